Source: an optimization exercise on an open RTL-to-GDS flow (aim: small area, a short achievable clock period and few clock cycles per item). Production flows keep margins and buffers that such runs may drop. At most, simulation tests tie the RTL to the original design; equivalence was not proved. Runs are listed by start time; runs that overlapped did not see each other's results, and the first one shown may already differ from the original design. Some runs may be left out. An edit can pass the tests and still lose a function that they never use. The RTL of runs 6 to 9 and 13 to 15 was laid out without a check of its function. No activity file was given, so power comes from the tool's default toggle rates.

==> flow/design.v <==
module sps_eval (
    input  wire        clk,
    input  wire        rst,           
    input  wire        in_valid,
    output wire        in_ready,
    input  wire [58:0] disc_in,       
    input  wire [42:0] amul_in,       
    input  wire [15:0] pos_in,        
    input  wire [27:0] v0_in,         
    input  wire [30:0] tmul_in,       
    output reg         out_valid,
    output reg  [1:0]  err_out,       
    output wire [57:0] disc_out,      
    output wire [31:0] delta_out      
);
    localparam [1:0] E_OK    = 2'd0;
    localparam [1:0] E_RANGE = 2'd1;
    localparam [1:0] E_DIV0  = 2'd2;
    localparam [1:0] E_NEG   = 2'd3;
    localparam [1:0] P_IDLE = 2'd0;
    localparam [1:0] P_ADD  = 2'd1;
    localparam [1:0] P_SQRT = 2'd2;
    localparam [1:0] P_FULL = 2'd3;
    reg [1:0]  s1;
    reg [3:0]  c1;
    reg [57:0] rad;       
    reg [29:0] rem;       
    reg [28:0] root;      
    reg [15:0] pos1;
    reg [27:0] v01;
    reg [30:0] tmul1;
    reg        neg1, big1;
    assign in_ready = s1[0] == s1[1];     
    function [59:0] sq_step;              
        input [29:0] r;
        input [28:0] s;
        input [1:0]  t;
        reg   [31:0] rs;
        reg   [32:0] df;
        begin
            rs = {r, t};
            df = {1'b0, rs} - {2'b00, s[28:0], 2'b01};
            if (!df[32]) sq_step = {df[29:0], s[27:0], 1'b1};
            else         sq_step = {rs[29:0], s[27:0], 1'b0};
        end
    endfunction
    wire signed [60:0] d_ex = {{2{root[13]}}, root[13], rad[57:0]} + {{18{root[12]}}, root[12:0], rem[29:0]};
    wire d_neg = d_ex[60];
    wire d_big = !d_ex[60] && d_ex[58];
    wire [57:0] d = d_ex[57:0];
    wire [59:0] a1 = sq_step(30'd0, 29'd0, d[57:56]);
    wire [59:0] a2 = sq_step(a1[59:29], a1[28:0], d[55:54]);
    wire [59:0] a3 = sq_step(a2[59:29], a2[28:0], d[53:52]);
    wire [59:0] r1 = sq_step(rem, root, rad[57:56]);
    wire [59:0] r2 = sq_step(r1[59:29], r1[28:0], rad[55:54]);
    wire [29:0] vsum = {2'b00, v01} + {1'b0, root};
    wire        pz   = (pos1 == 16'd0);
    wire        div0 = (vsum[29:1] == 29'd0);
    always @(posedge clk) begin
        if (rst) begin
            s1 <= P_IDLE;
        end else begin
            case (s1)
                P_ADD:   s1 <= P_SQRT;
                P_SQRT:  if (c1 == 4'd12) s1 <= P_FULL;
                default: s1 <= in_valid ? P_ADD : P_IDLE;
            endcase
        end
        c1 <= (s1 == P_SQRT) ? c1 + 4'd1 : 4'd0;
        case (s1)
            P_ADD: begin
                rad  <= (d_neg || d_big) ? 58'd0 : {d[51:0], d[57:52]};
                rem  <= a3[59:29];
                root <= a3[28:0];
                neg1 <= d_neg;
                big1 <= d_big;
            end
            P_SQRT: begin
                rad  <= {rad[53:0], rad[57:54]};
                rem  <= r2[59:29];
                root <= r2[28:0];
            end
            default: begin
                rad  <= disc_in[57:0];
                rem  <= amul_in[29:0];
                root <= {15'd0, disc_in[58], amul_in[42:30]};
            end
        endcase
        if (in_ready) begin
            pos1  <= pos_in;
            v01   <= v0_in;
            tmul1 <= tmul_in;
        end
    end
    wire handoff = (s1 == P_FULL);
    reg        busy2;
    reg [3:0]  c2;
    reg [57:0] disc2;
    reg [28:0] q2;
    reg [28:0] drem;
    reg [30:0] tmul2;
    reg [55:0] acc;
    reg [1:0]  qb;
    reg        rerr;
    assign disc_out  = disc2;
    assign delta_out = acc[55:24];
    function [29:0] dv_step;              
        input [28:0] r;
        input [28:0] dq;
        reg   [29:0] rs;
        reg   [30:0] df;
        begin
            rs = {r, 1'b0};
            df = {1'b0, rs} - {2'b00, dq};
            if (!df[30]) dv_step = {df[28:0], 1'b1};
            else         dv_step = {rs[28:0], 1'b0};
        end
    endfunction
    wire [29:0] e1 = dv_step(drem, q2);
    wire [29:0] e2 = dv_step(e1[29:1], q2);
    wire [55:0] acc_nx = {acc[53:0], 2'b00} + (qb[1] ? {24'd0, tmul2, 1'b0} : 56'd0)
                                            + (qb[0] ? {25'd0, tmul2} : 56'd0);
    wire skip = neg1 | big1 | pz | div0;
    always @(posedge clk) begin
        if (rst) begin
            busy2     <= 1'b0;
            out_valid <= 1'b0;
        end else begin
            out_valid <= 1'b0;
            if (handoff) begin
                busy2     <= !skip;
                out_valid <= skip;
            end else if (busy2 && c2 == 4'd13) begin
                busy2     <= 1'b0;
                out_valid <= 1'b1;
            end
        end
        if (handoff) begin
            c2    <= 4'd0;
            disc2 <= rad;
            q2    <= vsum[29:1];
            drem  <= {3'd0, pos1, 10'd0};
            tmul2 <= tmul1;
            acc   <= 56'd0;
            qb    <= 2'b00;
            rerr  <= 1'b0;
            err_out <= neg1 ? E_NEG : big1 ? E_RANGE : pz ? E_OK : div0 ? E_DIV0 : E_OK;
        end else begin
            c2   <= c2 + 4'd1;
            drem <= e2[29:1];
            qb   <= {e1[0], e2[0]};
            if (c2 == 4'd0 && e1[0]) begin
                rerr    <= 1'b1;
                err_out <= E_RANGE;
            end
            if (!rerr)
                acc <= acc_nx;
        end
    end
endmodule
==> flow/run.sh <==
#!/bin/bash
# synth_recipe.tcl (not shown) runs the flow's synth.tcl, then flattens the netlist and writes it again
# the make line also repeats each setting of config.mk as NAME=value (left out here)
make -C /OpenROAD-flow-scripts/flow DESIGN_CONFIG=/design/flow/config.mk WORK_HOME=/design/flow/orfs CLKGATE_MAP_FILE= SYNTH_SCRIPT=/design/flow/synth_recipe.tcl finish
==> flow/config.mk <==
export PLATFORM = sky130hd
export DESIGN_NAME = sps_eval
export DESIGN_NICKNAME = sps_eval
export VERILOG_FILES = /design/flow/design.v
export SDC_FILE = /design/flow/constraint.sdc
export NUM_CORES = 4
export LEC_CHECK = 0
export CAP_MARGIN = 20
export CORE_MARGIN = 2
export CORE_UTILIZATION = 40
export PLACE_DENSITY = 0.6
export SLEW_MARGIN = 20
==> flow/constraint.sdc <==
create_clock -name core_clock -period 10.0 [get_ports {clk}]
set_input_delay 2.0000 -clock core_clock [delete_from_list [all_inputs] [get_ports {clk}]]
set_output_delay 2.0000 -clock core_clock [all_outputs]
set_load 0.01 [all_outputs]
==> qor.yml, run 1 <==
outcome: "complete, no violations"
synth_cells: 3324
maxCapViolCount: 0
die_w_um: 273.6
utilization_pct: 47.78
arrival_ps: 8060
grt_pass1_wl_um: 135700
yosysWarningCount: 1
worst_pin_slew_ps: 1074
layout_min_cycle_time_ps: 7523
cts_tree: "built"
whs_path_depth: 0
place_area_um2: 32480
critPathCaptureType: "flip-flop"
rows: 98
synth_most_common_cell: "nand2_1"
hp-start: "tmul1[6]"
crit_top_cell: "a21oi_1"
clk_latency_ps: 610
routabilityCongestion: 0.9578
ctsLongestPathBuffers: 3
drc: 0
root_buffer: "clkbuf_16"
post_cts_resized: 0
via_per_inst: 5.506
regArea_um2: 10260
antenna_found_initial: 1
nets: 3986
slowest_delay_ps: 580
maxSlewHeadroom_pct: 27.49
port_buffers: 273
cts_made_buffers: 51
worstHoldEndpoint: "tmul2[6]"
min_path_type: "reg2reg"
drt-wirelength-per-cell_um: 19.58
synth_seq_cells: 414
fin_crit_sh_pct: 75.23
cts_setup_buffers: 0
synth_edf_count: 197
cts_hold_repair.buffers: 0
r2r_cells: 27
synth-main-ff-cell: "dfxtp_1"
hold_ws_ps: 416.6
ant_nets: 0
clock.fmax_ghz: 0.1329
ys_seq_area_share_pct: 35.29
skew_ps: 15.42
drt-initial-drc-count: 1637
synth.avg_cell_area_um2: 8.746
r2r-end: "drem[21]"
vias: 24880
setup_tns_ps: 0
drive_above_1_share_pct: 4.989
dr.pass1.iters: 5
multi_input_area_um2: 17240
worstPathRequired_ps: 10530
core_um2: 71730
post-dp-hpwl_um: 67460
synthesis.area_um2: 29070
reg2reg_slack_ps: 2480
dieArea_um2: 74850
ys_top_cells_by_count: "nand2_1, a21oi_1, nor2_1"
start_util_pct: 40.53
cts.clk_slew.worst_paths_ps: 60
synth.top_cells.by_area: "edfxtp_1, dfxtp_1, ha_1, a21oi_1, nand2_1"
routed_wl_um: 88500
fill_cells: 6977
cts_sinks: 414
synth_top_area_share_pct: 20.35
track_usage_pct: 23.08
rsz0062_at_grt: "no"
fp.dieH_um: 273.6
grt_start_max_net_pins: 75
htree_num_levels: 2
setup_viol: 0
overflow: 0
slowest_stage: "o41ai_1"
slew_violations: 0
ys_types: 104
synth_fp_nets: 3785
syn_to_final_growth_pct: 17.89
grt_pass1_vias: 24050
hold_viol: 0
synth_async_sr_flop_share_pct: 0
crit_path_start_kind: "flip-flop"
crit_type: "reg2reg"
boundaryPins: 274
rr_startpoint: "q2[0]"
crit_fanout: 56
yosysTopAreaCell: "edfxtp_1"
final_area_um2: 34270
==> flip-flops by register name (all words and copies together), names as in the netlist, 2 cells and up <==
register	cells
err_out	2
pos1	16
c1	4
rad	58
rem	30
v01	28
disc2	58
q2	29
qb	2
s1	2
tmul2	31
root	29
drem	29
acc	56
c2	4
tmul1	31
==> worst max-delay path by stage <==
stage | start | endpoint | cells after the start | slack (ps)
finish | q2[0] | drem[21] | 27 | 2480
global placement | q2[0] | drem[21] | 27 | 2580
global route | q2[0] | drem[1] | 27 | 1820
detailed placement | q2[0] | drem[21] | 27 | 2490
floorplan | q2[0] | drem[25] | 26 | 3840
CTS | q2[0] | drem[21] | 27 | 2470
==> worst max-delay path: cells and delay by family, from the launching register on <==
kind	cells	cell delay, ps
adders and majority gates	2	790
DFF	1	430
and+or+nand+nor	5	1040
buffers and inverters	3	740
AOI/OAI and AO/OA	17	4440
==> placed cells by master, fill, tap and decap left out, types with 16 or more instances in the layout <==
| cell | count |
|---|---|
| ha_1 | 246 |
| a21o_1 | 95 |
| and2_1 | 22 |
| and4_1 | 16 |
| clkbuf_16 | 51 |
| nand4_1 | 19 |
| a21oi_1 | 295 |
| xnor2_1 | 116 |
| nand2b_1 | 34 |
| o21ai_0 | 237 |
| dfxtp_1 | 216 |
| mux2i_1 | 35 |
| nand3_1 | 49 |
| o31ai_1 | 19 |
| o211ai_1 | 23 |
| a22oi_1 | 67 |
| nor3_1 | 63 |
| a211oi_1 | 36 |
| fa_1 | 33 |
| nor2b_1 | 40 |
| o21a_1 | 40 |
| and3_1 | 27 |
| clkdlybuf4s50_1 | 273 |
| a31oi_1 | 21 |
| or3_1 | 22 |
| inv_1 | 244 |
| edfxtp_1 | 197 |
| xor2_1 | 95 |
| nand2_1 | 318 |
| nor2_1 | 289 |
| buf_4 | 18 |
| o21bai_1 | 38 |
==> cell families after synthesis <==
family                     share of synthesized area (%)
adders and majority gates                          12.95
buffers and inverters                              5.634
and+or+nand+nor                                    15.58
xor gates and xnor gates                           6.357
AOI/OAI and AO/OA                                  22.64
DFF                                                35.29
muxes                                              1.554
==> layout make-up <==
class                           instances  share of cell area [%]
Antenna cell                            1                0.007301
Clock buffer                           62                   3.932
Clock inverter                         34                   1.281
Inverter                              246                   2.702
Multi-Input combinational cell       2521                   50.30
Sequential cell                       414                   29.94
Tap cell                              950                   3.468
Timing Repair Buffer                  291                   8.367
==> routing by layer <==
layer | track usage, % | vias up | routed length, µm
met3 | 2.746 | 133 | 4246
met1 | 30.67 | 11710 | 40230
met4 | 7.693 | 0 | 2862
li1 | - | 12380 | -
met5 | 0 | - | 0
met2 | 38.83 | 660 | 41160
==> through the flow <==
step                setup slack [ps]  cells
floorplan                       3841   3324
global placement                2584   4422
detailed placement              2495   4422
CTS                             2466   4518
global route                    1821   4519
finish                          2477   4519
Testbench counts, summed over its fixed seeds: cycles 48,106, items 3,200.
Power of run 1 is not shown: default switching activity piles up to over one toggle a cycle in this logic, so the estimate is an artifact.
==> run 2, diff against run 1 <==
--- a/flow/design.v
+++ b/flow/design.v
@@ -52,6 +52,16 @@
     wire [59:0] a2 = sq_step(a1[59:29], a1[28:0], d[55:54]);
     wire [59:0] a3 = sq_step(a2[59:29], a2[28:0], d[53:52]);
-    wire [59:0] r1 = sq_step(rem, root, rad[57:56]);
-    wire [59:0] r2 = sq_step(r1[59:29], r1[28:0], rad[55:54]);
+    wire [35:0] sx  = {2'b00, rem, rad[57:54]};
+    wire [35:0] nr3 = {{4{1'b1}}, ~root[28:0], 3'b111};
+    wire [35:0] nr4 = {{3{1'b1}}, ~root[28:0], 4'b1100};
+    wire [35:0] nr8 = {{3{1'b1}}, ~root[28:0], 4'b1000};
+    wire [35:0] sd1 = sx + nr3;
+    wire [35:0] sd2 = sx + nr4;
+    wire [35:0] scs = sx ^ nr8 ^ nr3;
+    wire [35:0] scc = (sx & nr8) | (sx & nr3) | (nr8 & nr3);
+    wire [35:0] sd3 = scs + {scc[34:0], 1'b0};
+    wire        sg1 = !sd1[35], sg2 = !sd2[35], sg3 = !sd3[35];
+    wire [29:0] srem_nx = sg3 ? sd3[29:0] : sg2 ? sd2[29:0] : sg1 ? sd1[29:0] : sx[29:0];
+    wire [28:0] root_nx = {root[26:0], sg2, sg3 | (sg1 & !sg2)};
     wire [29:0] vsum = {2'b00, v01} + {1'b0, root};
     wire        pz   = (pos1 == 16'd0);
@@ -78,6 +88,6 @@
             P_SQRT: begin
                 rad  <= {rad[53:0], rad[57:54]};
-                rem  <= r2[59:29];
-                root <= r2[28:0];
+                rem  <= srem_nx;
+                root <= root_nx;
             end
             default: begin
@@ -105,20 +115,21 @@
     assign disc_out  = disc2;
     assign delta_out = acc[55:24];
-    function [29:0] dv_step;              
-        input [28:0] r;
-        input [28:0] dq;
-        reg   [29:0] rs;
-        reg   [30:0] df;
-        begin
-            rs = {r, 1'b0};
-            df = {1'b0, rs} - {2'b00, dq};
-            if (!df[30]) dv_step = {df[28:0], 1'b1};
-            else         dv_step = {rs[28:0], 1'b0};
-        end
-    endfunction
-    wire [29:0] e1 = dv_step(drem, q2);
-    wire [29:0] e2 = dv_step(e1[29:1], q2);
-    wire [55:0] acc_nx = {acc[53:0], 2'b00} + (qb[1] ? {24'd0, tmul2, 1'b0} : 56'd0)
-                                            + (qb[0] ? {25'd0, tmul2} : 56'd0);
+    wire [32:0] dx1 = {2'b00, drem, 2'b01};
+    wire [32:0] nq1 = {{4{1'b1}}, ~q2};
+    wire [32:0] nq2 = {{3{1'b1}}, ~q2, 1'b1};
+    wire [32:0] dd1 = dx1 + nq1;
+    wire [32:0] dd2 = dx1 + nq2;
+    wire [32:0] dcs = dx1 ^ nq1 ^ nq2;
+    wire [32:0] dcc = (dx1 & nq1) | (dx1 & nq2) | (nq1 & nq2);
+    wire [32:0] dd3 = dcs + {dcc[31:0], 1'b1};
+    wire        dg1 = !dd1[32], dg2 = !dd2[32], dg3 = !dd3[32];
+    wire [28:0] drem_nx = dg3 ? dd3[28:0] : dg2 ? dd2[28:0] : dg1 ? dd1[28:0] : {drem[26:0], 2'b00};
+    wire [1:0]  dq_nx   = {dg2, dg3 | (dg1 & !dg2)};
+    wire [55:0] ma  = {acc[53:0], 2'b00};
+    wire [55:0] mb  = qb[1] ? {24'd0, tmul2, 1'b0} : 56'd0;
+    wire [55:0] mc  = qb[0] ? {25'd0, tmul2} : 56'd0;
+    wire [55:0] mcs = ma ^ mb ^ mc;
+    wire [55:0] mcc = (ma & mb) | (ma & mc) | (mb & mc);
+    wire [55:0] acc_nx = mcs + {mcc[54:0], 1'b0};
     wire skip = neg1 | big1 | pz | div0;
     always @(posedge clk) begin
@@ -148,7 +159,7 @@
         end else begin
             c2   <= c2 + 4'd1;
-            drem <= e2[29:1];
-            qb   <= {e1[0], e2[0]};
-            if (c2 == 4'd0 && e1[0]) begin
+            drem <= drem_nx;
+            qb   <= dq_nx;
+            if (c2 == 4'd0 && dg2) begin
                 rerr    <= 1'b1;
                 err_out <= E_RANGE;
==> qor.yml, run 2 <==
outcome: "complete, no violations"
fin_ws_ps: 4459
dr.pass1.iters: 6
boundaryPins: 274
rows: 104
fp.dieH_um: 289.6
cts_made_buffers: 50
synth-main-ff-cell: "dfxtp_1"
worstPathCellList: "ha_1 -> a21o_1 -> o21bai_1 -> a221oi_1 -> o21ai_0 -> a21oi_1 -> o21ai_0 -> a211oi_2 -> nand2_1 -> ha_1 -> nor2b_1 -> nand2_1 -> mux2i_1 -> o21a_2 -> a211oi_4 -> or3_1"
synth_most_common_cell: "ha_1"
ant_nets: 0
ys_seq_area_share_pct: 31.45
post-dp-hpwl_um: 78210
synth_fp_nets: 4170
slowest_stage: "dfxtp_1"
routabilityCongestion: 0.9495
routed_wl_um: 100300
min_path_type: "reg2reg"
regArea_um2: 10260
drt-initial-drc-count: 1917
dieArea_um2: 83850
place_ws_ps: 4551
maxCapViolCount: 0
whs_path_depth: 0
track_usage_pct: 23.58
yosysTopAreaCell: "edfxtp_1"
post_cts_resized: 0
synth_async_sr_flop_share_pct: 0
setup_viol: 0
cts.clk_slew.worst_paths_ps: 60
crit_path_start_kind: "flip-flop"
via_per_inst: 5.644
top_regs: "disc2 x58, rad x58, acc x56"
ys_types: 106
ys_top_cells_by_count: "ha_1, a21oi_1, nor2_1"
worstPathRequired_ps: 10480
critPathCaptureType: "flip-flop"
slew_violations: 0
synth.top_cells.by_area: "edfxtp_1, dfxtp_1, ha_1, fa_1, a21oi_1"
grt_pass1_wl_um: 154000
syn_to_final_growth_pct: 16.07
layout_commonest_cell: "ha_1"
nets: 4359
hold_ws_ps: 401.5
multi_input_area_um2: 21050
root_buffer: "clkbuf_16"
worst_pin_slew_ps: 1111
yosysWarningCount: 1
cts_hold_repair.buffers: 0
setup_tns_ps: 0
synth_cells: 3584
start_util_pct: 40.43
cts_tree: "built"
die_w_um: 289.6
synth.avg_cell_area_um2: 9.101
layout_common_cells: "ha_1, a21oi_1, clkdlybuf4s50_1, nor2_1, nand2_1"
drive_above_1_share_pct: 4.377
hold_viol: 0
vias: 27540
htree_num_levels: 2
r2r_cells: 16
synthesis.area_um2: 32620
ctsLongestPathBuffers: 3
clock.fmax_ghz: 0.1805
grt_start_max_net_pins: 94
maxSlewHeadroom_pct: 24.95
skew_ps: 35.05
synth_top_area_share_pct: 18.14
cts_setup_buffers: 0
core_um2: 80680
fin_crit_sh_pct: 55.41
grt_pass1_vias: 26720
clk_latency_ps: 630
drt-wirelength-per-cell_um: 20.56
synth_edf_count: 197
drc: 0
crit_type: "reg2reg"
slowest_delay_ps: 830
rsz0062_at_grt: "no"
antenna_found_initial: 5
arrival_ps: 6020
synth_seq_cells: 414
port_buffers: 273
fill_cells: 7770
cts_sinks: 414
layout_min_cycle_time_ps: 5541
crit_fanout: 19
overflow: 0
run 2: cell count changes in the layout (fill, tap and decap cells not counted), moves of 16 or more:
cell and change:
a31oi_1 +16, xnor2_1 +46, a21o_1 +69, fa_1 +57, o211ai_1 +25, nand4_1 +23
xor2_1 +18, ha_1 +68, nand2_1 -66, nor3_1 -20, and2_1 +61, inv_1 -82
nor2_1 -25
run 2: metal layers:
| layer | vias to the layer above | part of all wire (%) | wire length [µm] | track usage, % |
|---|---|---|---|---|
| met3 | 181 | 6.2 | 6194 | 4.160 |
| met5 | - | 0 | 0 | 0 |
| met1 | 13040 | 45 | 45050 | 31.48 |
| li1 | 13520 | - | - | - |
| met4 | 0 | 3.9 | 3928 | 9.269 |
| met2 | 800 | 45 | 45120 | 37.92 |
run 2: layout make-up:
cell class / count / area share [%]
repair buffers: 293 / 7.614
multi-input cells: 2850 / 55.59
flip-flops and latches: 414 / 27.11
clock inverters: 33 / 1.005
well taps: 1060 / 3.503
clock buffers: 61 / 3.523
inverters: 164 / 1.626
diodes: 4 / 0.02644
run 2: kinds of logic (layout without fill, tap and decap cells):
| group | Yosys count | count (layout) | synth area share (%) |
|---|---|---|---|
| buffers and inverters | 320 | 551 | 4.189 |
| other | 0 | 4 | 0 |
| xor gates and xnor gates | 275 | 275 | 7.384 |
| adders and majority gates | 406 | 406 | 17.65 |
| muxes | 44 | 44 | 1.385 |
| and+or+nand+nor | 930 | 930 | 13.92 |
| DFF | 414 | 414 | 31.45 |
| AOI/OAI and AO/OA | 1195 | 1195 | 24.02 |
run 2: final timing paths:
check | start | endpoint | slack [ps]
worst max-delay path | root[12] | rem[25] | 4460
worst min-delay path | tmul1[18] | tmul2[18] | 400
worst max register to register | root[12] | rem[25] | 4460
worst min register to register | tmul1[18] | tmul2[18] | 400
run 2: worst max-delay path, delay by kind of cell (launching register included):
| family | cells | cell delay (ps) |
|---|---|---|
| flip-flops | 1 | 830 |
| AND/OR/NAND/NOR | 4 | 1020 |
| multiplexers | 1 | 270 |
| adder cells (fa/ha/maj) | 2 | 940 |
| AO/OA/AOI/OAI | 9 | 2320 |
run 2: stage by stage:
step           instance area [µm²]  instances  util (%)
6_report                     37860       4879     46.93
5_1_grt                      37860       4877     46.92
4_1_cts                      37850       4875     46.92
3_5_place_dp                 36140       4781     44.79
3_3_place_gp                 36140       4781     44.79
2_1_floorplan                32620       3584         -
Testbench counts for the RTL of run 2, summed over its fixed seeds: cycles 48,106, items 3,200.
Power of run 2 is left out for the same reason.
==> run 3, diff against run 2 <==
--- a/flow/config.mk
+++ b/flow/config.mk
@@ -8,5 +8,6 @@
 export CAP_MARGIN = 20
 export CORE_MARGIN = 2
-export CORE_UTILIZATION = 40
-export PLACE_DENSITY = 0.6
+export CORE_UTILIZATION = 60
+export PLACE_DENSITY = 0.75
+export SETUP_SLACK_MARGIN = 5
 export SLEW_MARGIN = 20
==> qor.yml, run 3 <==
worst_pin_slew_ps: 1051
multi_input_area_um2: 21250
synth_fp_nets: 4170
cts_made_buffers: 49
yosysTopAreaCell: "edfxtp_1"
root_buffer: "clkbuf_16"
antenna_found_initial: 5
ys_types: 106
post-dp-hpwl_um: 78040
clk_latency_ps: 620
yosysWarningCount: 1
utilization_pct: 70.01
grt_pass1_vias: 28830
critPathCaptureType: "flip-flop"
synth_top_area_share_pct: 18.14
crit_type: "reg2reg"
drt-wirelength-per-cell_um: 22.53
dieArea_um2: 56240
synth_seq_cells: 414
crit_fanout: 40
gr-max-usage-layer: "met2"
synthesis.area_um2: 32620
port_buffers: 273
synth_edf_count: 197
core_um2: 53810
slew_violations: 0
rsz0062_at_grt: "yes"
grt_start_max_net_pins: 93
synth_cells: 3584
cts_tree: "built"
outcome: "complete, no violations"
synth.top_cells.by_area: "edfxtp_1, dfxtp_1, ha_1, fa_1, a21oi_1"
nets: 4369
place_area_um2: 35670
layout_common_cells: "ha_1, a21oi_1, clkdlybuf4s50_1, nor2_1, nand2_1"
drt-initial-drc-count: 2602
dr.pass1.iters: 9
worstPathRequired_ps: 10550
ctsLongestPathBuffers: 3
boundaryPins: 274
syn_to_final_growth_pct: 15.50
synth.avg_cell_area_um2: 9.101
rows: 85
ys_seq_area_share_pct: 31.45
top_regs: "disc2 x58, rad x58, acc x56"
final_area_um2: 37670
grtUsageMet3_pct: 5.807
fin_crit_sh_pct: 49.80
fill_cells: 4261
track_usage_pct: 35.66
hold_viol: 0
synth-main-ff-cell: "dfxtp_1"
regArea_um2: 10270
start_util_pct: 60.61
routed_wl_um: 101900
fp.dieH_um: 237.2
use_met1_pct: 46.47
die_w_um: 237.2
cts_sinks: 414
drc: 0
setup_viol: 0
ant_nets: 0
cts.clk_slew.worst_paths_ps: 60
ys_top_cells_by_count: "ha_1, a21oi_1, nor2_1"
htree_num_levels: 2
setup_tns_ps: 0
skew_ps: 34.27
vias: 29070
synth_async_sr_flop_share_pct: 0
placed_cells: 4415
maxCapViolCount: 0
crit_path_start_kind: "flip-flop"
fin_cells: 4521
layout_min_cycle_time_ps: 4980
overflow: 0
synth_most_common_cell: "ha_1"
routabilityCongestion: 1.066
drive_above_1_share_pct: 5.544
gr-usage-met2_pct: 59.27
reg2reg_slack_ps: 5020
grt_pass1_wl_um: 158400
min_path_type: "reg2reg"
layout_commonest_cell: "ha_1"
arrival_ps: 5530
clock.fmax_ghz: 0.2008
maxSlewHeadroom_pct: 29.96
via_per_inst: 6.430
-- run 3: logic make-up after synthesis --
| kind of cell | synth area share [%] |
|---|---|
| adders and majority gates | 17.65 |
| and+or+nand+nor | 13.92 |
| DFF | 31.45 |
| xor gates and xnor gates | 7.384 |
| muxes | 1.385 |
| buffers and inverters | 4.189 |
| AOI/OAI and AO/OA | 24.02 |
-- run 3: path summary, 6_finish.rpt --
path             start   endpoint  cells after the start
max reg2reg    root[3]    rem[17]                     16
min reg2reg  tmul1[17]  tmul2[17]                      0
max            root[3]    rem[17]                     16
min          tmul1[17]  tmul2[17]                      0
-- run 3: worst max-delay path, stage by stage, from the launching register on --
cell and delay (ps):
dfxtp_1 510, inv_1 230, fa_1 530, ha_1 400
o21ai_0 180, a211oi_1 390, o311ai_1 240, o21ai_1 360
a21oi_1 210, o21ai_1 350, nand3_1 160, a21oi_2 170
buf_6 330, nand2_1 350, nor2_1 230, a21oi_1 90
nand3b_1 160
-- run 3: routing by layer --
layer / part of all wire [%] / up-vias / wire length, µm
met4: 4.4 / 6 / 4504
li1: - / 13530 / -
met1: 41 / 13940 / 41500
met3: 8.2 / 270 / 8347
met5: 0.030 / - / 31
met2: 47 / 1326 / 47470
-- run 3: per-stage QoR --
| step | hold slack (ps) | setup slack, ps |
|---|---|---|
| 2_1_floorplan | 400.3 | 5517 |
| 3_3_place_gp | 400.4 | 4587 |
| 3_5_place_dp | 404.5 | 4587 |
| 4_1_cts | 417.6 | 5004 |
| 5_1_grt | 421.3 | 4994 |
| 6_report | 420.6 | 5020 |
-- run 3: what timing repair did --
action,4_1_cts,5_1_grt
endpoints found under the setup margin,25,56
setup buffers,4,8
pin swaps,2,12
resized for setup,11,37
hold buffers,0,0
-- run 3: area by class of cell --
class	count	area share (%)
clock buffers	65	3.577
multi-input cells	2850	56.41
inverters	164	1.634
repair buffers	304	7.901
well taps	696	2.312
flip-flops and latches	414	27.27
diodes	1	0.006642
clock inverters	27	0.8901
Power of run 3 is left out for the same reason.
==> run 4, diff against run 3 <==
--- a/flow/config.mk
+++ b/flow/config.mk
@@ -10,4 +10,3 @@
 export CORE_UTILIZATION = 60
 export PLACE_DENSITY = 0.75
-export SETUP_SLACK_MARGIN = 5
 export SLEW_MARGIN = 20
==> qor.yml, run 4 <==
crit_fanout: 19
syn_to_final_growth_pct: 14.62
setup_viol: 0
hp-start: "tmul1[28]"
overflow: 0
post_cts_resized: 0
fill_cells: 4283
cts_setup_buffers: 0
worstPathRequired_ps: 10500
maxSlewHeadroom_pct: 27.26
drt-initial-drc-count: 2654
slowest_stage: "dfxtp_1"
synth_edf_count: 197
root_buffer: "clkbuf_16"
maxCapViolCount: 0
worst_pin_slew_ps: 1091
fin_crit_sh_pct: 55.68
synth_seq_cells: 414
via_per_inst: 6.444
crit_path_start_kind: "flip-flop"
startpoint: "root[12]"
drt-wirelength-per-cell_um: 22.48
setup_tns_ps: 0
synth_fp_nets: 4170
die_w_um: 237.2
arrival_ps: 6070
synth_most_common_cell: "ha_1"
post-dp-hpwl_um: 78040
boundaryPins: 274
yosysWarningCount: 1
clock.fmax_ghz: 0.1796
cts_tree: "built"
layout_min_cycle_time_ps: 5568
synthesis.area_um2: 32620
drc: 0
start_util_pct: 60.61
nets: 4357
core_um2: 53810
htree_num_levels: 2
routed_wl_um: 101400
rr_startpoint: "root[12]"
port_buffers: 273
layout_commonest_cell: "ha_1"
rsz0062_at_grt: "no"
synth-main-ff-cell: "dfxtp_1"
crit_type: "reg2reg"
crit_top_cell: "a21o_1"
top_regs: "disc2 x58, rad x58, acc x56"
clk_latency_ps: 620
skew_ps: 32.46
yosysTopAreaCell: "edfxtp_1"
grt_start_max_net_pins: 93
slowest_delay_ps: 900
outcome: "complete, no violations"
path_buf_inv: 3
fp.dieH_um: 237.2
routabilityCongestion: 1.066
layout_common_cells: "ha_1, a21oi_1, clkdlybuf4s50_1, nor2_1, nand2_1"
synth_cells: 3584
ys_types: 106
synth.top_cells.by_area: "edfxtp_1, dfxtp_1, ha_1, fa_1, a21oi_1"
grt_pass1_wl_um: 158000
dr.pass1.iters: 7
synth.avg_cell_area_um2: 9.101
cts_hold_repair.buffers: 0
track_usage_pct: 35.57
dieArea_um2: 56240
drive_above_1_share_pct: 4.512
place_ws_ps: 4587
ctsLongestPathBuffers: 3
synth_top_area_share_pct: 18.14
worstPathCellList: "ha_1 -> a21o_1 -> a21o_1 -> a21oi_1 -> o21ai_0 -> a221o_1 -> a21o_1 -> xnor2_1 -> inv_2 -> a21oi_4 -> nor2_1 -> inv_1 -> nand2_1 -> inv_1 -> ha_1 -> nor2_1 -> a31oi_1 -> a221o_2 -> a211oi_4 -> or3_1"
rows: 85
min_path_type: "reg2reg"
grt_pass1_vias: 28750
fin_ws_ps: 4432
synth_async_sr_flop_share_pct: 0
cts.clk_slew.worst_paths_ps: 60
cts_made_buffers: 49
antenna_found_initial: 6
cts_sinks: 414
slew_violations: 0
ant_nets: 0
critPathCaptureType: "flip-flop"
ys_top_cells_by_count: "ha_1, a21oi_1, nor2_1"
crit_family: "compound AO/OA/AOI/OAI gates"
ys_seq_area_share_pct: 31.45
hold_viol: 0
vias: 29060
-- run 4: per-layer routing --
layer	global-route usage [%]	routed length, µm	share of wire [%]	up-vias
li1	-	-	-	13500
met3	5.725	8254	8.1	275
met2	59.18	47200	47	1298
met1	46.46	41480	41	13970
met5	0	45	0.044	-
met4	14.27	4390	4.3	8
-- run 4: path summary, 6_finish.rpt --
kind                            cells after the start   endpoint  slack [ps]
worst min-delay path                                0  tmul2[28]         420
worst max-delay path                               20    rem[25]        4430
worst min register to register                      0  tmul2[28]         420
worst max register to register                     20    rem[25]        4430
-- run 4: kinds of logic after synthesis --
kind of cell / share of synthesized area [%]
adder cells (fa/ha/maj): 17.65
AO/OA/AOI/OAI: 24.02
buffers and inverters: 4.189
AND/OR/NAND/NOR: 13.92
flip-flops: 31.45
XOR/XNOR: 7.384
multiplexers: 1.385
-- run 4: area by class of cell --
type,instances,area (µm²),area share [%]
clock inverter,27,335.3,0.8970
antenna,1,2.502,0.006694
sequential,414,10260,27.45
timing repair buffer,292,2879,7.701
tap,696,870.8,2.329
multi-input combinational,2850,21070,56.36
inverter,164,615.6,1.647
clock buffer,65,1348,3.605
-- run 4: stage by stage --
| stage | cell area (µm²) | util, % | cells | hold WS, ps |
|---|---|---|---|---|
| after floorplan | 32620 | - | 3584 | 400.3 |
| after global placement | 35670 | 66.29 | 4415 | 400.4 |
| after detailed placement | 35670 | 66.29 | 4415 | 404.5 |
| after CTS | 37360 | 69.42 | 4507 | 417.6 |
| after global routing | 37380 | 69.47 | 4508 | 421.3 |
| final | 37380 | 69.47 | 4509 | 417.8 |
Power of run 4 is left out for the same reason.
==> run 5, diff against run 4 <==
--- a/flow/config.mk
+++ b/flow/config.mk
@@ -6,7 +6,9 @@
 export NUM_CORES = 4
 export LEC_CHECK = 0
+export ABC_AREA = 1
 export CAP_MARGIN = 20
 export CORE_MARGIN = 2
 export CORE_UTILIZATION = 60
 export PLACE_DENSITY = 0.75
+export SETUP_SLACK_MARGIN = 5
 export SLEW_MARGIN = 20
==> qor.yml, run 5 <==
setup_viol: 0
grt_start_max_net_pins: 75
vias: 34870
crit_fanout: 61
outcome: "complete, no violations"
boundaryPins: 274
dr.pass1.iters: 6
die_w_um: 249.9
startpoint: "s1[0]"
synthesis.area_um2: 36280
worstPathRequired_ps: 8000
synth_fp_nets: 5591
antenna_found_initial: 2
ys_seq_area_share_pct: 28.28
arrival_ps: 2610
fin_crit_sh_pct: 46.14
hold_viol: 0
synth_most_common_cell: "nand2_1"
synth_cells: 5005
rr_startpoint: "rem[0]"
critPathCaptureType: "primary output"
clock.fmax_ghz: 0.2167
cts_made_buffers: 46
cts_hold_repair.buffers: 0
cts_setup_buffers: 0
routed_wl_um: 117400
fp.dieH_um: 249.9
post-dp-hpwl_um: 93720
synth_seq_cells: 414
drt-initial-drc-count: 2745
start_util_pct: 60.44
synth.avg_cell_area_um2: 7.248
port_buffers: 273
clk_latency_ps: 610
cts.clk_slew.worst_paths_ps: 60
synth_async_sr_flop_share_pct: 0
drive_above_1_share_pct: 5.225
cts_sinks: 414
whs_path_depth: 0
crit_path_start_kind: "flip-flop"
hold_ws_ps: 416.8
rsz0062_at_grt: "no"
setup_tns_ps: 0
layout_common_cells: "nand2_1, inv_1, a21oi_1, nor2_1, ha_1"
grt_pass1_vias: 33590
via_per_inst: 5.768
slew_violations: 0
layout_commonest_cell: "nand2_1"
yosysWarningCount: 1
syn_to_final_growth_pct: 13.38
hp-start: "tmul1[27]"
grt_pass1_wl_um: 182400
layout_min_cycle_time_ps: 4614
diodes: 0
cts_tree: "built"
routabilityCongestion: 1.024
maxCapViolCount: 0
overflow: 0
r2r_cells: 27
crit_type: "reg2out"
dieArea_um2: 62440
nets: 5811
ant_nets: 0
htree_num_levels: 2
maxSlewHeadroom_pct: 34.11
yosysTopAreaCell: "edfxtp_1"
synth.top_cells.by_area: "edfxtp_1, nand2_1, dfxtp_1, ha_1, inv_1"
worst_pin_slew_ps: 979.4
synth_edf_count: 197
core_um2: 60020
fin_ws_ps: 5386
drc: 0
drt-wirelength-per-cell_um: 19.41
top_regs: "disc2 x58, rad x58, acc x56"
rows: 90
post_cts_resized: 0
root_buffer: "clkbuf_16"
skew_ps: 24.11
place_ws_ps: 5537
synth_top_area_share_pct: 16.31
ys_types: 64
track_usage_pct: 36.95
synth-main-ff-cell: "dfxtp_1"
min_path_type: "reg2reg"
ctsLongestPathBuffers: 3
ys_top_cells_by_count: "nand2_1, inv_1, a21oi_1"
run 5: cell count changes in the layout (fill, tap and decap cells not counted), moves of 52 or more:
cell,previous run,this run
nor2_1,264,426
nand2_1,252,1281
nand3_1,49,213
inv_1,162,661
xnor2_1,162,110
a22oi_1,63,0
a21oi_1,302,433
and2_1,83,3
a21o_1,164,31
run 5: worst max-delay path, stage by stage, from the launching register on:
cell	delay, ps
dfxtp_1	430
inv_1	110
ha_4	710
clkdlybuf4s50_1	760
run 5: layout make-up:
class	count	area, µm²
Tap cell	782	978.4
Clock inverter	33	375.4
Sequential cell	414	10260
Inverter	685	2571
Clock buffer	53	1209
Fill cell	5231	18890
Multi-Input combinational cell	3783	22820
Timing Repair Buffer	295	2913
run 5: metrics by stage:
| step | std cells | utilization, % | instance area (µm²) |
|---|---|---|---|
| 3_3_place_gp | 5957 | 65.84 | 39520 |
| 2_1_floorplan | 5005 | - | 36280 |
| 5_1_grt | 6045 | 68.53 | 41130 |
| 4_1_cts | 6045 | 68.53 | 41130 |
| 3_5_place_dp | 5959 | 65.89 | 39550 |
| 6_report | 6045 | 68.53 | 41130 |
run 5: logic make-up after synthesis:
family	synth area share, %
multiplexers	0.02759
XOR/XNOR	5.550
adder cells (fa/ha/maj)	15.87
AND/OR/NAND/NOR	24.78
buffers and inverters	8.909
flip-flops	28.28
AO/OA/AOI/OAI	16.58
run 5: worst paths after layout:
path                             endpoint  slack, ps
worst min register to register  tmul2[27]        420
worst max-delay path             in_ready       5390
worst max register to register    rem[11]       5520
worst min-delay path            tmul2[27]        420
run 5: per-layer routing:
metal	share of wire [%]	up-vias	GRT usage, %
li1	-	17000	-
met1	41	16110	47.36
met2	46	1444	61.38
met3	7.5	311	5.382
met4	5.3	4	17.61
met5	0.026	-	0
Power of run 5 is left out for the same reason.
==> run 6, diff against run 5 <==
--- a/flow/design.v
+++ b/flow/design.v
@@ -25,5 +25,5 @@
     reg [3:0]  c1;
     reg [57:0] rad;       
-    reg [29:0] rem;       
+    reg [27:0] rem;       
     reg [28:0] root;      
     reg [15:0] pos1;
@@ -45,5 +45,5 @@
         end
     endfunction
-    wire signed [60:0] d_ex = {{2{root[13]}}, root[13], rad[57:0]} + {{18{root[12]}}, root[12:0], rem[29:0]};
+    wire signed [60:0] d_ex = {{2{root[15]}}, root[15], rad[57:0]} + {{18{root[14]}}, root[14:0], rem[27:0]};
     wire d_neg = d_ex[60];
     wire d_big = !d_ex[60] && d_ex[58];
@@ -52,17 +52,19 @@
     wire [59:0] a2 = sq_step(a1[59:29], a1[28:0], d[55:54]);
     wire [59:0] a3 = sq_step(a2[59:29], a2[28:0], d[53:52]);
-    wire [35:0] sx  = {2'b00, rem, rad[57:54]};
-    wire [35:0] nr3 = {{4{1'b1}}, ~root[28:0], 3'b111};
-    wire [35:0] nr4 = {{3{1'b1}}, ~root[28:0], 4'b1100};
-    wire [35:0] nr8 = {{3{1'b1}}, ~root[28:0], 4'b1000};
-    wire [35:0] sd1 = sx + nr3;
-    wire [35:0] sd2 = sx + nr4;
-    wire [35:0] scs = sx ^ nr8 ^ nr3;
-    wire [35:0] scc = (sx & nr8) | (sx & nr3) | (nr8 & nr3);
-    wire [35:0] sd3 = scs + {scc[34:0], 1'b0};
-    wire        sg1 = !sd1[35], sg2 = !sd2[35], sg3 = !sd3[35];
-    wire [29:0] srem_nx = sg3 ? sd3[29:0] : sg2 ? sd2[29:0] : sg1 ? sd1[29:0] : sx[29:0];
+    wire [32:0] sx  = {1'b0, rem, rad[57:54]};
+    wire [32:0] nr3 = {{3{1'b1}}, ~root[26:0], 3'b111};
+    wire [32:0] nr4 = {{2{1'b1}}, ~root[26:0], 4'b1100};
+    wire [32:0] nr8 = {{2{1'b1}}, ~root[26:0], 4'b1000};
+    wire [32:0] sd1 = sx + nr3;
+    wire [32:0] sd2 = sx + nr4;
+    wire [32:0] scs = sx ^ nr8 ^ nr3;
+    wire [32:0] scc = (sx & nr8) | (sx & nr3) | (nr8 & nr3);
+    wire [32:0] sd3 = scs + {scc[31:0], 1'b0};
+    wire        sg1 = !sd1[32], sg2 = !sd2[32], sg3 = !sd3[32];
+    wire [27:0] srem_nx = sg3 ? sd3[27:0] : sg2 ? sd2[27:0] : sg1 ? sd1[27:0] : sx[27:0];
     wire [28:0] root_nx = {root[26:0], sg2, sg3 | (sg1 & !sg2)};
-    wire [29:0] vsum = {2'b00, v01} + {1'b0, root};
+    wire [29:0] vsum;
+    wire        vs_co;
+    add_bk #(30) u_vsum ({2'b00, v01}, {1'b0, root}, 1'b0, vsum, vs_co);
     wire        pz   = (pos1 == 16'd0);
     wire        div0 = (vsum[29:1] == 29'd0);
@@ -81,5 +83,5 @@
             P_ADD: begin
                 rad  <= (d_neg || d_big) ? 58'd0 : {d[51:0], d[57:52]};
-                rem  <= a3[59:29];
+                rem  <= a3[56:29];
                 root <= a3[28:0];
                 neg1 <= d_neg;
@@ -93,6 +95,6 @@
             default: begin
                 rad  <= disc_in[57:0];
-                rem  <= amul_in[29:0];
-                root <= {15'd0, disc_in[58], amul_in[42:30]};
+                rem  <= amul_in[27:0];
+                root <= {13'd0, disc_in[58], amul_in[42:28]};
             end
         endcase
@@ -115,13 +117,15 @@
     assign disc_out  = disc2;
     assign delta_out = acc[55:24];
-    wire [32:0] dx1 = {2'b00, drem, 2'b01};
-    wire [32:0] nq1 = {{4{1'b1}}, ~q2};
-    wire [32:0] nq2 = {{3{1'b1}}, ~q2, 1'b1};
-    wire [32:0] dd1 = dx1 + nq1;
-    wire [32:0] dd2 = dx1 + nq2;
-    wire [32:0] dcs = dx1 ^ nq1 ^ nq2;
-    wire [32:0] dcc = (dx1 & nq1) | (dx1 & nq2) | (nq1 & nq2);
-    wire [32:0] dd3 = dcs + {dcc[31:0], 1'b1};
-    wire        dg1 = !dd1[32], dg2 = !dd2[32], dg3 = !dd3[32];
+    wire [31:0] dx1 = {1'b0, drem, 2'b01};
+    wire [31:0] nq1 = {{3{1'b1}}, ~q2};
+    wire [31:0] nq2 = {{2{1'b1}}, ~q2, 1'b1};
+    wire [31:0] dcs = dx1 ^ nq1 ^ nq2;
+    wire [31:0] dcc = (dx1 & nq1) | (dx1 & nq2) | (nq1 & nq2);
+    wire [31:0] dd1, dd2, dd3;
+    wire        dc1, dc2, dc3;
+    add_bk #(32) u_dd1 (dx1, nq1, 1'b0, dd1, dc1);
+    add_bk #(32) u_dd2 (dx1, nq2, 1'b0, dd2, dc2);
+    add_bk #(32) u_dd3 (dcs, {dcc[30:0], 1'b1}, 1'b0, dd3, dc3);
+    wire        dg1 = !dd1[31], dg2 = !dd2[31], dg3 = !dd3[31];
     wire [28:0] drem_nx = dg3 ? dd3[28:0] : dg2 ? dd2[28:0] : dg1 ? dd1[28:0] : {drem[26:0], 2'b00};
     wire [1:0]  dq_nx   = {dg2, dg3 | (dg1 & !dg2)};
@@ -131,5 +135,7 @@
     wire [55:0] mcs = ma ^ mb ^ mc;
     wire [55:0] mcc = (ma & mb) | (ma & mc) | (mb & mc);
-    wire [55:0] acc_nx = mcs + {mcc[54:0], 1'b0};
+    wire [55:0] acc_nx;
+    wire        acc_co;
+    add_bk #(56) u_acc (mcs, {mcc[54:0], 1'b0}, 1'b0, acc_nx, acc_co);
     wire skip = neg1 | big1 | pz | div0;
     always @(posedge clk) begin
@@ -170,2 +176,33 @@
     end
 endmodule
+module add_bk #(parameter W = 8) (
+    input  wire [W-1:0] a,
+    input  wire [W-1:0] b,
+    input  wire         ci,
+    output wire [W-1:0] y,
+    output wire         co
+);
+    localparam L = $clog2(W);
+    reg [W-1:0] g, p, px;
+    integer i, k;
+    always @* begin
+        px = a ^ b;
+        g  = a & b;
+        g[0] = (a[0] & b[0]) | (px[0] & ci);
+        p  = px;
+        for (k = 0; k < L; k = k + 1) begin
+            for (i = (2 << k) - 1; i < W; i = i + (2 << k)) begin
+                g[i] = g[i] | (p[i] & g[i-(1<<k)]);
+                p[i] = p[i] & p[i-(1<<k)];
+            end
+        end
+        for (k = L - 1; k > 0; k = k - 1) begin
+            for (i = 3*(1 << (k-1)) - 1; i < W; i = i + (1 << k)) begin
+                g[i] = g[i] | (p[i] & g[i-(1<<(k-1))]);
+                p[i] = p[i] & p[i-(1<<(k-1))];
+            end
+        end
+    end
+    assign y  = px ^ {g[W-2:0], ci};
+    assign co = g[W-1];
+endmodule
--- a/flow/config.mk
+++ b/flow/config.mk
@@ -6,5 +6,4 @@
 export NUM_CORES = 4
 export LEC_CHECK = 0
-export ABC_AREA = 1
 export CAP_MARGIN = 20
 export CORE_MARGIN = 2
==> qor.yml, run 6 <==
synth-main-ff-cell: "dfxtp_1"
cts_hold_repair.buffers: 0
dr.pass1.iters: 5
grt_start_max_net_pins: 86
fin_crit_sh_pct: 51.27
routed_wl_um: 94420
routabilityCongestion: 1.059
final_area_um2: 36590
slew_violations: 0
outcome: "complete, no violations"
fp.dieH_um: 231.0
worstPathCellList: "ha_4 -> fa_2 -> a211oi_4 -> o211ai_1 -> nand3_1 -> a211oi_4 -> nor3_4 -> o21ai_4 -> a221o_4 -> xor2_4 -> buf_4 -> nand2_1 -> ha_4 -> inv_1 -> o21ai_2 -> a221o_1 -> nor3b_4 -> buf_4 -> or4_4 -> nand3_2 -> o2111ai_2"
dieArea_um2: 53340
nets: 4103
synth_edf_count: 197
drt-initial-drc-count: 2055
path_buf_inv: 3
via_per_inst: 6.257
synth.avg_cell_area_um2: 9.648
cts.clk_slew.worst_paths_ps: 60
overflow: 0
min_path_type: "reg2reg"
grt_pass1_vias: 26160
ys_top_cells_by_count: "ha_1, a21oi_1, o21ai_0"
core_um2: 51090
synth_cells: 3203
htree_num_levels: 2
track_usage_pct: 34.45
maxSlewHeadroom_pct: 25.85
syn_to_final_growth_pct: 18.39
crit_fanout: 6
place_ws_ps: 3760
vias: 26100
synth_seq_cells: 412
arrival_ps: 5560
post-dp-hpwl_um: 70330
synth_async_sr_flop_share_pct: 0
skew_ps: 28.13
synth_fp_nets: 3857
antenna_found_initial: 7
crit_path_start_kind: "flip-flop"
fill_cells: 3779
rsz0062_at_grt: "yes"
synth_most_common_cell: "ha_1"
ctsLongestPathBuffers: 3
synth.top_cells.by_area: "edfxtp_1, dfxtp_1, ha_1, fa_1, a21oi_1"
yosysTopAreaCell: "edfxtp_1"
maxCapViolCount: 0
ys_types: 91
start_util_pct: 60.48
setup_tns_ps: 0
slowest_stage: "or4_4"
worstPathRequired_ps: 10440
setup_viol: 0
synth_top_area_share_pct: 19.14
drt-wirelength-per-cell_um: 22.64
clk_latency_ps: 610
cts_made_buffers: 46
clock.fmax_ghz: 0.1950
grt_pass1_wl_um: 143500
root_buffer: "clkbuf_16"
rows: 83
crit_type: "reg2reg"
ant_nets: 0
place_area_um2: 33950
synthesis.area_um2: 30900
drc: 0
die_w_um: 231.0
boundaryPins: 274
layout_common_cells: "ha_1, clkdlybuf4s50_1, a21oi_1, o21ai_0, nor2_1"
layout_commonest_cell: "ha_1"
ys_seq_area_share_pct: 33.07
crit_family: "compound AO/OA/AOI/OAI gates"
fin_ws_ps: 4873
drive_above_1_share_pct: 8.632
cts_sinks: 412
cts_tree: "built"
hold_viol: 0
layout_min_cycle_time_ps: 5127
port_buffers: 273
top_regs: "disc2 x58, rad x58, acc x56"
critPathCaptureType: "flip-flop"
yosysWarningCount: 4
slowest_delay_ps: 470
worst_pin_slew_ps: 1112
-- run 6: cells by family (layout without fill, tap and decap cells) --
kind of cell / after synthesis / in the layout / share of synthesized area, %
AND/OR/NAND/NOR: 799 / 800 / 12.57
AO/OA/AOI/OAI: 939 / 940 / 19.26
multiplexers: 50 / 50 / 1.656
XOR/XNOR: 212 / 212 / 6.142
buffers and inverters: 317 / 599 / 4.393
flip-flops: 412 / 412 / 33.07
adder cells (fa/ha/maj): 474 / 474 / 22.91
other: 0 / 4 / 0
-- run 6: per-stage QoR --
stage,cells,utilization [%],hold slack (ps)
after floorplan,3203,-,400.3
after global placement,4023,66.44,406.8
after detailed placement,4023,66.44,406.4
after CTS,4142,70.60,422.4
after global routing,4171,71.61,424.1
final,4171,71.61,419.6
-- run 6: layout make-up --
cell class                 count  area, µm²  area share [%]
clock inverter                35      402.9           1.101
antenna                        4      10.01         0.02736
sequential                   412      10270           28.07
multi-input combinational   2476      19900           54.40
clock buffer                  51       1180           3.225
tap                          680      850.8           2.325
timing repair buffer         344       3327           9.093
inverter                     169      644.4           1.761
-- run 6: worst paths after layout --
check	end	slack, ps	depth (start not counted)	start
setup / recovery	rem[5]	4870	21	rem[0]
setup reg to reg	rem[5]	4870	21	rem[0]
hold reg to reg	tmul2[24]	420	0	tmul1[24]
hold / removal	tmul2[24]	420	0	tmul1[24]
-- run 6: routing by layer --
layer | vias up | GRT usage (%) | part of all wire [%]
met3 | 254 | 5.040 | 6.8
met2 | 1061 | 58.09 | 48
met4 | 4 | 15.97 | 4.9
met5 | - | 0 | 0.019
met1 | 12730 | 43.73 | 40
li1 | 12050 | - | -
-- run 6: worst reg2reg max path, delay by kind of cell (launching register included) --
family / cells / cell delay (ps)
AND/OR/NAND/NOR: 6 / 1390
flip-flops: 1 / 350
adder cells (fa/ha/maj): 3 / 830
XOR/XNOR: 1 / 240
AO/OA/AOI/OAI: 8 / 1740
buffers and inverters: 3 / 430
-- run 6: repair_timing --
item	CTS	global route
pin swaps	32	33
gates resized for setup	74	86
setup endpoints to repair	72	79
setup buffers	32	24
hold endpoints to repair	0	0
cloned	1	1
Power of run 6 is left out for the same reason.
==> run 7, diff against run 6 <==
==> flow/flow/run.sh (new file) <==
#!/bin/bash
# Standard layout, with the port buffers made of the smallest buffer cell
# instead of the cell buffer_ports picks by itself.
set -euo pipefail
export BUFFER_PORTS_ARGS="-buffer_cell sky130_fd_sc_hd__buf_1"
bash standard.sh > standard_flow.log 2>&1
==> flow/standard.sh (new file) <==
#!/bin/bash
# synth_recipe.tcl (not shown) runs the flow's synth.tcl, then flattens the netlist and writes it again
# the make line also repeats each setting of config.mk as NAME=value (left out here)
make -C /OpenROAD-flow-scripts/flow DESIGN_CONFIG=/design/flow/config.mk WORK_HOME=/design/flow/orfs CLKGATE_MAP_FILE= SYNTH_SCRIPT=/design/flow/synth_recipe.tcl "${@:-finish}"
--- a/flow/config.mk
+++ b/flow/config.mk
@@ -9,4 +9,5 @@
 export CORE_MARGIN = 2
 export CORE_UTILIZATION = 60
+export CTS_BUF_LIST = sky130_fd_sc_hd__clkbuf_4 sky130_fd_sc_hd__clkbuf_8
 export PLACE_DENSITY = 0.75
 export SETUP_SLACK_MARGIN = 5
removed: flow/run.sh
==> qor.yml, run 7 <==
overflow: 0
top_layer: "met5"
synth_fp_nets: 3857
cts_made_buffers: 73
top_regs: "disc2 x58, rad x58, acc x56"
antenna_found_initial: 8
boundaryPins: 274
synth_edf_count: 197
yosysTopAreaCell: "edfxtp_1"
outcome: "complete, no violations"
crit_fanout: 4
yosysWarningCount: 4
ys_top_cells_by_count: "ha_1, a21oi_1, o21ai_0"
track_usage_pct: 34.42
clock.fmax_ghz: 0.1900
crit_path_start_kind: "flip-flop"
synth_most_common_cell: "ha_1"
routabilityCongestion: 0.9982
placed_cells: 4024
synth.top_cells.by_area: "edfxtp_1, dfxtp_1, ha_1, fa_1, a21oi_1"
fill_cells: 4012
grt_start_max_net_pins: 86
wl_met3_um: 6655
synth_async_sr_flop_share_pct: 0
root_buffer: "clkbuf_8"
final_area_um2: 34800
routed_wl_um: 92690
fin_cells: 4221
cts_hold_repair.buffers: 0
maxSlewHeadroom_pct: 27.34
synth_top_area_share_pct: 19.14
drc: 0
ant_nets: 0
post-dp-hpwl_um: 70230
layout_min_cycle_time_ps: 5262
rows: 83
setup_tns_ps: 0
synth_cells: 3203
drt-wirelength-per-cell_um: 21.96
crit_type: "reg2reg"
cts_sinks: 412
via_per_inst: 6.186
synth_seq_cells: 412
fin_crit_sh_pct: 52.62
drt-initial-drc-count: 2043
min_path_type: "reg2reg"
fp.dieH_um: 231.0
place_area_um2: 32250
met1_length_um: 37260
cts.clk_slew.worst_paths_ps: 70
layout_commonest_cell: "ha_1"
dr.pass1.iters: 8
drive_above_1_share_pct: 9.703
worst_pin_slew_ps: 1090
skew_ps: 26.53
critPathCaptureType: "flip-flop"
routed-wl-met2_um: 43510
worstPathRequired_ps: 10520
clk_latency_ps: 680
core_um2: 51090
port_buffers: 273
rsz0062_at_grt: "yes"
die_w_um: 231.0
layout_common_cells: "ha_1, buf_1, a21oi_1, o21ai_0, nor2_1"
hold_viol: 0
grt_pass1_wl_um: 143200
syn_to_final_growth_pct: 12.62
cts_tree: "built"
start_util_pct: 60.48
ys_seq_area_share_pct: 33.07
slew_violations: 0
grt_pass1_vias: 26280
utilization_pct: 68.11
ys_types: 91
synth-main-ff-cell: "dfxtp_1"
vias: 26110
arrival_ps: 5780
synth.avg_cell_area_um2: 9.648
maxCapViolCount: 0
setup_viol: 0
synthesis.area_um2: 30900
ctsLongestPathBuffers: 3
htree_num_levels: 3
nets: 4130
dieArea_um2: 53340
-- run 7: cell counts after synthesis --
Identical to the previous run, type by type.
-- run 7: layout make-up --
class	instances	area, µm²	share of cell area, %
diodes	6	15.01	0.04314
clock buffers	106	1328	3.814
repair buffers	346	1618	4.649
clock inverters	28	229.0	0.6579
multi-input cells	2474	19860	57.07
well taps	680	850.8	2.445
flip-flops and latches	412	10260	29.47
inverters	169	643.1	1.848
-- run 7: critical path, stage by stage, from the launching register on --
cell	delay, ps
dfxtp_4	350
ha_4	160
fa_2	360
a211oi_2	270
o211ai_1	270
a41oi_2	330
nand3_2	120
a31o_4	260
a41o_4	230
a31oi_4	160
xor2_2	220
ha_4	190
inv_4	40
mux2_4	290
inv_4	60
mux2i_2	220
ha_1	310
a21oi_2	200
o21ai_2	110
nor3b_4	310
mux2_4	340
a221oi_2	240
a21oi_1	60
-- run 7: kinds of logic after synthesis --
| group | count (synthesis) | synth area share [%] |
|---|---|---|
| compound gates | 939 | 19.26 |
| xor+xnor | 212 | 6.142 |
| fa+ha+maj | 474 | 22.91 |
| buf+inv | 317 | 4.393 |
| flops | 412 | 33.07 |
| mux | 50 | 1.656 |
| simple gates | 799 | 12.57 |
-- run 7: worst paths after layout --
path | slack [ps] | cells past startpoint | from | endpoint
worst min register to register | 420 | 0 | tmul1[1] | tmul2[1]
worst min-delay path | 420 | 0 | tmul1[1] | tmul2[1]
worst max register to register | 4740 | 22 | rem[0] | rem[3]
worst max-delay path | 4740 | 22 | rem[0] | rem[3]
-- run 7: routing by layer --
metal	global-route usage [%]	up-vias
met1	43.25	12610
met5	0	-
li1	-	12110
met3	5.410	287
met4	18.99	2
met2	56.86	1099
-- run 7: stage by stage --
stage	hold WS [ps]	setup slack, ps
after detailed placement	405.4	3818
after floorplan	400.3	5014
after global routing	426.3	4589
after CTS	417.2	4812
final	419.4	4738
after global placement	403.5	3928
-- run 7: repair_timing --
item / CTS / global route
setup endpoints to repair: 83 / 78
setup buffers: 36 / 21
gates resized for setup: 72 / 80
pin swaps: 30 / 40
Power of run 7 is left out for the same reason.
==> run 8, diff against run 7 <==
--- a/flow/design.v
+++ b/flow/design.v
@@ -64,4 +64,8 @@
     wire [27:0] srem_nx = sg3 ? sd3[27:0] : sg2 ? sd2[27:0] : sg1 ? sd1[27:0] : sx[27:0];
     wire [28:0] root_nx = {root[26:0], sg2, sg3 | (sg1 & !sg2)};
+    wire        side_take = (d_neg || d_big || pos1 == 16'd0) && !side_v;
+    reg         side_v;
+    reg  [57:0] side_d;
+    reg  [1:0]  side_e;
     wire [29:0] vsum;
     wire        vs_co;
@@ -74,5 +78,5 @@
         end else begin
             case (s1)
-                P_ADD:   s1 <= P_SQRT;
+                P_ADD:   s1 <= side_take ? P_IDLE : P_SQRT;
                 P_SQRT:  if (c1 == 4'd12) s1 <= P_FULL;
                 default: s1 <= in_valid ? P_ADD : P_IDLE;
@@ -99,4 +103,8 @@
             end
         endcase
+        if (s1 == P_ADD && side_take) begin
+            side_d <= (d_neg || d_big) ? 58'd0 : d;
+            side_e <= d_neg ? E_NEG : d_big ? E_RANGE : E_OK;
+        end
         if (in_ready) begin
             pos1  <= pos_in;
@@ -139,10 +147,16 @@
     add_bk #(56) u_acc (mcs, {mcc[54:0], 1'b0}, 1'b0, acc_nx, acc_co);
     wire skip = neg1 | big1 | pz | div0;
+    wire drain = side_v && !busy2;
     always @(posedge clk) begin
         if (rst) begin
             busy2     <= 1'b0;
             out_valid <= 1'b0;
+            side_v    <= 1'b0;
         end else begin
             out_valid <= 1'b0;
+            if (s1 == P_ADD && side_take)
+                side_v <= 1'b1;
+            else if (drain && !handoff)
+                side_v <= 1'b0;
             if (handoff) begin
                 busy2     <= !skip;
@@ -150,4 +164,6 @@
             end else if (busy2 && c2 == 4'd13) begin
                 busy2     <= 1'b0;
+                out_valid <= 1'b1;
+            end else if (drain) begin
                 out_valid <= 1'b1;
             end
@@ -163,4 +179,8 @@
             rerr  <= 1'b0;
             err_out <= neg1 ? E_NEG : big1 ? E_RANGE : pz ? E_OK : div0 ? E_DIV0 : E_OK;
+        end else if (drain) begin
+            disc2   <= side_d;
+            err_out <= side_e;
+            acc     <= 56'd0;
         end else begin
             c2   <= c2 + 4'd1;
==> flow/run.sh (new file) <==
#!/bin/bash
# synth_recipe.tcl (not shown) runs the flow's synth.tcl, then flattens the netlist and writes it again
# the make line also repeats each setting of config.mk as NAME=value (left out here)
make -C /OpenROAD-flow-scripts/flow DESIGN_CONFIG=/design/flow/config.mk WORK_HOME=/design/flow/orfs CLKGATE_MAP_FILE= SYNTH_SCRIPT=/design/flow/synth_recipe.tcl finish
--- a/flow/config.mk
+++ b/flow/config.mk
@@ -9,5 +9,4 @@
 export CORE_MARGIN = 2
 export CORE_UTILIZATION = 60
-export CTS_BUF_LIST = sky130_fd_sc_hd__clkbuf_4 sky130_fd_sc_hd__clkbuf_8
 export PLACE_DENSITY = 0.75
 export SETUP_SLACK_MARGIN = 5
removed: flow/flow/run.sh
removed: flow/standard.sh
==> qor.yml, run 8 <==
outcome: "complete, no violations"
cts_hold_repair.buffers: 0
clk_latency_ps: 630
port_buffers: 273
power_mw: 10.30
clock.fmax_ghz: 0.1998
slowest_stage: "a2111oi_0"
layout_commonest_cell: "ha_1"
grt_pass1_wl_um: 164200
slowest_delay_ps: 620
fin_crit_sh_pct: 50.06
synth_top_area_share_pct: 23.80
synth.top_cells.by_area: "edfxtp_1, dfxtp_1, ha_1, fa_1, a21oi_1"
core_um2: 56600
synth_edf_count: 273
fin_cells: 4456
worst_pin_slew_ps: 1120
synth_async_sr_flop_share_pct: 0
root_buffer: "clkbuf_16"
hold_ws_ps: 418.9
yosysWarningCount: 4
peakVddDrop_mv: 0.2161
ctsLongestPathBuffers: 3
cts.clk_slew.worst_paths_ps: 60
layout_min_cycle_time_ps: 5006
crit_type: "reg2reg"
setup_viol: 0
r2r-end: "err_out[1]"
syn_to_final_growth_pct: 15.68
utilization_pct: 70.40
final_area_um2: 39850
drc: 0
drt-wirelength-per-cell_um: 24.05
synth_most_common_cell: "ha_1"
track_usage_pct: 35.51
worstPathRequired_ps: 10490
setup_tns_ps: 0
dieArea_um2: 59350
htree_num_levels: 2
antenna_found_initial: 1
skew_ps: 37.74
placed_cells: 4348
grt_pass1_vias: 28630
place_ws_ps: 4472
drt-initial-drc-count: 2633
synth.avg_cell_area_um2: 9.989
ys_types: 102
via_per_inst: 6.421
p_leak_nw: 16.35
min_path_type: "reg2reg"
synthesis.area_um2: 34450
yosysTopAreaCell: "edfxtp_1"
fin_ws_ps: 4994
rr_startpoint: "root[13]"
maxSlewHeadroom_pct: 25.35
maxCapViolCount: 0
reg2reg_slack_ps: 4990
drive_above_1_share_pct: 8.354
crit_family: "compound AO/OA/AOI/OAI gates"
place_area_um2: 37600
rsz0062_at_grt: "yes"
critPathCaptureType: "flip-flop"
crit_path_start_kind: "flip-flop"
hp-start: "tmul1[23]"
synth-main-ff-cell: "edfxtp_1"
ant_nets: 0
worstHoldEndpoint: "tmul2[23]"
routed_wl_um: 107200
vias: 28610
whs_path_depth: 0
synth_seq_cells: 473
grt_start_max_net_pins: 86
worstPathCellList: "ha_1 -> a21o_1 -> a21o_1 -> a21oi_1 -> o21ai_0 -> a2111oi_0 -> a21oi_2 -> a41oi_2 -> a21oi_2 -> a21boi_0 -> inv_1 -> fa_1 -> xor2_1 -> nor4_1 -> nand3_1 -> nor4_4 -> and3b_1 -> o21ai_0 -> nand2_1"
cts_tree: "built"
boundaryPins: 274
die_w_um: 243.6
ys_seq_area_share_pct: 35.42
rows: 87
hold_viol: 0
routabilityCongestion: 1.009
layout_common_cells: "ha_1, nor2_1, edfxtp_1, clkdlybuf4s50_1, a21oi_1"
synth_cells: 3449
cts_made_buffers: 51
post-dp-hpwl_um: 80450
ys_top_cells_by_count: "ha_1, nor2_1, edfxtp_1"
r2r_cells: 19
path_buf_inv: 1
fp.dieH_um: 243.6
overflow: 0
dr.pass1.iters: 7
slew_violations: 0
p_per_area_nw_per_um2: 258.5
arrival_ps: 5500
start_util_pct: 60.86
cts_sinks: 473
crit_fanout: 4
top_regs: "disc2 x58, rad x58, side_d x58"
nets: 4309
synth_fp_nets: 4102
## run 8: cell count changes after synthesis, moves of 18 or more
cell | previous run | this run
edfxtp_1 | 197 | 273
o21ai_0 | 246 | 182
nor2_1 | 232 | 288
mux2_2 | 5 | 60
xnor2_1 | 109 | 131
xor2_1 | 99 | 78
o21ai_2 | 1 | 21
a21o_1 | 93 | 112
nand2_1 | 202 | 220
## run 8: kinds of logic after synthesis
group                    Yosys count  synth area share [%]
AND/OR/NAND/NOR                  885                 12.17
flip-flops                       473                 35.42
adder cells (fa/ha/maj)          473                 20.51
multiplexers                     114                 3.534
AO/OA/AOI/OAI                    966                 18.77
XOR/XNOR                         212                 5.455
buffers and inverters            326                 4.137
## run 8: how the worst max path moves through the flow
stage / to / startpoint / cells past startpoint / slack, ps
6_report: err_out[1] / root[13] / 19 / 4990
5_1_grt: err_out[1] / root[13] / 19 / 4790
4_1_cts: rem[17] / rem[0] / 19 / 5000
3_5_place_dp: side_d[16] / rem[22] / 14 / 4470
3_3_place_gp: side_d[13] / rem[0] / 15 / 4000
2_1_floorplan: side_d[0] / rem[0] / 15 / 5010
## run 8: what timing repair did
item                       4_1_cts  5_1_grt
setup endpoints to repair      227      187
pin swaps                        3       13
resized for setup               26       61
setup buffers                    5        6
## run 8: layer usage
layer / part of all wire, % / track usage, %
met4: 5.0 / 16.16
met2: 46 / 57.01
met1: 41 / 48.25
met5: 0 / 0
met3: 7.6 / 4.450
## run 8: area by class of cell
type	count	area, µm²
Multi-Input combinational cell	2650	21190
Tap cell	756	945.9
Inverter	172	653.1
Clock inverter	27	382.9
Fill cell	4227	16750
Timing Repair Buffer	308	3023
Sequential cell	473	12220
Clock buffer	69	1436
Antenna cell	1	2.502
## run 8: report_power, final
| group | internal [mW] | total [mW] | switching, mW |
|---|---|---|---|
| Clock | 1.22 | 2.07 | 0.851 |
| Combinational | 2.34 | 5.33 | 3.00 |
| Sequential | 2.46 | 2.89 | 0.432 |
==> run 9, diff against run 8 <==
==> flow/flow/run.sh (new file) <==
#!/bin/bash
# Standard layout, with the port buffers made of the smallest buffer cell
# instead of the cell buffer_ports picks by itself.
set -euo pipefail
export BUFFER_PORTS_ARGS="-buffer_cell sky130_fd_sc_hd__buf_1"
bash standard.sh > standard_flow.log 2>&1
==> flow/standard.sh (new file) <==
#!/bin/bash
# synth_recipe.tcl (not shown) runs the flow's synth.tcl, then flattens the netlist and writes it again
# the make line also repeats each setting of config.mk as NAME=value (left out here)
make -C /OpenROAD-flow-scripts/flow DESIGN_CONFIG=/design/flow/config.mk WORK_HOME=/design/flow/orfs CLKGATE_MAP_FILE= SYNTH_SCRIPT=/design/flow/synth_recipe.tcl "${@:-finish}"
--- a/flow/config.mk
+++ b/flow/config.mk
@@ -9,4 +9,5 @@
 export CORE_MARGIN = 2
 export CORE_UTILIZATION = 60
+export CTS_BUF_LIST = sky130_fd_sc_hd__clkbuf_4 sky130_fd_sc_hd__clkbuf_8
 export PLACE_DENSITY = 0.75
 export SETUP_SLACK_MARGIN = 5
removed: flow/run.sh
==> qor.yml, run 9 <==
outcome: "complete, no violations"
p_sw_mw: 4.267
synth_seq_cells: 473
post-dp-hpwl_um: 78560
internal_power_mw: 5.811
rows: 87
drt-initial-drc-count: 2516
cts.clk_slew.worst_paths_ps: 60
grt_pass1_vias: 28570
synth_most_common_cell: "ha_1"
fill_cells: 4519
hold_viol: 0
ys_seq_area_share_pct: 35.42
layout_common_cells: "ha_1, nor2_1, edfxtp_1, buf_1, a21oi_1"
ys_types: 102
clock.fmax_ghz: 0.2007
die_w_um: 243.6
dieArea_um2: 59350
core_um2: 56600
synth-main-ff-cell: "edfxtp_1"
synthesis.area_um2: 34450
drc: 0
critPathCaptureType: "flip-flop"
worst_pin_slew_ps: 1112
maxSlewHeadroom_pct: 25.87
p_per_area_nw_per_um2: 263.2
final_area_um2: 38290
worstPathRequired_ps: 10610
skew_ps: 41.10
crit_path_start_kind: "flip-flop"
ys_top_cells_by_count: "ha_1, nor2_1, edfxtp_1"
p_leak_nw: 15.77
maxCapViolCount: 0
rsz0062_at_grt: "yes"
start_util_pct: 60.86
synth_cells: 3449
vias: 28650
antenna_found_initial: 2
syn_to_final_growth_pct: 11.15
boundaryPins: 274
track_usage_pct: 34.70
via_per_inst: 6.330
hold_ws_ps: 421.6
setup_viol: 0
power_mw: 10.08
ant_nets: 0
yosysWarningCount: 4
pwr-share-comb_pct: 51.5
arrival_ps: 5600
routed_wl_um: 105100
slew_violations: 0
port_buffers: 273
overflow: 0
fin_cells: 4526
cts_tree: "built"
multi_input_area_um2: 21180
clkPwrFrac_pct: 19.9
routabilityCongestion: 0.9786
synth_edf_count: 273
nets: 4350
synth.avg_cell_area_um2: 9.989
place_area_um2: 35860
htree_num_levels: 3
fin_crit_sh_pct: 49.83
layout_min_cycle_time_ps: 4983
yosysTopAreaCell: "edfxtp_1"
cts_made_buffers: 83
synth_async_sr_flop_share_pct: 0
drt-wirelength-per-cell_um: 23.21
regArea_um2: 12230
dr.pass1.iters: 7
fp.dieH_um: 243.6
min_path_type: "reg2reg"
grt_start_max_net_pins: 86
layout_commonest_cell: "ha_1"
clk_latency_ps: 700
peakVddDrop_mv: 0.2192
crit_type: "reg2reg"
drive_above_1_share_pct: 10.16
ctsLongestPathBuffers: 3
synth.top_cells.by_area: "edfxtp_1, dfxtp_1, ha_1, fa_1, a21oi_1"
grt_pass1_wl_um: 161000
setup_tns_ps: 0
netSwitchingFraction_pct: 42.34
root_buffer: "clkbuf_8"
top_regs: "disc2 x58, rad x58, side_d x58"
synth_top_area_share_pct: 23.80
synth_fp_nets: 4102
placed_cells: 4343
pwr-share-seq_pct: 28.7
crit_fanout: 6
cts_sinks: 473
run 9: power groups by stage:
| stage | combinational, mW | sequential (mW) | clock [mW] |
|---|---|---|---|
| CTS | 4.97 | 2.89 | 2.02 |
| floorplan | 3.83 | 2.72 | 0 |
| global route | 5.74 | 2.92 | 2.10 |
| global placement | 4.73 | 2.91 | 0 |
| finish | 5.19 | 2.89 | 2.00 |
| detailed placement | 4.89 | 2.93 | 0 |
run 9: timing repair:
action	4_1_cts	5_1_grt
gates resized for setup	26	65
hold buffers	0	0
endpoints found under the setup margin	214	148
setup buffers	2	22
pin swaps	3	12
gates cloned	0	1
run 9: logic make-up after synthesis:
group                      count (synthesis)  synth area share (%)
muxes                                    114                 3.534
adders and majority gates                473                 20.51
buffers and inverters                    326                 4.137
and+or+nand+nor                          885                 12.17
AOI/OAI and AO/OA                        966                 18.77
DFF                                      473                 35.42
xor gates and xnor gates                 212                 5.455
run 9: worst max-delay path: stages (launching register included):
cell and delay, ps:
dfxtp_1 640, ha_1 400, a21oi_1 270, o21ai_0 210, or3_1 450, o211ai_1 350, a311o_1 280, a22o_1 330
a21oi_1 90, a21oi_1 190, o22ai_2 140, ha_4 310, nand2b_1 100, o21a_1 240, or4_1 490, a31oi_2 260
o31a_1 160
run 9: worst paths after layout:
| path | slack [ps] | to | cells after the start | from |
|---|---|---|---|---|
| worst max register to register | 5020 | rem[4] | 16 | rem[20] |
| worst max-delay path | 5020 | rem[4] | 16 | rem[20] |
| worst min-delay path | 420 | tmul2[19] | 0 | tmul1[19] |
| worst min register to register | 420 | tmul2[19] | 0 | tmul1[19] |
run 9: cell type report:
type | count | share of cell area [%]
diodes | 2 | 0.01307
clock buffers | 128 | 4.176
clock inverters | 28 | 0.7058
inverters | 172 | 1.706
multi-input cells | 2650 | 55.32
flip-flops and latches | 473 | 31.93
well taps | 756 | 2.470
repair buffers | 317 | 3.676
run 9: metrics by stage:
step	setup WS, ps	util (%)
after detailed placement	4445	63.35
after floorplan	5013	-
after global routing	4938	67.64
after global placement	4211	63.34
after CTS	4935	66.88
final	5017	67.65
run 9: routing by layer:
metal / up-vias / wire, µm / GRT usage, %
li1: 13110 / - / -
met1: 13960 / 44060 / 47.54
met2: 1318 / 48330 / 55.40
met3: 261 / 7997 / 5.365
met4: 2 / 4664 / 13.95
met5: - / 13 / 0
==> run 10, diff against run 9 <==
--- a/flow/design.v
+++ b/flow/design.v
@@ -203,5 +203,12 @@
     output wire         co
 );
-    localparam L = $clog2(W);
+    function integer lg2;
+        input integer n;
+        begin
+            lg2 = 0;
+            while ((1 << lg2) < n) lg2 = lg2 + 1;
+        end
+    endfunction
+    localparam L = lg2(W);
     reg [W-1:0] g, p, px;
     integer i, k;
==> qor.yml, run 10 <==
synth.avg_cell_area_um2: 9.989
yosysWarningCount: 4
crit_fanout: 6
r2r_cells: 16
fin_crit_sh_pct: 49.83
rows: 87
ant_nets: 0
grt_start_max_net_pins: 86
crit_top_cell: "a21oi_1"
peakVddDrop_mv: 0.2192
top_regs: "disc2 x58, rad x58, side_d x58"
cts_tree: "built"
synth_most_common_cell: "ha_1"
worst_pin_slew_ps: 1112
cts_sinks: 473
worstPathRequired_ps: 10610
place_area_um2: 35860
port_buffers: 273
drive_above_1_share_pct: 10.16
post-dp-hpwl_um: 78560
cts.clk_slew.worst_paths_ps: 60
syn_to_final_growth_pct: 11.15
slowest_delay_ps: 640
grt_pass1_vias: 28570
rr_startpoint: "rem[20]"
final_area_um2: 38290
ys_top_cells_by_count: "ha_1, nor2_1, edfxtp_1"
synth_fp_nets: 4102
fp.dieH_um: 243.6
drc: 0
p_leak_nw: 15.77
worstPathCellList: "ha_1 -> a21oi_1 -> o21ai_0 -> or3_1 -> o211ai_1 -> a311o_1 -> a22o_1 -> a21oi_1 -> a21oi_1 -> o22ai_2 -> ha_4 -> nand2b_1 -> o21a_1 -> or4_1 -> a31oi_2 -> o31a_1"
crit_end: "rem[4]"
maxCapViolCount: 0
r2r-end: "rem[4]"
die_w_um: 243.6
path_buf_inv: 0
layout_commonest_cell: "ha_1"
fill_cells: 4519
p_per_area_nw_per_um2: 263.2
core_um2: 56600
reg2reg_slack_ps: 5020
vias: 28650
synth_seq_cells: 473
via_per_inst: 6.330
routed_wl_um: 105100
crit_type: "reg2reg"
min_path_type: "reg2reg"
root_buffer: "clkbuf_8"
ctsLongestPathBuffers: 3
htree_num_levels: 3
hold_viol: 0
yosysTopAreaCell: "edfxtp_1"
synth-main-ff-cell: "edfxtp_1"
nets: 4350
maxSlewHeadroom_pct: 25.87
internal_power_mw: 5.811
drt-initial-drc-count: 2516
fin_cells: 4526
netSwitchingFraction_pct: 42.34
ys_types: 102
clk_latency_ps: 700
slew_violations: 0
track_usage_pct: 34.70
cts_made_buffers: 83
pwr-share-seq_pct: 28.7
overflow: 0
critPathCaptureType: "flip-flop"
crit_path_start_kind: "flip-flop"
fin_ws_ps: 5017
synth.top_cells.by_area: "edfxtp_1, dfxtp_1, ha_1, fa_1, a21oi_1"
layout_min_cycle_time_ps: 4983
p_sw_mw: 4.267
layout_common_cells: "ha_1, nor2_1, edfxtp_1, buf_1, a21oi_1"
dr.pass1.iters: 7
outcome: "complete, no violations"
hold_ws_ps: 421.6
drt-wirelength-per-cell_um: 23.21
rsz0062_at_grt: "yes"
cts_hold_repair.buffers: 0
whs_path_depth: 0
startpoint: "rem[20]"
crit_family: "compound AO/OA/AOI/OAI gates"
synth_edf_count: 273
antenna_found_initial: 2
path_depth: 16
setup_viol: 0
clkPwrFrac_pct: 19.9
synth_cells: 3449
synth_async_sr_flop_share_pct: 0
pwr-share-comb_pct: 51.5
ys_seq_area_share_pct: 35.42
start_util_pct: 60.86
synthesis.area_um2: 34450
arrival_ps: 5600
placed_cells: 4343
setup_tns_ps: 0
clock.fmax_ghz: 0.2007
skew_ps: 41.10
place_ws_ps: 4445
dieArea_um2: 59350
slowest_stage: "dfxtp_1"
boundaryPins: 274
routabilityCongestion: 0.9786
synth_top_area_share_pct: 23.80
grt_pass1_wl_um: 161000
[run 10: stage by stage]
step | power [mW] | utilization (%)
global placement | 7.640 | 63.34
finish | 10.08 | 67.65
floorplan | 6.554 | -
detailed placement | 7.817 | 63.35
global route | 10.77 | 67.64
CTS | 9.883 | 66.88
[run 10: per-layer routing]
layer,vias up,share of wire (%),global-route usage [%]
li1,13110,-,-
met1,13960,42,47.54
met2,1318,46,55.40
met3,261,7.6,5.365
met4,2,4.4,13.95
met5,-,0.012,0
[run 10: area by class of cell]
class | count | area (µm²) | area share [%]
Antenna cell | 2 | 5.005 | 0.01307
Multi-Input combinational cell | 2650 | 21180 | 55.32
Clock buffer | 128 | 1599 | 4.176
Sequential cell | 473 | 12230 | 31.93
Timing Repair Buffer | 317 | 1408 | 3.676
Inverter | 172 | 653.1 | 1.706
Clock inverter | 28 | 270.3 | 0.7058
Tap cell | 756 | 945.9 | 2.470
[run 10: what timing repair did]
| action | 4_1_cts | 5_1_grt |
|---|---|---|
| pin swaps | 3 | 12 |
| resized for setup | 26 | 65 |
| setup buffers | 2 | 22 |
| endpoints found under the setup margin | 214 | 148 |
| endpoints found under the hold margin | 0 | 0 |
| gates cloned | 0 | 1 |
[run 10: cell families after synthesis]
family,after synthesis,share of synthesized area [%]
buffers and inverters,326,4.137
muxes,114,3.534
AOI/OAI and AO/OA,966,18.77
xor gates and xnor gates,212,5.455
DFF,473,35.42
and+or+nand+nor,885,12.17
adders and majority gates,473,20.51
[run 10: worst min-delay path by stage]
stage | start | end | slack (ps)
finish | tmul1[19] | tmul2[19] | 420
global placement | tmul1[6] | tmul2[6] | 400
detailed placement | tmul1[5] | tmul2[5] | 400
floorplan | tmul1[0] | tmul2[0] | 400
CTS | tmul1[16] | tmul2[16] | 420
global route | tmul1[20] | tmul2[20] | 420
[run 10: power groups by stage]
stage               registers [mW]  logic [mW]  clock network [mW]
floorplan                     2.72        3.83                   0
global placement              2.91        4.73                   0
detailed placement            2.93        4.89                   0
CTS                           2.89        4.97                2.02
global route                  2.92        5.74                2.10
finish                        2.89        5.19                2.00
Testbench counts for the RTL of run 10, summed over its fixed seeds: cycles 42,854, items 3,200.
==> run 11, diff against run 10 <==
--- a/flow/config.mk
+++ b/flow/config.mk
@@ -6,9 +6,9 @@
 export NUM_CORES = 4
 export LEC_CHECK = 0
-export CAP_MARGIN = 20
+export CAP_MARGIN = 0
 export CORE_MARGIN = 2
-export CORE_UTILIZATION = 60
+export CORE_UTILIZATION = 70
 export CTS_BUF_LIST = sky130_fd_sc_hd__clkbuf_4 sky130_fd_sc_hd__clkbuf_8
-export PLACE_DENSITY = 0.75
+export PLACE_DENSITY = 0.85
 export SETUP_SLACK_MARGIN = 5
-export SLEW_MARGIN = 20
+export SLEW_MARGIN = 0
==> qor.yml, run 11 <==
ctsLongestPathBuffers: 3
overflow: 0
post-dp-hpwl_um: 77030
synth_fa_ha_area_share_pct: 20.51
fp.dieH_um: 225.8
layout_commonest_cell: "ha_1"
start_util_pct: 70.67
slew_violations: 0
outcome: "complete, no violations"
rr_startpoint: "root[4]"
ant_nets: 0
track_usage_pct: 40.25
p_sw_mw: 4.317
layout_common_cells: "ha_1, nor2_1, edfxtp_1, buf_1, a21oi_1"
p_leak_nw: 15.67
antenna_found_initial: 3
yosysTopAreaCell: "edfxtp_1"
synth_mux_area_share_pct: 3.534
syn_to_final_growth_pct: 10.14
synth_xor_area_share_pct: 5.455
r2r-end: "side_d[57]"
synth_comb_area_leader: "adder cells"
crit_fanout: 60
yosysWarningCount: 4
vias: 29320
synth_seq_cells: 473
fin_crit_sh_pct: 49.03
setup_viol: 0
pwr-share-seq_pct: 28.8
arrival_ps: 5230
reg2reg_slack_ps: 5100
peakVddDrop_mv: 0.1452
grt_pass1_vias: 28760
drt-wirelength-per-cell_um: 23.65
setup_tns_ps: 0
grt_pass1_wl_um: 158000
drive_above_1_share_pct: 9.827
r2r_cells: 14
grt_start_max_net_pins: 86
rsz0062_at_grt: "no"
synth.avg_cell_area_um2: 9.989
skew_ps: 31.67
synth_most_common_cell: "ha_1"
synth_top_area_share_pct: 23.80
cts_tree: "built"
netSwitchingFraction_pct: 42.98
internal_power_mw: 5.729
synth_async_sr_flop_share_pct: 0
rows: 81
critPathCaptureType: "flip-flop"
synth_cells: 3449
synthSimpleGateAreaFrac_pct: 12.17
p_per_area_nw_per_um2: 264.8
root_buffer: "clkbuf_8"
pwr-share-comb_pct: 52.2
synthesis.area_um2: 34450
min_path_type: "reg2reg"
nets: 4339
startpoint: "root[4]"
routabilityCongestion: 1.014
clkPwrFrac_pct: 19.0
synth.top_cells.by_area: "edfxtp_1, dfxtp_1, ha_1, fa_1, a21oi_1"
dr.pass1.iters: 6
crit_type: "reg2reg"
htree_num_levels: 3
maxCapViolCount: 0
clock.fmax_ghz: 0.2040
synth-main-ff-cell: "edfxtp_1"
cts_made_buffers: 82
synth_fp_nets: 4102
drt-initial-drc-count: 2949
synth_compound_area_share_pct: 18.77
routed_wl_um: 104600
maxSlewHeadroom_pct: 26.70
drc: 0
worstPathRequired_ps: 10330
dieArea_um2: 51010
layout_min_cycle_time_ps: 4903
core_um2: 48750
crit_end: "side_d[57]"
cts.clk_slew.worst_paths_ps: 60
crit_path_start_kind: "flip-flop"
port_buffers: 273
die_w_um: 225.8
top_regs: "disc2 x58, rad x58, side_d x58"
synth_edf_count: 273
via_per_inst: 6.629
clk_latency_ps: 700
hold_viol: 0
cts_sinks: 473
worst_pin_slew_ps: 1098
ys_types: 102
ys_top_cells_by_count: "ha_1, nor2_1, edfxtp_1"
hold_ws_ps: 419.2
power_mw: 10.05
ys_seq_area_share_pct: 35.42
boundaryPins: 274
[run 11: worst min path at each step]
stage / startpoint / to / slack [ps] / depth (start not counted)
6_report: tmul1[22] / tmul2[22] / 420 / 0
4_1_cts: tmul1[22] / tmul2[22] / 420 / 0
3_3_place_gp: tmul1[21] / tmul2[21] / 400 / 0
5_1_grt: tmul1[29] / tmul2[29] / 430 / 0
2_1_floorplan: tmul1[0] / tmul2[0] / 400 / 0
3_5_place_dp: tmul1[21] / tmul2[21] / 410 / 0
[run 11: logic make-up after synthesis]
kind of cell             count (synthesis)
AO/OA/AOI/OAI                          966
XOR/XNOR                               212
adder cells (fa/ha/maj)                473
buffers and inverters                  326
flip-flops                             473
multiplexers                           114
AND/OR/NAND/NOR                        885
[run 11: final cells by class]
class | count | area (µm²)
Antenna cell | 4 | 10.01
Clock buffer | 129 | 1569
Clock inverter | 24 | 203.9
Fill cell | 3127 | 10800
Inverter | 172 | 653.1
Multi-Input combinational cell | 2650 | 21150
Sequential cell | 473 | 12220
Tap cell | 664 | 830.8
Timing Repair Buffer | 307 | 1311
[run 11: power groups by stage]
stage | Sequential [mW] | Combinational, mW | Clock, mW
finish | 2.89 | 5.24 | 1.91
global route | 2.92 | 5.72 | 2.00
CTS | 2.89 | 5.02 | 1.92
detailed placement | 2.92 | 4.91 | 0
global placement | 2.90 | 4.68 | 0
floorplan | 2.72 | 3.83 | 0
[run 11: routing by layer]
metal	part of all wire (%)	GRT usage (%)	vias to the layer above	wire, µm
met5	0.022	0	-	23
met4	6.4	22.73	4	6685
met3	9.1	7.481	407	9479
met2	45	63.59	1655	47340
met1	39	52.30	14170	41080
li1	-	-	13090	-
[run 11: critical path, cell delays in order (launching register included)]
cell and delay, ps:
dfxtp_1 450, ha_2 500, o21ai_0 120, o21bai_1 280
o211ai_1 190, a2111o_1 460, o21a_4 260, a211oi_1 310
o21ai_0 180, a21oi_2 290, xnor2_4 220, and2_2 400
a21oi_1 280, and2_2 230, buf_16 270
[run 11: what timing repair did]
item / CTS / global route
pin swaps: 3 / 9
setup buffers: 5 / 7
resized for setup: 27 / 53
setup endpoints to repair: 236 / 235
hold buffers: 0 / 0
[run 11: through the flow]
stage | util [%] | setup slack, ps | instance area, µm² | instances
floorplan | - | 5013 | 34450 | 3449
CTS | 77.28 | 5001 | 37670 | 4412
finish | 77.84 | 5097 | 37950 | 4423
global route | 77.82 | 4965 | 37940 | 4419
detailed placement | 73.34 | 4297 | 35750 | 4254
global placement | 73.34 | 4261 | 35750 | 4254
==> run 12, diff against run 11 <==
--- a/flow/design.v
+++ b/flow/design.v
@@ -31,5 +31,6 @@
     reg [30:0] tmul1;
     reg        neg1, big1;
-    assign in_ready = s1[0] == s1[1];     
+    reg        rdy;       
+    assign in_ready = rdy;
     function [59:0] sq_step;              
         input [29:0] r;
@@ -75,10 +76,20 @@
     always @(posedge clk) begin
         if (rst) begin
-            s1 <= P_IDLE;
+            s1  <= P_IDLE;
+            rdy <= 1'b1;
         end else begin
             case (s1)
-                P_ADD:   s1 <= side_take ? P_IDLE : P_SQRT;
-                P_SQRT:  if (c1 == 4'd12) s1 <= P_FULL;
-                default: s1 <= in_valid ? P_ADD : P_IDLE;
+                P_ADD: begin
+                    s1  <= side_take ? P_IDLE : P_SQRT;
+                    rdy <= side_take;
+                end
+                P_SQRT: begin
+                    if (c1 == 4'd12) s1 <= P_FULL;
+                    rdy <= (c1 == 4'd12);
+                end
+                default: begin
+                    s1  <= in_valid ? P_ADD : P_IDLE;
+                    rdy <= !in_valid;
+                end
             endcase
         end
@@ -86,5 +97,5 @@
         case (s1)
             P_ADD: begin
-                rad  <= (d_neg || d_big) ? 58'd0 : {d[51:0], d[57:52]};
+                rad  <= {d[51:0], d[57:52]};
                 rem  <= a3[56:29];
                 root <= a3[28:0];
@@ -104,5 +115,5 @@
         endcase
         if (s1 == P_ADD && side_take) begin
-            side_d <= (d_neg || d_big) ? 58'd0 : d;
+            side_d <= d;
             side_e <= d_neg ? E_NEG : d_big ? E_RANGE : E_OK;
         end
@@ -171,5 +182,5 @@
         if (handoff) begin
             c2    <= 4'd0;
-            disc2 <= rad;
+            disc2 <= (neg1 || big1) ? 58'd0 : rad;
             q2    <= vsum[29:1];
             drem  <= {3'd0, pos1, 10'd0};
@@ -180,5 +191,5 @@
             err_out <= neg1 ? E_NEG : big1 ? E_RANGE : pz ? E_OK : div0 ? E_DIV0 : E_OK;
         end else if (drain) begin
-            disc2   <= side_d;
+            disc2   <= side_e[0] ? 58'd0 : side_d;
             err_out <= side_e;
             acc     <= 56'd0;
==> flow/flow/run.sh (replaced) <==
#!/bin/bash
set -euo pipefail
export BUFFER_PORTS_ARGS="-buffer_cell sky130_fd_sc_hd__buf_1"
export SETUP_SLACK_MARGIN=5.6
bash standard.sh > standard_flow.log 2>&1
--- a/flow/config.mk
+++ b/flow/config.mk
@@ -11,4 +11,3 @@
 export CTS_BUF_LIST = sky130_fd_sc_hd__clkbuf_4 sky130_fd_sc_hd__clkbuf_8
 export PLACE_DENSITY = 0.85
-export SETUP_SLACK_MARGIN = 5
 export SLEW_MARGIN = 0
==> qor.yml, run 12 <==
outcome: "complete, no violations"
dr.pass1.iters: 8
routabilityCongestion: 0.9862
synth_edf_count: 273
synthesis.area_um2: 34130
synth-main-ff-cell: "edfxtp_1"
final_area_um2: 39430
synth_most_common_cell: "ha_1"
port_buffers: 273
fp.dieH_um: 224.8
rsz0062_at_grt: "yes"
grt_pass1_wl_um: 158800
drc: 0
fill_cells: 2759
internal_power_mw: 5.754
yosysWarningCount: 4
drive_above_1_share_pct: 14.76
maxCapViolCount: 0
synth_cells: 3442
whs_path_depth: 0
layout_common_cells: "edfxtp_1, buf_1, ha_1, nand2_1, a21oi_1"
post-dp-hpwl_um: 72620
clk_latency_ps: 730
yosysTopAreaCell: "edfxtp_1"
overflow: 0
ctsLongestPathBuffers: 3
cts_tree: "built"
place_area_um2: 35410
cts_sinks: 474
critPathCaptureType: "flip-flop"
layout_min_cycle_time_ps: 4888
core_um2: 47950
htree_num_levels: 3
ys_top_cells_by_count: "ha_1, edfxtp_1, nand2_1"
vias: 29870
die_w_um: 224.8
worstHoldEndpoint: "tmul2[24]"
grt_pass1_vias: 28810
crit_type: "reg2reg"
ys_seq_area_share_pct: 35.81
track_usage_pct: 40.46
start_util_pct: 71.18
skew_ps: 58.47
nets: 4408
maxSlewHeadroom_pct: 21.92
cts_made_buffers: 78
via_per_inst: 6.722
fin_ws_ps: 5112
drt-initial-drc-count: 3590
power_mw: 10.06
reg2reg_slack_ps: 5110
syn_to_final_growth_pct: 15.52
synth.top_cells.by_area: "edfxtp_1, dfxtp_1, ha_1, fa_1, a21oi_1"
crit_path_start_kind: "flip-flop"
r2r_cells: 23
pwr-share-comb_pct: 53.4
peakVddDrop_mv: 0.1377
multi_input_area_um2: 21870
arrival_ps: 5450
netSwitchingFraction_pct: 42.81
worst_pin_slew_ps: 1171
cts_hold_repair.buffers: 0
drt-wirelength-per-cell_um: 24.60
grt_start_max_net_pins: 95
hold_viol: 0
worstPathRequired_ps: 10570
min_path_type: "reg2reg"
pwr-share-seq_pct: 28.0
clock.fmax_ghz: 0.2046
slew_violations: 0
top_regs: "disc2 x58, rad x58, side_d x58"
synth_fp_nets: 4096
cts.clk_slew.worst_paths_ps: 70
synth_seq_cells: 474
crit_fanout: 5
hp-start: "tmul1[24]"
boundaryPins: 274
synth_async_sr_flop_share_pct: 0
synth_top_area_share_pct: 24.02
clkPwrFrac_pct: 18.6
p_per_area_nw_per_um2: 255.2
dieArea_um2: 50540
ant_nets: 0
routed_wl_um: 109300
root_buffer: "clkbuf_8"
synth.avg_cell_area_um2: 9.916
antenna_found_initial: 6
r2r-end: "acc[41]"
ys_types: 100
regArea_um2: 12350
rows: 80
place_ws_ps: 4151
setup_tns_ps: 0
setup_viol: 0
p_leak_nw: 16.54
fin_crit_sh_pct: 48.88
p_sw_mw: 4.308
rr_startpoint: "tmul2[2]"
## run 12: metrics by stage
| step | instances | hold slack, ps | utilization, % |
|---|---|---|---|
| 6_report | 4443 | 420.0 | 82.23 |
| 3_5_place_dp | 4176 | 406.3 | 73.85 |
| 4_1_cts | 4392 | 417.3 | 80.40 |
| 3_3_place_gp | 4176 | 405.5 | 73.85 |
| 5_1_grt | 4435 | 423.0 | 82.19 |
| 2_1_floorplan | 3442 | 400.3 | - |
## run 12: worst max path at each step
| stage | endpoint | startpoint | cells past startpoint |
|---|---|---|---|
| finish | acc[41] | tmul2[2] | 23 |
| floorplan | rem[7] | rem[0] | 21 |
| detailed placement | acc[49] | qb[1] | 23 |
| global route | acc[41] | tmul2[2] | 23 |
| global placement | acc[49] | qb[1] | 23 |
| CTS | rem[2] | rem[27] | 22 |
## run 12: final cells by class
| type | instances | share of cell area [%] |
|---|---|---|
| Timing Repair Buffer | 400 | 5.347 |
| Tap cell | 615 | 1.952 |
| Sequential cell | 474 | 31.32 |
| Clock inverter | 34 | 0.7489 |
| Multi-Input combinational cell | 2638 | 55.47 |
| Inverter | 162 | 1.577 |
| Clock buffer | 112 | 3.529 |
| Antenna cell | 8 | 0.05078 |
## run 12: layer usage
layer,global-route usage (%),part of all wire [%],wire length [µm]
met1,52.53,37,40680
met2,63.98,45,49350
met3,7.943,10,11370
met4,22.41,7.2,7890
met5,0,0.0073,8
## run 12: power by group through the flow
stage	clock (mW)	sequential, mW	combinational (mW)
after floorplan	0	2.66	3.47
final	1.87	2.82	5.37
after CTS	1.86	2.77	4.82
after global placement	0	2.81	4.20
after detailed placement	0	2.82	4.40
after global routing	1.96	2.83	5.79
## run 12: critical path, cell delays in order, from the launching register on
cell,delay [ps]
edfxtp_1,400
and2_1,230
fa_2,580
inv_1,80
fa_2,430
nor2b_4,140
o21ai_2,70
a21boi_1,190
o21ai_2,90
a21oi_2,190
a31o_2,210
a21oi_2,70
o21ai_2,210
a21oi_2,120
o21ai_2,210
a21o_4,190
a41oi_4,180
buf_6,180
nor3_2,180
ha_1,250
xnor2_1,170
nor2_1,100
a21oi_1,220
nor2_1,60
## run 12: logic make-up after synthesis
group           Yosys count  share of synthesized area [%]
compound gates         1001                          19.64
simple gates            895                          12.57
fa+ha+maj               474                          20.74
flops                   474                          35.81
buf+inv                 335                          4.165
xor+xnor                215                          5.660
mux                      48                          1.411
## run 12: repair_timing
action	in CTS	in global routing
hold endpoints to repair	0	0
setup buffers	66	41
resized for setup	222	128
pin swaps	83	84
endpoints found under the setup margin	160	142
cloned	4	2
Testbench counts for the RTL of run 12, summed over its fixed seeds: cycles 42,854, items 3,200.
==> run 13, diff against run 12 <==
--- a/flow/design.v
+++ b/flow/design.v
@@ -46,5 +46,7 @@
         end
     endfunction
-    wire signed [60:0] d_ex = {{2{root[15]}}, root[15], rad[57:0]} + {{18{root[14]}}, root[14:0], rem[27:0]};
+    wire [60:0] d_ex;
+    wire        d_co;
+    add_bk #(61) u_dadd ({{3{root[15]}}, rad[57:0]}, {{18{root[14]}}, root[14:0], rem[27:0]}, 1'b0, d_ex, d_co);
     wire d_neg = d_ex[60];
     wire d_big = !d_ex[60] && d_ex[58];
@@ -57,9 +59,11 @@
     wire [32:0] nr4 = {{2{1'b1}}, ~root[26:0], 4'b1100};
     wire [32:0] nr8 = {{2{1'b1}}, ~root[26:0], 4'b1000};
-    wire [32:0] sd1 = sx + nr3;
-    wire [32:0] sd2 = sx + nr4;
+    wire [32:0] sd1, sd2, sd3;
+    wire        sc1, sc2, sc3;
+    add_bk #(33) u_sd1 (sx, nr3, 1'b0, sd1, sc1);
+    add_bk #(33) u_sd2 (sx, nr4, 1'b0, sd2, sc2);
     wire [32:0] scs = sx ^ nr8 ^ nr3;
     wire [32:0] scc = (sx & nr8) | (sx & nr3) | (nr8 & nr3);
-    wire [32:0] sd3 = scs + {scc[31:0], 1'b0};
+    add_bk #(33) u_sd3 (scs, {scc[31:0], 1'b0}, 1'b0, sd3, sc3);
     wire        sg1 = !sd1[32], sg2 = !sd2[32], sg3 = !sd3[32];
     wire [27:0] srem_nx = sg3 ? sd3[27:0] : sg2 ? sd2[27:0] : sg1 ? sd1[27:0] : sx[27:0];
==> flow/flow/run.sh (replaced) <==
#!/bin/bash
set -euo pipefail
export BUFFER_PORTS_ARGS="-buffer_cell sky130_fd_sc_hd__buf_1"
export SETUP_SLACK_MARGIN=5.0
bash standard.sh > standard_flow.log 2>&1
==> qor.yml, run 13 <==
outcome: "complete, no violations"
cts_hold_repair.buffers: 0
ys_top_cells_by_count: "ha_1, edfxtp_1, inv_1"
skew_ps: 33.01
ctsLongestPathBuffers: 3
fin_crit_sh_pct: 53.22
synth_top_area_share_pct: 25.03
clkPwrFrac_pct: 19.6
dr.pass1.iters: 6
p_leak_nw: 15.47
fin_cells: 4058
pwr-share-comb_pct: 50.8
clock.fmax_ghz: 0.1879
cts.clk_slew.worst_paths_ps: 60
synth_async_sr_flop_share_pct: 0
start_util_pct: 70.64
yosysTopAreaCell: "edfxtp_1"
netSwitchingFraction_pct: 41.90
hold_viol: 0
p_sw_mw: 4.037
synth.avg_cell_area_um2: 10.51
path_buf_inv: 0
setup_tns_ps: 0
clk_latency_ps: 680
drt-initial-drc-count: 2229
nets: 4089
crit_end: "rem[17]"
cts_made_buffers: 80
worst_pin_slew_ps: 1141
root_buffer: "clkbuf_8"
synth.top_cells.by_area: "edfxtp_1, fa_1, dfxtp_1, ha_1, a21oi_1"
startpoint: "rem[3]"
port_buffers: 273
post-dp-hpwl_um: 69390
whs_path_depth: 0
grt_start_max_net_pins: 88
layout_common_cells: "ha_1, edfxtp_1, buf_1, inv_1, fa_1"
r2r_cells: 24
core_um2: 46360
layout_commonest_cell: "ha_1"
via_per_inst: 6.459
crit_top_cell: "a21oi_4"
synth_seq_cells: 474
fp.dieH_um: 220.3
slowest_stage: "fa_2"
crit_fanout: 6
vias: 26210
layout_min_cycle_time_ps: 5322
rr_startpoint: "rem[3]"
p_per_area_nw_per_um2: 264.0
min_path_type: "reg2reg"
routabilityCongestion: 0.9882
placed_cells: 3874
internal_power_mw: 5.597
die_w_um: 220.3
ys_seq_area_share_pct: 37.32
cts_tree: "built"
syn_to_final_growth_pct: 11.41
drc: 0
cts_sinks: 474
yosysWarningCount: 6
peakVddDrop_mv: 0.4171
slowest_delay_ps: 430
synth_most_common_cell: "ha_1"
grt_pass1_vias: 26620
fill_cells: 2968
synth_edf_count: 273
routed_wl_um: 94700
regArea_um2: 12250
synthesis.area_um2: 32750
critPathCaptureType: "flip-flop"
overflow: 0
utilization_pct: 78.71
rows: 79
track_usage_pct: 39.24
rsz0062_at_grt: "yes"
drive_above_1_share_pct: 8.745
setup_viol: 0
reg2reg_slack_ps: 4680
maxCapViolCount: 0
grt_pass1_wl_um: 145400
maxSlewHeadroom_pct: 23.91
ys_types: 75
worstPathRequired_ps: 10540
ant_nets: 0
synth_cells: 3115
path_depth: 24
antenna_found_initial: 11
crit_path_start_kind: "flip-flop"
dieArea_um2: 48530
top_regs: "disc2 x58, rad x58, side_d x58"
synth-main-ff-cell: "edfxtp_1"
multi_input_area_um2: 19440
worstPathCellList: "ha_4 -> o211ai_1 -> a21oi_4 -> o41a_1 -> a211o_4 -> a21oi_4 -> o21a_4 -> nor3_4 -> nor2_4 -> o21a_1 -> o21bai_2 -> fa_2 -> xor2_4 -> nor2_2 -> mux2i_1 -> o21ai_1 -> ha_1 -> a21oi_2 -> nand3_4 -> and2_4 -> a31oi_4 -> nand2_2 -> a21oi_1 -> a2bb2oi_1"
drt-wirelength-per-cell_um: 23.34
crit_type: "reg2reg"
boundaryPins: 274
r2r-end: "rem[17]"
arrival_ps: 5860
synth_fp_nets: 3829
crit_family: "compound AO/OA/AOI/OAI gates"
slew_violations: 0
htree_num_levels: 3
pwr-share-seq_pct: 29.7
## run 13: changes by cell type in the layout (fill, tap and decap cells not counted), moves of 44 or more
cell and change:
fa_1 +68, dfxtp_1 +44, nand2_1 -54, inv_1 +89, a21oi_1 -59, buf_4 -61
## run 13: timing repair
| action | 4_1_cts | 5_1_grt |
|---|---|---|
| pin swaps | 19 | 17 |
| setup buffers | 16 | 10 |
| gates resized for setup | 32 | 45 |
| setup endpoints to repair | 59 | 104 |
## run 13: how the worst min path moves through the flow
stage | startpoint | endpoint | slack, ps
CTS | tmul1[3] | tmul2[3] | 420
floorplan | tmul1[0] | tmul2[0] | 400
global route | tmul1[3] | tmul2[3] | 430
finish | tmul1[3] | tmul2[3] | 420
global placement | tmul1[4] | tmul2[4] | 400
detailed placement | tmul1[29] | tmul2[29] | 410
## run 13: worst reg2reg max path: stages, from the launching register on
cell,delay [ps]
dfxtp_4,400
ha_4,220
o211ai_1,290
a21oi_4,70
o41a_1,390
a211o_4,400
a21oi_4,250
o21a_4,210
nor3_4,50
nor2_4,150
o21a_1,190
o21bai_2,90
fa_2,430
xor2_4,260
nor2_2,60
mux2i_1,140
o21ai_1,110
ha_1,340
a21oi_2,220
nand3_4,100
and2_4,190
a31oi_4,230
nand2_2,170
a21oi_1,170
a2bb2oi_1,80
## run 13: logic make-up (layout without fill, tap and decap cells)
logic type                 Yosys count  count (layout)  synth area share [%]
AOI/OAI and AO/OA                  848             848                 17.41
and+or+nand+nor                    679             679                 9.559
adders and majority gates          534             534                 25.38
DFF                                474             474                 37.32
buffers and inverters              380             707                 4.760
xor gates and xnor gates           154             154                 4.119
muxes                               46              46                 1.452
other                                0               9                     0
## run 13: power by group through the flow
stage | combinational (mW) | clock (mW) | sequential (mW)
2_1_floorplan | 3.60 | 0 | 2.71
3_3_place_gp | 4.38 | 0 | 2.86
3_5_place_dp | 4.61 | 0 | 2.88
4_1_cts | 4.74 | 1.89 | 2.84
5_1_grt | 5.42 | 1.97 | 2.89
6_report | 4.89 | 1.88 | 2.86
## run 13: per-stage QoR
stage	worst slack, ps	hold WS (ps)	cell area, µm²	power (mW)
after global placement	3887	403.1	34240	7.238
after CTS	4702	419.8	36200	9.480
after detailed placement	3631	405.6	34240	7.491
final	4678	421.1	36490	9.634
after floorplan	4896	400.3	32900	6.317
after global routing	4492	426.9	36470	10.28
## run 13: layout make-up
class                   instances  area share [%]
diodes                          9         0.06173
well taps                     607           2.082
flip-flops and latches        474           33.59
clock inverters                32          0.8059
clock buffers                 117           3.916
repair buffers                320           3.806
inverters                     238           2.455
multi-input cells            2261           53.29
## run 13: metal layers
layer  track usage [%]  share of wire, %
met4             17.96               4.6
met3             9.278               9.4
met1             49.70                39
met2             64.15                47
met5                 0             0.038
==> run 14, diff against run 13 <==
--- a/flow/design.v
+++ b/flow/design.v
@@ -59,11 +59,9 @@
     wire [32:0] nr4 = {{2{1'b1}}, ~root[26:0], 4'b1100};
     wire [32:0] nr8 = {{2{1'b1}}, ~root[26:0], 4'b1000};
-    wire [32:0] sd1, sd2, sd3;
-    wire        sc1, sc2, sc3;
-    add_bk #(33) u_sd1 (sx, nr3, 1'b0, sd1, sc1);
-    add_bk #(33) u_sd2 (sx, nr4, 1'b0, sd2, sc2);
+    wire [32:0] sd1 = sx + nr3;
+    wire [32:0] sd2 = sx + nr4;
     wire [32:0] scs = sx ^ nr8 ^ nr3;
     wire [32:0] scc = (sx & nr8) | (sx & nr3) | (nr8 & nr3);
-    add_bk #(33) u_sd3 (scs, {scc[31:0], 1'b0}, 1'b0, sd3, sc3);
+    wire [32:0] sd3 = scs + {scc[31:0], 1'b0};
     wire        sg1 = !sd1[32], sg2 = !sd2[32], sg3 = !sd3[32];
     wire [27:0] srem_nx = sg3 ? sd3[27:0] : sg2 ? sd2[27:0] : sg1 ? sd1[27:0] : sx[27:0];
==> qor.yml, run 14 <==
cts.clk_slew.worst_paths_ps: 70
synthesis.area_um2: 33310
synth_seq_cells: 474
reg2reg_slack_ps: 4450
fin_crit_sh_pct: 55.47
cts_sinks: 474
synth_fp_nets: 3949
rows: 79
start_util_pct: 71.24
hp-start: "tmul1[20]"
slowest_stage: "dfxtp_4"
overflow: 0
drive_above_1_share_pct: 10.84
cts_hold_repair.buffers: 0
synth_edf_count: 273
ant_nets: 0
whs_path_depth: 0
crit_top_cell: "nand2_1"
cts_tree: "built"
antenna_found_initial: 5
worstHoldEndpoint: "tmul2[20]"
core_um2: 46750
setup_viol: 0
ys_seq_area_share_pct: 36.70
setup_tns_ps: 0
p_leak_nw: 16.11
via_per_inst: 6.830
critPathCaptureType: "flip-flop"
die_w_um: 222.1
root_buffer: "clkbuf_8"
layout_commonest_cell: "ha_1"
crit_type: "reg2reg"
hold_ws_ps: 417.1
fp.dieH_um: 222.1
post-dp-hpwl_um: 75120
synth_cells: 3269
layout_common_cells: "ha_1, edfxtp_1, buf_1, nor2_1, nand2_1"
maxCapViolCount: 0
vias: 28970
outcome: "complete, no violations"
slowest_delay_ps: 360
rsz0062_at_grt: "yes"
synth_most_common_cell: "ha_1"
worstPathRequired_ps: 10630
htree_num_levels: 3
grt_pass1_vias: 29260
crit_fanout: 6
nets: 4237
ys_top_cells_by_count: "ha_1, edfxtp_1, nor2_1"
grt_start_max_net_pins: 92
dieArea_um2: 49340
ys_types: 86
clk_latency_ps: 730
r2r_cells: 29
layout_min_cycle_time_ps: 5547
synth_top_area_share_pct: 24.61
hold_viol: 0
drt-wirelength-per-cell_um: 26.18
top_regs: "disc2 x58, rad x58, side_d x58"
skew_ps: 39.46
ctsLongestPathBuffers: 3
routed_wl_um: 111100
peakVddDrop_mv: 0.2106
slew_violations: 0
worst_pin_slew_ps: 1187
clock.fmax_ghz: 0.1803
boundaryPins: 274
synth.avg_cell_area_um2: 10.19
track_usage_pct: 43.43
grt_pass1_wl_um: 164900
arrival_ps: 6180
power_mw: 10.18
cts_made_buffers: 81
synth-main-ff-cell: "edfxtp_1"
min_path_type: "reg2reg"
rr_startpoint: "rad[0]"
r2r-end: "rem[3]"
synth_async_sr_flop_share_pct: 0
yosysTopAreaCell: "edfxtp_1"
yosysWarningCount: 5
syn_to_final_growth_pct: 12.90
port_buffers: 273
crit_path_start_kind: "flip-flop"
drc: 0
dr.pass1.iters: 8
p_per_area_nw_per_um2: 270.8
synth.top_cells.by_area: "edfxtp_1, dfxtp_1, ha_1, fa_1, a21oi_1"
routabilityCongestion: 1.020
drt-initial-drc-count: 3558
maxSlewHeadroom_pct: 20.79
==> run 14: cell types whose count changed after synthesis, sizes merged, moves of 23 or more <==
cell,before,now
a21o,90,118
a21oi,182,207
fa,217,181
nand2,213,236
nor2,214,255
xnor2,81,110
==> run 14: metal layers <==
metal / vias to the layer above / routed length [µm] / GRT usage, %
met1: 13930 / 39550 / 52.65
li1: 12350 / - / -
met5: - / 11 / 0
met4: 2 / 8537 / 26.35
met3: 619 / 11410 / 9.714
met2: 2068 / 51560 / 71.08
==> run 14: power breakdown <==
| group | internal (mW) | switching (mW) | leakage [nW] | total (mW) |
|---|---|---|---|---|
| logic | 2.24 | 3.03 | 10.9 | 5.27 |
| clock network | 1.13 | 0.910 | 0.985 | 2.04 |
| registers | 2.47 | 0.411 | 4.27 | 2.88 |
| total | 5.83 | 4.35 | 16.1 | 10.2 |
==> run 14: cells by family after synthesis <==
group / count (synthesis) / share of synthesized area (%)
compound gates: 907 / 18.39
xor+xnor: 186 / 4.891
fa+ha+maj: 500 / 22.86
buf+inv: 370 / 4.673
flops: 474 / 36.70
mux: 55 / 1.660
simple gates: 777 / 10.83
==> run 14: repair_timing <==
item | 4_1_cts | 5_1_grt
endpoints found under the setup margin | 63 | 85
endpoints found under the hold margin | 0 | 0
pin swaps | 48 | 48
resized for setup | 80 | 72
setup buffers | 33 | 12
==> run 14: stage by stage <==
stage | cells | instance area [µm²] | setup WS [ps] | util [%]
2_1_floorplan | 3269 | 33460 | 4934 | -
3_3_place_gp | 4036 | 34790 | 3818 | 74.42
3_5_place_dp | 4036 | 34790 | 3643 | 74.42
4_1_cts | 4220 | 37220 | 4341 | 79.62
5_1_grt | 4236 | 37590 | 4308 | 80.39
6_report | 4242 | 37600 | 4453 | 80.43
==> run 14: how the worst max path moves through the flow <==
stage / startpoint / endpoint / slack (ps) / cells past startpoint
3_3_place_gp: rem[17] / rem[19] / 3820 / 22
4_1_cts: rad[0] / rem[17] / 4340 / 26
3_5_place_dp: rem[17] / rem[19] / 3640 / 22
5_1_grt: rad[0] / rem[3] / 4310 / 29
6_report: rad[0] / rem[3] / 4450 / 29
2_1_floorplan: rad[0] / rem[17] / 4930 / 26
==> run 14: final cells by class <==
cell class,instances,area [µm²]
fill,2682,9151
inverter,233,883.3
sequential,474,12280
timing repair buffer,342,1580
antenna,10,25.02
tap,607,759.5
clock inverter,27,305.3
multi-input combinational,2425,20230
clock buffer,124,1544
==> run 14: critical path: cells and delay by family, from the launching register on <==
family                     cells  cell delay [ps]
xor gates and xnor gates       1              220
buffers and inverters          2              170
and+or+nand+nor                9              980
adders and majority gates      4              960
DFF                            1              360
muxes                          1              260
AOI/OAI and AO/OA             12             2490
==> run 15, diff against run 14 <==
--- a/flow/design.v
+++ b/flow/design.v
@@ -46,7 +46,5 @@
         end
     endfunction
-    wire [60:0] d_ex;
-    wire        d_co;
-    add_bk #(61) u_dadd ({{3{root[15]}}, rad[57:0]}, {{18{root[14]}}, root[14:0], rem[27:0]}, 1'b0, d_ex, d_co);
+    wire signed [60:0] d_ex = {{2{root[15]}}, root[15], rad[57:0]} + {{18{root[14]}}, root[14:0], rem[27:0]};
     wire d_neg = d_ex[60];
     wire d_big = !d_ex[60] && d_ex[58];
@@ -151,12 +149,12 @@
     wire [28:0] drem_nx = dg3 ? dd3[28:0] : dg2 ? dd2[28:0] : dg1 ? dd1[28:0] : {drem[26:0], 2'b00};
     wire [1:0]  dq_nx   = {dg2, dg3 | (dg1 & !dg2)};
-    wire [55:0] ma  = {acc[53:0], 2'b00};
-    wire [55:0] mb  = qb[1] ? {24'd0, tmul2, 1'b0} : 56'd0;
-    wire [55:0] mc  = qb[0] ? {25'd0, tmul2} : 56'd0;
-    wire [55:0] mcs = ma ^ mb ^ mc;
-    wire [55:0] mcc = (ma & mb) | (ma & mc) | (mb & mc);
-    wire [55:0] acc_nx;
-    wire        acc_co;
-    add_bk #(56) u_acc (mcs, {mcc[54:0], 1'b0}, 1'b0, acc_nx, acc_co);
+    wire [32:0] ma  = {acc[30:0], 2'b00};
+    wire [32:0] mb  = qb[1] ? {tmul2, 1'b0} : 33'd0;
+    wire [32:0] mc  = qb[0] ? {2'd0, tmul2} : 33'd0;
+    wire [32:0] mcs = ma ^ mb ^ mc;
+    wire [32:0] mcc = (ma & mb) | (ma & mc) | (mb & mc);
+    wire [33:0] mlo = {1'b0, mcs} + {mcc, 1'b0};
+    wire [22:0] mhi = acc[53:31] + 23'd1;
+    wire [55:0] acc_nx = {mlo[33] ? mhi : acc[53:31], mlo[32:0]};
     wire skip = neg1 | big1 | pz | div0;
     wire drain = side_v && !busy2;
==> qor.yml, run 15 <==
arrival_ps: 5580
layout_commonest_cell: "nand2_1"
place_area_um2: 35740
synth_most_common_cell: "ha_1"
layout_min_cycle_time_ps: 5022
r2r_cells: 24
fin_ws_ps: 4978
grt_start_max_net_pins: 82
layout_common_cells: "nand2_1, ha_1, edfxtp_1, buf_1, a21oi_1"
min_path_type: "reg2reg"
slowest_delay_ps: 490
syn_to_final_growth_pct: 12.10
place_ws_ps: 4161
synth_cells: 3540
htree_num_levels: 3
maxCapViolCount: 0
crit_family: "compound AO/OA/AOI/OAI gates"
synth_async_sr_flop_share_pct: 0
rr_startpoint: "root[1]"
cts_tree: "built"
yosysWarningCount: 3
r2r-end: "err_out[1]"
antenna_found_initial: 13
cts_sinks: 474
via_per_inst: 6.807
drt-wirelength-per-cell_um: 25.18
synthesis.area_um2: 34310
dr.pass1.iters: 6
critPathCaptureType: "flip-flop"
ctsLongestPathBuffers: 3
crit_fanout: 2
setup_tns_ps: 0
crit_top_cell: "o21ai_1"
drt-initial-drc-count: 3562
regArea_um2: 12280
boundaryPins: 274
hp-start: "tmul1[3]"
rsz0062_at_grt: "yes"
p_leak_nw: 15.78
grt_pass1_wl_um: 167800
yosysTopAreaCell: "edfxtp_1"
path_buf_inv: 1
maxSlewHeadroom_pct: 26.43
nets: 4422
drc: 0
synth.avg_cell_area_um2: 9.693
cts_made_buffers: 81
setup_viol: 0
ys_types: 96
synth_fp_nets: 4170
track_usage_pct: 43.25
routed_wl_um: 113200
synth-main-ff-cell: "edfxtp_1"
slowest_stage: "fa_1"
die_w_um: 225.4
whs_path_depth: 0
rows: 81
multi_input_area_um2: 21430
utilization_pct: 79.06
crit_path_start_kind: "flip-flop"
hold_viol: 0
ys_seq_area_share_pct: 35.62
outcome: "complete, no violations"
port_buffers: 273
worstPathRequired_ps: 10560
fp.dieH_um: 225.4
top_regs: "disc2 x58, rad x58, side_d x58"
vias: 30590
dieArea_um2: 50800
worstPathCellList: "clkinvlp_4 -> fa_2 -> nor2b_2 -> o21ai_1 -> a21boi_1 -> o21ai_1 -> a21boi_2 -> o2111ai_2 -> a2111oi_4 -> o21ai_2 -> a21oi_2 -> o41ai_1 -> o21ai_1 -> nor4_2 -> nor3_2 -> fa_1 -> nor4_4 -> nand2_1 -> nor3_2 -> nand3_1 -> nor2_2 -> and3b_1 -> o21ai_0 -> nand2_1"
crit_type: "reg2reg"
start_util_pct: 70.53
grt_pass1_vias: 29810
p_per_area_nw_per_um2: 269.6
ys_top_cells_by_count: "ha_1, nand2_1, edfxtp_1"
skew_ps: 43.65
drive_above_1_share_pct: 9.790
synth.top_cells.by_area: "edfxtp_1, dfxtp_1, ha_1, fa_1, a21oi_1"
overflow: 0
synth_edf_count: 273
post-dp-hpwl_um: 81760
synth_top_area_share_pct: 23.89
reg2reg_slack_ps: 4980
core_um2: 48650
clock.fmax_ghz: 0.1991
clk_latency_ps: 710
cts.clk_slew.worst_paths_ps: 70
path_depth: 24
peakVddDrop_mv: 0.2110
worstHoldEndpoint: "tmul2[3]"
worst_pin_slew_ps: 1103
synth_seq_cells: 474
fin_crit_sh_pct: 50.22
fill_cells: 3008
root_buffer: "clkbuf_8"
final_area_um2: 38460
ant_nets: 0
routabilityCongestion: 1.019
slew_violations: 0
==> run 15: cell type report <==
cell class | instances | area share [%]
Clock buffer | 116 | 3.712
Clock inverter | 36 | 0.8035
Sequential cell | 474 | 31.92
Multi-Input combinational cell | 2736 | 55.73
Timing Repair Buffer | 338 | 4.092
Antenna cell | 10 | 0.06506
Tap cell | 622 | 2.023
Inverter | 161 | 1.653
==> run 15: worst max-delay path by stage <==
stage	start	to	slack [ps]
5_1_grt	root[1]	err_out[1]	4860
3_3_place_gp	rem[1]	rem[27]	4360
2_1_floorplan	rem[0]	rem[2]	5000
6_report	root[1]	err_out[1]	4980
4_1_cts	root[1]	err_out[1]	4910
3_5_place_dp	root[0]	err_out[1]	4160
==> run 15: kinds of logic after synthesis <==
logic type,after synthesis,synth area share (%)
buf+inv,332,4.088
simple gates,930,13.07
compound gates,1103,21.24
xor+xnor,218,5.565
mux,33,0.9882
fa+ha+maj,450,19.43
flops,474,35.62
==> run 15: metrics by stage <==
stage,instances,hold WS (ps),total power [mW]
6_report,4493,414.9,10.37
5_1_grt,4488,423.4,10.97
4_1_cts,4459,416.4,10.01
3_5_place_dp,4288,405.4,7.957
3_3_place_gp,4288,404.1,7.694
2_1_floorplan,3540,400.3,6.697
==> run 15: timing repair <==
item / 4_1_cts / 5_1_grt
setup endpoints to repair: 71 / 128
cloned: 0 / 3
setup buffers: 19 / 21
hold buffers: 0 / 0
resized for setup: 54 / 91
pin swaps: 20 / 37
==> run 15: metal layers <==
layer	wire, µm	global-route usage, %
met3	12150	9.974
met5	34	0
met4	8325	28.11
met2	52470	70.20
met1	40170	51.84
==> run 15: report_power, final <==
group | leakage [nW] | internal (mW) | switching (mW) | total (mW)
combinational | 10.6 | 2.34 | 3.23 | 5.56
sequential | 4.28 | 2.48 | 0.413 | 2.89
clock | 0.923 | 1.04 | 0.876 | 1.91
total | 15.8 | 5.85 | 4.52 | 10.4
==> run 16, diff against run 15 <==
--- a/flow/design.v
+++ b/flow/design.v
@@ -149,12 +149,12 @@
     wire [28:0] drem_nx = dg3 ? dd3[28:0] : dg2 ? dd2[28:0] : dg1 ? dd1[28:0] : {drem[26:0], 2'b00};
     wire [1:0]  dq_nx   = {dg2, dg3 | (dg1 & !dg2)};
-    wire [32:0] ma  = {acc[30:0], 2'b00};
-    wire [32:0] mb  = qb[1] ? {tmul2, 1'b0} : 33'd0;
-    wire [32:0] mc  = qb[0] ? {2'd0, tmul2} : 33'd0;
-    wire [32:0] mcs = ma ^ mb ^ mc;
-    wire [32:0] mcc = (ma & mb) | (ma & mc) | (mb & mc);
-    wire [33:0] mlo = {1'b0, mcs} + {mcc, 1'b0};
-    wire [22:0] mhi = acc[53:31] + 23'd1;
-    wire [55:0] acc_nx = {mlo[33] ? mhi : acc[53:31], mlo[32:0]};
+    wire [55:0] ma  = {acc[53:0], 2'b00};
+    wire [55:0] mb  = qb[1] ? {24'd0, tmul2, 1'b0} : 56'd0;
+    wire [55:0] mc  = qb[0] ? {25'd0, tmul2} : 56'd0;
+    wire [55:0] mcs = ma ^ mb ^ mc;
+    wire [55:0] mcc = (ma & mb) | (ma & mc) | (mb & mc);
+    wire [55:0] acc_nx;
+    wire        acc_co;
+    add_bk #(56) u_acc (mcs, {mcc[54:0], 1'b0}, 1'b0, acc_nx, acc_co);
     wire skip = neg1 | big1 | pz | div0;
     wire drain = side_v && !busy2;
==> qor.yml, run 16 <==
rows: 80
nets: 4320
drc: 0
synth.top_cells.by_area: "edfxtp_1, dfxtp_1, ha_1, fa_1, a21oi_1"
ys_seq_area_share_pct: 35.81
antenna_found_initial: 7
clk_latency_ps: 690
layout_commonest_cell: "ha_1"
synth-main-ff-cell: "edfxtp_1"
ys_top_cells_by_count: "ha_1, edfxtp_1, nand2_1"
synth_cells: 3442
maxSlewHeadroom_pct: 29.77
fin_crit_sh_pct: 48.88
layout_min_cycle_time_ps: 4888
synthSimpleGateAreaFrac_pct: 12.57
worstPathRequired_ps: 10550
routabilityCongestion: 1.004
grt_pass1_vias: 28540
overflow: 0
post-dp-hpwl_um: 73860
synthesis.area_um2: 34130
crit_end: "acc[31]"
start_util_pct: 71.18
routed_wl_um: 101600
reg2reg_slack_ps: 5110
ys_types: 100
clock.fmax_ghz: 0.2046
synth.avg_cell_area_um2: 9.916
outcome: "complete, no violations"
die_w_um: 224.8
synth_fa_ha_area_share_pct: 20.74
synth_edf_count: 273
critPathCaptureType: "flip-flop"
port_buffers: 273
cts_made_buffers: 81
whs_path_depth: 0
via_per_inst: 6.630
cts_tree: "built"
synth_async_sr_flop_share_pct: 0
skew_ps: 43.84
min_path_type: "reg2reg"
p_per_area_nw_per_um2: 250.6
crit_type: "reg2reg"
cts.clk_slew.worst_paths_ps: 60
hold_ws_ps: 394.3
core_um2: 47950
peakVddDrop_mv: 0.1741
fp.dieH_um: 224.8
syn_to_final_growth_pct: 10.48
synth_compound_area_share_pct: 19.64
htree_num_levels: 3
synth_mux_area_share_pct: 1.411
arrival_ps: 5440
track_usage_pct: 39.42
yosysWarningCount: 4
top_regs: "disc2 x58, rad x58, side_d x58"
dr.pass1.iters: 8
ctsLongestPathBuffers: 3
worst_pin_slew_ps: 1054
ant_nets: 0
slew_violations: 0
dieArea_um2: 50540
synth_seq_cells: 474
synth_most_common_cell: "ha_1"
synth_comb_area_leader: "adder cells"
cts_sinks: 474
r2r_cells: 23
startpoint: "qb[0]"
hold_viol: 0
grt_start_max_net_pins: 78
r2r-end: "acc[31]"
boundaryPins: 274
synth_xor_area_share_pct: 5.660
synth_top_area_share_pct: 24.02
yosysTopAreaCell: "edfxtp_1"
p_leak_nw: 15.99
drt-wirelength-per-cell_um: 23.35
setup_tns_ps: 0
drt-initial-drc-count: 2800
maxCapViolCount: 0
drive_above_1_share_pct: 8.816
rr_startpoint: "qb[0]"
crit_path_start_kind: "flip-flop"
layout_common_cells: "ha_1, edfxtp_1, buf_1, nand2_1, a21oi_1"
root_buffer: "clkbuf_8"
setup_viol: 0
synth_fp_nets: 4096
rsz0062_at_grt: "no"
crit_fanout: 17
grt_pass1_wl_um: 154900
vias: 28850
==> run 16: area by class of cell <==
class,count,area [µm²]
Inverter,162,614.3
Sequential cell,474,12280
Clock inverter,36,269.0
Timing Repair Buffer,311,1346
Tap cell,615,769.5
Multi-Input combinational cell,2636,20990
Clock buffer,113,1424
Antenna cell,4,10.01
Fill cell,3070,10240
==> run 16: power by group <==
group,internal (mW),switching (mW),leakage (nW),total [mW]
Clock,1.01,0.846,0.899,1.85
Combinational,2.03,2.79,10.8,4.82
Sequential,2.42,0.355,4.27,2.78
==> run 16: cell families after synthesis <==
group                    after synthesis
adder cells (fa/ha/maj)              474
XOR/XNOR                             215
AND/OR/NAND/NOR                      895
buffers and inverters                335
flip-flops                           474
AO/OA/AOI/OAI                       1001
multiplexers                          48
==> run 16: critical path: stages, from the launching register on <==
cell and delay [ps]:
dfxtp_4 450, and2_1 180, fa_1 430, ha_1 230, inv_1 70, fa_1 180, nor2b_1 60, o21ai_1 160
a21boi_1 100, o21ai_1 210, a21oi_2 110, a31o_2 260, a21oi_1 200, o21ai_0 140, a21oi_1 260, o21ai_2 140
a21o_1 220, a21o_1 180, a21o_1 180, fa_1 400, xnor2_1 220, nor2_1 70, a21oi_1 200, nor2_1 90
==> run 16: how the worst min path moves through the flow <==
stage,start,end,slack [ps]
floorplan,tmul1[0],tmul2[0],400
global placement,tmul1[0],tmul2[0],410
finish,tmul1[0],tmul2[0],390
global route,tmul1[0],tmul2[0],410
detailed placement,tmul1[15],tmul2[15],410
CTS,tmul1[0],tmul2[0],400
==> run 16: what timing repair did <==
item,4_1_cts,5_1_grt
cloned,0,3
resized for setup,33,92
hold buffers,0,0
endpoints found under the setup margin,111,136
pin swaps,8,22
setup buffers,5,12
==> run 16: per-stage QoR <==
stage / setup WS [ps] / instance area, µm² / power, mW / util [%] / cells
5_1_grt: 4859 / 37700 / 10.01 / 78.62 / 4347
2_1_floorplan: 5075 / 34130 / 6.123 / - / 3442
3_3_place_gp: 4356 / 35360 / 7.008 / 73.76 / 4178
6_report: 5112 / 37710 / 9.448 / 78.64 / 4351
3_5_place_dp: 4033 / 35360 / 7.235 / 73.76 / 4178
4_1_cts: 4975 / 37240 / 9.192 / 77.68 / 4332
==> run 16: routing by layer <==
metal	global-route usage (%)	vias up	wire length (µm)
met1	50.97	13880	39710
met4	19.91	6	5959
met3	7.459	376	9233
met2	63.66	1613	46660
met5	0	-	34
li1	-	12970	-
Testbench counts for the RTL of run 16, summed over its fixed seeds: cycles 42,854, items 3,200.
==> run 17, diff against run 16 <==
--- a/flow/config.mk
+++ b/flow/config.mk
@@ -10,4 +10,5 @@
 export CORE_UTILIZATION = 70
 export CTS_BUF_LIST = sky130_fd_sc_hd__clkbuf_4 sky130_fd_sc_hd__clkbuf_8
+export GPL_ROUTABILITY_DRIVEN = 0
 export PLACE_DENSITY = 0.85
 export SLEW_MARGIN = 0
==> qor.yml, run 17 <==
crit_fanout: 49
slowest_stage: "dfxtp_1"
setup_viol: 0
setup_tns_ps: 0
root_buffer: "clkbuf_8"
yosysWarningCount: 4
slew_violations: 0
ys_types: 100
layout_common_cells: "ha_1, edfxtp_1, buf_1, nand2_1, a21oi_1"
drt-wirelength-per-cell_um: 22.82
skew_ps: 37.72
boundaryPins: 274
ctsLongestPathBuffers: 3
overflow: 0
synth_seq_cells: 474
vias: 29170
rows: 80
antenna_found_initial: 6
crit_type: "reg2reg"
start_util_pct: 71.18
clock.fmax_ghz: 0.2019
maxCapViolCount: 0
worstPathRequired_ps: 10620
ys_top_cells_by_count: "ha_1, edfxtp_1, nand2_1"
synth.top_cells.by_area: "edfxtp_1, dfxtp_1, ha_1, fa_1, a21oi_1"
ys_seq_area_share_pct: 35.81
synth_fa_ha_area_share_pct: 20.74
fp.dieH_um: 224.8
critPathCaptureType: "flip-flop"
cts_made_buffers: 80
r2r-end: "rem[6]"
cts_tree: "built"
die_w_um: 224.8
syn_to_final_growth_pct: 10.17
startpoint: "rad[56]"
dieArea_um2: 50540
ant_nets: 0
synth_comb_area_leader: "adder cells"
r2r_cells: 15
hold_ws_ps: 419.5
synth_mux_area_share_pct: 1.411
reg2reg_slack_ps: 5050
synth_async_sr_flop_share_pct: 0
worst_pin_slew_ps: 1057
routed_wl_um: 99270
grt_pass1_vias: 28910
core_um2: 47950
via_per_inst: 6.706
synth-main-ff-cell: "edfxtp_1"
synth.avg_cell_area_um2: 9.916
p_per_area_nw_per_um2: 249.2
layout_min_cycle_time_ps: 4952
fin_crit_sh_pct: 49.52
utilization_pct: 78.42
p_leak_nw: 15.96
synthSimpleGateAreaFrac_pct: 12.57
cts.clk_slew.worst_paths_ps: 70
rsz0062_at_grt: "yes"
rr_startpoint: "rad[56]"
nets: 4312
track_usage_pct: 38.55
htree_num_levels: 3
arrival_ps: 5580
layout_commonest_cell: "ha_1"
drive_above_1_share_pct: 8.561
dr.pass1.iters: 8
slowest_delay_ps: 650
cts_sinks: 474
cts_hold_repair.buffers: 0
peakVddDrop_mv: 0.1526
hold_viol: 0
post-dp-hpwl_um: 71580
synth_fp_nets: 4096
outcome: "complete, no violations"
synth_xor_area_share_pct: 5.660
drc: 0
crit_end: "rem[6]"
yosysTopAreaCell: "edfxtp_1"
crit_path_start_kind: "flip-flop"
port_buffers: 273
synthesis.area_um2: 34130
min_path_type: "reg2reg"
worstPathCellList: "inv_1 -> ha_1 -> nand2b_1 -> a21oi_1 -> o211ai_1 -> a21oi_1 -> o2111ai_1 -> nand3b_1 -> o211ai_1 -> o21ai_0 -> a311oi_4 -> buf_4 -> or3_1 -> a31oi_1 -> o31a_1"
grt_start_max_net_pins: 93
synth_cells: 3442
drt-initial-drc-count: 3372
synth_edf_count: 273
grt_pass1_wl_um: 152900
synth_top_area_share_pct: 24.02
top_regs: "disc2 x58, rad x58, side_d x58"
maxSlewHeadroom_pct: 29.55
synth_most_common_cell: "ha_1"
synth_compound_area_share_pct: 19.64
clk_latency_ps: 710
==> run 17: layer usage <==
| metal | track usage [%] | part of all wire, % | up-vias |
|---|---|---|---|
| met5 | 0 | 0 | - |
| li1 | - | - | 12940 |
| met3 | 8.112 | 11 | 445 |
| met4 | 24.44 | 6.8 | 0 |
| met1 | 48.36 | 37 | 13880 |
| met2 | 61.01 | 45 | 1912 |
==> run 17: stage by stage <==
stage	std cells	setup WS [ps]	total power, mW	cell area (µm²)
3_3_place_gp	4176	4364	6.946	35350
4_1_cts	4331	4988	9.126	37170
6_report	4350	5048	9.369	37600
5_1_grt	4341	4830	9.930	37580
3_5_place_dp	4176	4091	7.204	35350
2_1_floorplan	3442	5075	6.123	34130
==> run 17: cells by family (layout without fill, tap and decap cells) <==
group / after synthesis / count (layout)
AO/OA/AOI/OAI: 1001 / 1004
AND/OR/NAND/NOR: 895 / 895
adder cells (fa/ha/maj): 474 / 474
flip-flops: 474 / 474
buffers and inverters: 335 / 616
XOR/XNOR: 215 / 215
multiplexers: 48 / 48
other: 0 / 9
==> run 17: final cells by class <==
cell class                      count  area [µm²]
Multi-Input combinational cell   2636       20960
Sequential cell                   474       12280
Fill cell                        3039       10350
Clock buffer                      114        1425
Timing Repair Buffer              304        1289
Tap cell                          615       769.5
Inverter                          162       610.6
Clock inverter                     36       245.2
Antenna cell                        9       22.52
==> run 17: worst min path at each step <==
stage	from	end	slack, ps	cells after the start
floorplan	tmul1[0]	tmul2[0]	400	0
global placement	tmul1[23]	tmul2[23]	410	0
detailed placement	tmul1[1]	tmul2[1]	400	0
CTS	tmul1[1]	tmul2[1]	420	0
global route	tmul1[15]	tmul2[15]	430	0
finish	tmul1[1]	tmul2[1]	420	0
==> run 17: power by group <==
| part | switching (mW) | internal, mW | total, mW |
|---|---|---|---|
| sequential | 0.368 | 2.42 | 2.79 |
| clock | 0.856 | 0.979 | 1.84 |
| combinational | 2.75 | 1.99 | 4.74 |
==> run 17: critical path: cells and delay by family (launching register included) <==
family / cells / cell delay [ps]
DFF: 1 / 650
buffers and inverters: 2 / 600
and+or+nand+nor: 3 / 760
adders and majority gates: 1 / 300
AOI/OAI and AO/OA: 9 / 2550
==> run 17: what timing repair did <==
action                                  4_1_cts  5_1_grt
pin swaps                                     6       15
endpoints found under the setup margin       59      133
gates cloned                                  1        2
endpoints found under the hold margin         0        0
gates resized for setup                      30       87
setup buffers                                 4        8

[what the ideal ports hide]
The results above use ideal ports. As a check the final layouts listed here were re-extracted and re-timed, cells and wires unchanged.
Step 1, drivers: a clkbuf_16 drives clk and a buf_2 each remaining input, both assumed.
Step 2 moves the port delays by t, midway between the first and last clock arrival at a register: inputs arrive t later, outputs are due t later. That takes back most of the time a late clock gives input paths.
Three values: ideal ports, drivers, drivers and shift; two values: the first two.
| run | t, ns | setup WS [ns] | latest minus earliest clock arrival (ns) |
|---|---|---|---|
| run 1 | 0.664 | 2.477 / 2.477 / 2.477 | 0.016 / 0.016 |
| run 2 | 0.674 | 4.459 / 4.459 / 4.459 | 0.036 / 0.036 |
| run 3 | 0.659 | 5.020 / 5.020 / 5.020 | 0.034 / 0.034 |
| run 4 | 0.660 | 4.432 / 4.432 / 4.432 | 0.033 / 0.032 |
| run 5 | 0.659 | 5.386 / 5.322 / 5.524 | 0.027 / 0.027 |
| run 6 | 0.661 | 4.873 / 4.873 / 4.873 | 0.031 / 0.031 |
| run 7 | 0.720 | 4.738 / 4.738 / 4.738 | 0.027 / 0.027 |
| run 8 | 0.677 | 4.994 / 4.994 / 4.994 | 0.042 / 0.042 |
| run 9 | 0.741 | 5.017 / 5.017 / 5.017 | 0.042 / 0.042 |
| run 10 | 0.741 | 5.017 / 5.017 / 5.017 | 0.042 / 0.042 |
| run 11 | 0.748 | 5.097 / 5.097 / 5.097 | 0.033 / 0.033 |
| run 12 | 0.759 | 5.112 / 5.112 / 5.112 | 0.069 / 0.068 |
| run 13 | 0.722 | 4.678 / 4.678 / 4.678 | 0.033 / 0.033 |
| run 14 | 0.791 | 4.453 / 4.453 / 4.453 | 0.040 / 0.040 |
| run 15 | 0.763 | 4.978 / 4.978 / 4.978 | 0.050 / 0.050 |
| run 16 | 0.732 | 5.112 / 5.112 / 5.112 | 0.047 / 0.047 |
| run 17 | 0.746 | 5.048 / 5.048 / 5.048 | 0.038 / 0.037 |
After both steps every run listed still meets setup and hold.
